Background: an optimization exercise with open tools, aiming at small area and few clock cycles. Do not read the settings as production practice. Where RTL was checked, it was by simulation tests only, not by an equivalence proof against the original. The runs stand in the order in which they began. Some may have run side by side, so a run need not build on the results above it, and the first need not be the original design. Not every run is shown, and edits may drop behaviour that the tests do not exercise. No functional check of the RTL was part of run 2. Power and IR drop assume default switching activity. No driver is modelled on the clock port, so clocking that relies on it looks cheaper here than on a real chip.

===== design/flow/config.mk =====
export PLATFORM = sky130hd
export DESIGN_NAME = monome_engine
export DESIGN_NICKNAME = monome_engine
export VERILOG_FILES = /design/flow/design.v
export SDC_FILE = /design/flow/constraint.sdc
export NUM_CORES = 4
export LEC_CHECK = 0
export CAP_MARGIN = 20
export CORE_MARGIN = 2
export CORE_UTILIZATION = 40
export SLEW_MARGIN = 20

===== design/flow/constraint.sdc =====
create_clock -name core_clock -period 10.0 [get_ports {clk}]
set_input_delay 2.0000 -clock core_clock [delete_from_list [all_inputs] [get_ports {clk}]]
set_output_delay 2.0000 -clock core_clock [all_outputs]
set_load 0.01 [all_outputs]

===== design/flow/design.v =====
module monome_engine (
    input  wire         clk,
    input  wire         rst,             
    input  wire         connected,       
    input  wire         rx_valid,
    input  wire [7:0]   rx_data,
    output wire         rx_ready,
    output wire         tx_valid,
    output wire [7:0]   tx_data,
    input  wire         tx_ready,
    output wire         idle,
    output wire [511:0] grid_led,
    output reg          grid_dirty,
    output reg          arc_dirty,
    input  wire         grid_dirty_clr,
    input  wire         arc_dirty_clr,
    output wire         gq_valid,
    output wire [7:0]   gq_x,
    output wire [7:0]   gq_y,
    output wire         gq_pressed,
    input  wire         gq_pop,
    output wire         aq_valid,
    output wire         aq_press,        
    output wire [7:0]   aq_index,
    output wire [7:0]   aq_value,        
    input  wire         aq_pop
);
    function [5:0] plast;
        input [7:0] o;
        begin
            case (o)
                8'h17, 8'h19, 8'h51, 8'h52:                 plast = 6'd62;   
                8'h06, 8'h08, 8'h10, 8'h11, 8'h20, 8'h21,
                8'h50, 8'h91:                               plast = 6'd63;   
                8'h04, 8'h15, 8'h16, 8'h18, 8'h90:          plast = 6'd0;    
                8'h93:                                      plast = 6'd1;    
                8'h1B, 8'h1C:                               plast = 6'd3;    
                8'h14:                                      plast = 6'd7;    
                8'h02:                                      plast = 6'd29;   
                8'h92:                                      plast = 6'd30;   
                default:                                    plast = 6'd31;   
            endcase
        end
    endfunction
    function has_payload;
        input [7:0] o;
        begin
            case (o)
                8'h02, 8'h04, 8'h06, 8'h08, 8'h10, 8'h11, 8'h14, 8'h15, 8'h16,
                8'h17, 8'h18, 8'h19, 8'h1A, 8'h1B, 8'h1C, 8'h20, 8'h21, 8'h50,
                8'h51, 8'h52, 8'h90, 8'h91, 8'h92, 8'h93: has_payload = 1'b1;
                default:                                  has_payload = 1'b0;
            endcase
        end
    endfunction
    function is_query;
        input [7:0] o;
        begin
            is_query = (o == 8'h00) || (o == 8'h01) || (o == 8'h03) ||
                       (o == 8'h05) || (o == 8'h0F);
        end
    endfunction
    reg         phase;           
    reg  [7:0]  op;
    reg  [5:0]  pcnt;
    reg  [7:0]  p0;              
    reg         yv;              
    reg  [2:0]  yr;              
    localparam [2:0] K_CLR = 3'd0, K_00 = 3'd1, K_01 = 3'd2, K_03 = 3'd3,
                     K_05 = 3'd4, K_0F = 3'd5;
    reg  [2:0]  tx_kind;
    reg  [5:0]  tx_cnt;          
    wire        seq_busy = (tx_cnt != 6'd0);
    wire        clearing = seq_busy && (tx_kind == K_CLR);
    wire [7:0]  b = rx_data;
    wire        conflict = !phase && seq_busy && (is_query(b) || b == 8'h02);
    assign rx_ready = connected && !clearing && !conflict;
    wire        acc = rx_valid && rx_ready;
    wire        last = phase ? (pcnt == plast(op)) : !has_payload(b);
    wire        done = acc && last;                  
    wire [7:0]  eop  = phase ? op : b;               
    wire        at_p0  = acc && phase && (pcnt == 6'd62);
    wire        at_p1  = acc && phase && (pcnt == 6'd63);
    wire        at_dat = acc && phase && !pcnt[5];
    wire [4:0]  k      = pcnt[4:0];
    always @(posedge clk) begin
        if (rst) begin
            phase <= 1'b0;
        end else if (acc) begin
            if (!phase) begin
                op   <= b;
                pcnt <= 6'd62;
                phase <= has_payload(b);
            end else begin
                pcnt <= pcnt + 6'd1;
                if (last)
                    phase <= 1'b0;
            end
        end
    end
    always @(posedge clk) begin
        if (at_p0)
            p0 <= b;
        if (at_p1) begin
            yv <= (b[7:3] == 5'd0);
            yr <= b[2:0];
        end
    end
    assign idle = !phase && !seq_busy;
    reg [3:0] brightness;
    always @(posedge clk) begin
        if (rst)
            brightness <= 4'd15;
        else if (at_p0 && op == 8'h17)
            brightness <= b[3:0];
    end
    reg  [7:0] id [0:31];
    wire       tx_fire  = tx_valid && tx_ready;
    wire       id_load  = acc && phase && op == 8'h02;
    wire       id_rot   = tx_fire && tx_kind == K_01 && tx_cnt != 6'd33;
    wire       id_shift = clearing || id_load || id_rot;
    wire [7:0] id_in    = clearing ? 8'h00 : id_load ? b : id[0];
    integer j;
    always @(posedge clk) begin
        if (id_shift) begin
            for (j = 0; j < 31; j = j + 1)
                id[j] <= id[j + 1];
            id[31] <= id_in;
        end
    end
    wire grid_cmd = (eop >= 8'h10 && eop <= 8'h1C && eop != 8'h17);
    wire arc_cmd  = (eop >= 8'h90 && eop <= 8'h93);
    always @(posedge clk) begin
        if (rst) begin
            grid_dirty <= 1'b1;
            arc_dirty  <= 1'b0;
        end else begin
            if (done && grid_cmd)
                grid_dirty <= 1'b1;
            else if (grid_dirty_clr)
                grid_dirty <= 1'b0;
            if (done && arc_cmd)
                arc_dirty <= 1'b1;
            else if (arc_dirty_clr)
                arc_dirty <= 1'b0;
        end
    end
    wire        xv     = (p0[7:4] == 4'd0);
    wire        bv     = (b[7:3] == 5'd0);
    wire [3:0]  hi     = b[7:4];
    wire [3:0]  lo     = b[3:0];
    wire w_all   = rst || (acc && !phase && (b == 8'h12 || b == 8'h13)) ||
                   (at_p0 && op == 8'h19);
    wire w_one1  = at_p1 && (op == 8'h10 || op == 8'h11);     
    wire w_one2  = at_dat && op == 8'h18;                      
    wire w_map   = at_dat && op == 8'h14;
    wire w_row   = at_dat && op == 8'h15;
    wire w_colc  = at_p1 && op == 8'h16;                       
    wire w_col   = at_dat && op == 8'h16;
    wire w_nmap  = at_dat && op == 8'h1A;
    wire w_nrow  = at_dat && op == 8'h1B;
    wire w_ncol  = at_dat && op == 8'h1C;
    reg  [15:0] colen;
    reg  [7:0]  rowen;
    integer c, r;
    always @* begin
        for (c = 0; c < 16; c = c + 1) begin
            colen[c] = w_all ||
                       ((w_one1 || w_one2 || w_colc || w_col || w_ncol) && xv && p0[3:0] == c) ||
                       ((w_map || w_row) && xv && p0[3] == c[3]) ||
                       ((w_nmap || w_nrow) && xv && p0[3] == c[3] && k[1:0] == c[2:1]);
        end
        for (r = 0; r < 8; r = r + 1) begin
            rowen[r] = w_all ||
                       (w_one1 && bv && b[2:0] == r) ||
                       ((w_one2 || w_row || w_nrow) && yv && yr == r) ||
                       (w_colc && bv) ||
                       (w_col && yv && b[r]) ||
                       (w_map && yv && k[2:0] == r) ||
                       (w_nmap && yv && k[4:2] == r) ||
                       (w_ncol && yv && k[1:0] == r[2:1]);
        end
    end
    reg [3:0] bus [0:15];
    integer l, p;
    always @* begin
        for (l = 0; l < 8; l = l + 1) begin
            for (p = 0; p < 2; p = p + 1) begin
                if (rst)
                    bus[2 * l + p] = 4'd0;
                else if (phase && (op == 8'h1A || op == 8'h1B))
                    bus[2 * l + p] = (l % 2 == 0) ? hi : lo;
                else if (phase && op == 8'h1C)
                    bus[2 * l + p] = (p == 0) ? hi : lo;
                else if (phase && (op == 8'h18 || op == 8'h19))
                    bus[2 * l + p] = lo;
                else if (phase && op == 8'h14)
                    bus[2 * l + p] = b[l] ? brightness : 4'd0;
                else if (phase && op == 8'h15)
                    bus[2 * l + p] = b[l] ? 4'd15 : 4'd0;
                else if (phase && op == 8'h16)
                    bus[2 * l + p] = (pcnt == 6'd0) ? 4'd15 : 4'd0;
                else if (phase ? (op == 8'h11) : (b == 8'h13))
                    bus[2 * l + p] = brightness;
                else
                    bus[2 * l + p] = 4'd0;
            end
        end
    end
    genvar gx, gy;
    generate
        for (gy = 0; gy < 8; gy = gy + 1) begin : g_row
            for (gx = 0; gx < 16; gx = gx + 1) begin : g_col
                reg [3:0] level;
                always @(posedge clk) begin
                    if (colen[gx] && rowen[gy])
                        level <= bus[2 * (gx % 8) + (gy % 2)];
                end
                assign grid_led[4 * (16 * gy + gx) +: 4] = level;
            end
        end
    endgenerate
    wire        gq_push = at_p1 && (op == 8'h20 || op == 8'h21);
    wire [16:0] gq_in   = {op[0], b, p0};
    wire        aq_push = (at_p1 && op == 8'h50) || (at_p0 && (op == 8'h51 || op == 8'h52));
    wire [16:0] aq_in   = (op == 8'h50) ? {1'b0, p0, b} : {1'b1, b, 7'd0, op[1]};
    reg [16:0] gq_mem [0:7];
    reg [3:0]  gq_count;
    reg [16:0] aq_mem [0:7];
    reg [3:0]  aq_count;
    integer q;
    always @(posedge clk) begin
        if (gq_push) begin
            gq_mem[0] <= gq_in;
            for (q = 1; q < 8; q = q + 1)
                gq_mem[q] <= gq_mem[q - 1];
        end
        if (aq_push) begin
            aq_mem[0] <= aq_in;
            for (q = 1; q < 8; q = q + 1)
                aq_mem[q] <= aq_mem[q - 1];
        end
    end
    always @(posedge clk) begin
        if (rst) begin
            gq_count <= 4'd0;
            aq_count <= 4'd0;
        end else begin
            if (gq_push) begin
                if (!gq_count[3])
                    gq_count <= gq_count + 4'd1;
            end else if (gq_pop && gq_valid)
                gq_count <= gq_count - 4'd1;
            if (aq_push) begin
                if (!aq_count[3])
                    aq_count <= aq_count + 4'd1;
            end else if (aq_pop && aq_valid)
                aq_count <= aq_count - 4'd1;
        end
    end
    wire [2:0]  gq_hi   = gq_count[2:0] - 3'd1;
    wire [2:0]  aq_hi   = aq_count[2:0] - 3'd1;
    wire [16:0] gq_head = gq_mem[gq_hi];
    wire [16:0] aq_head = aq_mem[aq_hi];
    assign gq_valid   = (gq_count != 4'd0);
    assign gq_x       = gq_head[7:0];
    assign gq_y       = gq_head[15:8];
    assign gq_pressed = gq_head[16];
    assign aq_valid = (aq_count != 4'd0);
    assign aq_press = aq_head[16];
    assign aq_index = aq_head[15:8];
    assign aq_value = aq_head[7:0];
    wire start_q = acc && !phase && is_query(b);
    always @(posedge clk) begin
        if (rst) begin
            tx_kind <= K_CLR;
            tx_cnt  <= 6'd32;
        end else if (start_q) begin
            case (b)
                8'h00:   begin tx_kind <= K_00; tx_cnt <= 6'd6;  end
                8'h01:   begin tx_kind <= K_01; tx_cnt <= 6'd33; end
                8'h03:   begin tx_kind <= K_03; tx_cnt <= 6'd4;  end
                8'h05:   begin tx_kind <= K_05; tx_cnt <= 6'd3;  end
                default: begin tx_kind <= K_0F; tx_cnt <= 6'd8;  end
            endcase
        end else if (clearing || tx_fire) begin
            tx_cnt <= tx_cnt - 6'd1;
        end
    end
    reg [7:0] rom;
    always @* begin
        rom = 8'h00;
        case (tx_kind)
            K_00: case (tx_cnt[2:0])
                      3'd5: rom = 8'h01;
                      3'd4, 3'd2, 3'd1: rom = 8'h02;
                      default: rom = 8'h00;
                  endcase
            K_01: rom = (tx_cnt == 6'd33) ? 8'h01 : id[0];
            K_03: case (tx_cnt[2:0])
                      3'd4: rom = 8'h02;
                      3'd3: rom = 8'h01;
                      default: rom = 8'h00;
                  endcase
            K_05: case (tx_cnt[1:0])
                      2'd3: rom = 8'h03;
                      2'd2: rom = 8'h10;
                      default: rom = 8'h08;
                  endcase
            default: rom = 8'h00;
        endcase
    end
    assign tx_valid = seq_busy && !clearing;
    assign tx_data  = rom;
endmodule

===== design/flow/run.sh =====
#!/bin/bash
# synth_recipe.tcl (not shown) runs the flow's synth.tcl, then flattens the netlist and writes it again
# the make line also repeats each setting of config.mk as NAME=value (left out here)
make -C /OpenROAD-flow-scripts/flow DESIGN_CONFIG=/design/flow/config.mk WORK_HOME=/design/flow/orfs CLKGATE_MAP_FILE= SYNTH_SCRIPT=/design/flow/synth_recipe.tcl finish

==> impl_metrics.toml, run 1 <==
[outcome]
status = "timing/DRC/antenna clean"

[logic_synthesis]
netlist_area_um2 = 40700
yosysSeqAreaShare_pct = 79.9
ys_ff_latch = 1090
synth_cell_type_count = 94
ys_warn_count = 5
synth-edff-count = 1066
ys.flop_type = "edfxtp_1"
syn-num-nets = 2553
syn_avg_cell_area_um2 = 16.2
syn_inst = 2513
ys_async_sr_fraction_pct = 0

[timing]
period_needed_ns = 6.99
rsz0062_at_grt = "no"
setup_tns_ns = 0
finalSetupViolCount = 0
max_slew.worst_pin.slew_ns = 1.18
fin_skew_ns = 0.0346
fmax_mhz = 143
drv_slew = 0
period_share_pct = 69.9
slew_headroom_pct = 21.0
hold_violations = 0

[cells_and_area]
fill_cells = 8232
final_area_um2 = 52300
areaGrowthSynthToFinish_pct = 28.7
seqCellArea_um2 = 32500
fin_nets = 3177
drive_gt1_share_pct = 9.99
multi_input_area_um2 = 7730

[die]
start_util_pct = 40.5
die_x_um = 323
dieHeight_um = 323
coreArea_um2 = 100000
boundaryPins = 578
fp.dieArea_um2 = 104000
fp-row-count = 116

[setup_path]
cp_slowest_cell = "clkdlybuf4s50_1"
setup.worst_path.start_class = "input pin"
path_class = "input pin to output pin"
worst_ep_arrival_time_ns = 4.99
slowest_delay_ns = 0.75
critical_path_required_ns = 8.00
crit_family = "buffers and inverters"
cp_num_buf_inv = 3
crit_fanout = 17
cp-startpoint = "rx_data[0]"
worstPathCellList = "clkdlybuf4s50_1, buf_4, and2_1, and3_1, o211ai_1, a21oi_4, nor2b_1, clkdlybuf4s50_1"
cpMostUsedCell = "clkdlybuf4s50_1"
critical_path.endpoint_type = "output pin"
reg2reg_from = "phase"

[cts]
cts.sinks = 1090
cts_root_buf = "clkbuf_16"
cts_setup_buffers = 0
cts_inserted_buffers = 112
cts_resized = 0
cts_buffer_depth = 3
ctsHtreeMaxLevel = 3
clk_latency_ns = 0.71
hold_buffers = 0
cts_tree = "done"
path_clk_slew_ns = 0.06

[detailed_routing]
dr.pass1.iters = 5
route.detailed.drc = 0
first_iter_violations = 3069
ant_nets = 0
viasPerCell = 5.63
route.vias.total = 25800
drt_wl_total_um = 131000
wl_per_cell_um = 28.6

[min_path]
hold_start = "id[9][0]"
hold_path.class = "flop to flop"

[global_route]
grt_max_degree = 96
met2_usage_pct = 38.5
grt_pass1_vias = 25000
antenna_found_initial = 6
grt_use_total_pct = 24.6
met3_usage_pct = 6.45
grt_pass1_wl_um = 184000
grtUsageMet1_pct = 33.3
grt-busiest-layer = "met2"
grt-ovfl-total = 0

[pwr]
ir_worst_vdd_mv = 0.193
power_density_nw_per_um2 = 241
p_leak_nw = 18.4
fin_total_pwr_mw = 12.6

[place]
port_buffers = 577
gp_congestion = 0.906
post_dp_cell_area_um2 = 48300
hpwl_um = 90200

[job]
drv_cap = 0
area by class of cell:
cell class | instances | area share, %
Antenna cell | 2 | 0.00956
Timing Repair Buffer | 647 | 12.0
Multi-Input combinational cell | 1256 | 14.8
Tap cell | 1357 | 3.24
Inverter | 30 | 0.215
Clock buffer | 141 | 5.78
Clock inverter | 69 | 1.86
Sequential cell | 1090 | 62.1
cells by family (layout without fill, tap and decap cells):
kind of cell    Yosys count  in the layout  synth area share, %
flops                  1090           1090                 79.9
simple gates            731            731                 8.48
compound gates          465            465                 8.32
buf+inv                 167            887                 1.70
fa+ha+maj                24             24                0.732
mux                      21             21                0.532
xor+xnor                 15             15                0.323
other cells               0              2                    0
power breakdown:
| group | leakage, nW | internal [mW] | switching (mW) |
|---|---|---|---|
| clock network | 1.96 | 2.72 | 1.79 |
| logic | 5.58 | 0.894 | 1.31 |
| registers | 10.9 | 5.72 | 0.206 |
flip-flops by register name, indices dropped and copies added (netlist names):
name / flops
yr: 3
phase: 1
pcnt: 6
tx_kind: 3
aq_count: 4
p0: 8
grid_dirty: 1
g_row.g_col.level: 512
gq_mem: 136
aq_mem: 136
gq_count: 4
id: 256
op: 8
tx_cnt: 6
brightness: 4
yv: 1
arc_dirty: 1
through the flow:
step	std cells	util (%)	hold slack [ns]	setup slack, ns
floorplan	2513	-	0.400	0.188
global placement	4377	48.0	0.404	3.12
detailed placement	4378	48.1	0.405	3.09
CTS	4588	52.1	0.416	3.09
global route	4590	52.1	0.422	2.89
finish	4592	52.1	0.412	3.01
cells in the final DEF, fill, tap and decap left out, types with 6 or more instances in the layout:
master           count
o221ai_1             9
a21oi_1             62
nor3_1              36
nand2b_1            18
a221oi_1            12
dfxtp_1             24
mux2i_1             16
clkdlybuf4s50_1    576
nor4_1               6
nand4_1             13
nor2b_1             14
a22oi_1            178
ha_1                23
a31oi_1             53
xnor2_1              8
clkinv_1            11
nor4_4               6
or3_1               10
clkbuf_16          115
and2_1              11
edfxtp_1          1066
nor2_1             177
inv_1               29
o21ai_1             16
clkinv_2            23
buf_4               67
o21ai_0             32
a222oi_1            14
nor3_2               6
bufinv_16           22
clkbuf_1            21
nand2_1            302
nor3b_1              8
nand3_1             59
a211oi_1             9
o31ai_1              6
and3_1              15
nand3b_1             8
layer usage:
metal,vias to the layer above,wire length [um],part of all wire [%]
met5,-,41,0.031
li1,11000,-,-
met2,1339,62000,47
met3,251,12200,9.3
met4,6,4130,3.1
met1,13200,53000,40
worst register-to-register path: stages (launching register included):
cell	delay [ns]
dfxtp_1	0.94
nand3_1	0.51
nor3_2	1.00
nand2_1	0.27
a21oi_4	0.20
buf_4	0.68
buf_4	0.83
synthesized netlist by cell type (16+ instances only):
cell type,number,area [um2]
o21ai_0,32,160
clkbuf_1,97,364
a22oi_1,178,1340
nand3_1,60,300
mux2i_1,16,160
buf_2,26,130
nor3_1,40,200
dfxtp_1,24,480
inv_1,29,109
ha_1,23,288
nand2_1,302,1130
nor2_1,179,672
nand2b_1,18,113
edfxtp_1,1066,32000
a31oi_1,55,344
a21oi_1,65,325
o21ai_1,16,80.1
path summary, 6_finish.rpt:
path	slack, ns	end	depth (start not counted)
max reg2reg	5.12	aq_mem[7][13]	6
min reg2reg	0.41	id[8][0]	0
min	0.41	id[8][0]	0
max	3.01	rx_ready	8
Testbench counts, summed over its fixed seeds: cycles 35,268.
==> inputs of run 2 (changes only) <==
--- a/design/flow/design.v
+++ b/design/flow/design.v
@@ -74,5 +74,8 @@
     wire        clearing = seq_busy && (tx_kind == K_CLR);
     wire [7:0]  b = rx_data;
-    wire        conflict = !phase && seq_busy && (is_query(b) || b == 8'h02);
+    reg         pend;            
+    reg  [2:0]  pend_kind;
+    wire        id_busy  = (seq_busy && tx_kind == K_01) || (pend && pend_kind == K_01);
+    wire        conflict = !phase && ((seq_busy && is_query(b) && pend) || (id_busy && b == 8'h02));
     assign rx_ready = connected && !clearing && !conflict;
     wire        acc = rx_valid && rx_ready;
@@ -271,19 +274,49 @@
     assign aq_index = aq_head[15:8];
     assign aq_value = aq_head[7:0];
-    wire start_q = acc && !phase && is_query(b);
+    wire       start_q = acc && !phase && is_query(b);
+    reg  [2:0] q_kind;
+    always @* begin
+        case (b)
+            8'h00:   q_kind = K_00;
+            8'h01:   q_kind = K_01;
+            8'h03:   q_kind = K_03;
+            8'h05:   q_kind = K_05;
+            default: q_kind = K_0F;
+        endcase
+    end
+    function [5:0] klen;
+        input [2:0] kk;
+        begin
+            case (kk)
+                K_00:    klen = 6'd6;
+                K_01:    klen = 6'd33;
+                K_03:    klen = 6'd4;
+                K_05:    klen = 6'd3;
+                default: klen = 6'd8;
+            endcase
+        end
+    endfunction
+    wire tx_end = tx_fire && tx_cnt == 6'd1;
     always @(posedge clk) begin
         if (rst) begin
             tx_kind <= K_CLR;
             tx_cnt  <= 6'd32;
-        end else if (start_q) begin
-            case (b)
-                8'h00:   begin tx_kind <= K_00; tx_cnt <= 6'd6;  end
-                8'h01:   begin tx_kind <= K_01; tx_cnt <= 6'd33; end
-                8'h03:   begin tx_kind <= K_03; tx_cnt <= 6'd4;  end
-                8'h05:   begin tx_kind <= K_05; tx_cnt <= 6'd3;  end
-                default: begin tx_kind <= K_0F; tx_cnt <= 6'd8;  end
-            endcase
-        end else if (clearing || tx_fire) begin
-            tx_cnt <= tx_cnt - 6'd1;
+            pend    <= 1'b0;
+        end else begin
+            if (start_q && (!seq_busy || tx_end)) begin
+                tx_kind <= q_kind;
+                tx_cnt  <= klen(q_kind);
+            end else if (tx_end && pend) begin
+                tx_kind <= pend_kind;
+                tx_cnt  <= klen(pend_kind);
+            end else if (clearing || tx_fire) begin
+                tx_cnt <= tx_cnt - 6'd1;
+            end
+            if (start_q && seq_busy && !tx_end) begin
+                pend      <= 1'b1;
+                pend_kind <= q_kind;
+            end else if (tx_end) begin
+                pend <= 1'b0;
+            end
         end
     end
==> design/flow/flow/run.sh (new file) <==
#!/bin/bash
# The standard layout, with two changes: port buffers use the smallest
# buffer cell, and clock tree synthesis adds no dummy loads.
set -euo pipefail
export BUFFER_PORTS_ARGS="-buffer_cell sky130_fd_sc_hd__buf_1"
export CTS_ARGS="-sink_clustering_enable -repair_clock_nets -dont_use_dummy_load"
bash standard.sh finish > standard_flow.log 2>&1
==> design/flow/standard.sh (new file) <==
#!/bin/bash
# synth_recipe.tcl (not shown) runs the flow's synth.tcl, then flattens the netlist and writes it again
# the make line also repeats each setting of config.mk as NAME=value (left out here)
make -C /OpenROAD-flow-scripts/flow DESIGN_CONFIG=/design/flow/config.mk WORK_HOME=/design/flow/orfs CLKGATE_MAP_FILE= SYNTH_SCRIPT=/design/flow/synth_recipe.tcl "${@:-finish}"
--- a/design/flow/config.mk
+++ b/design/flow/config.mk
@@ -8,4 +8,4 @@
 export CAP_MARGIN = 20
 export CORE_MARGIN = 2
-export CORE_UTILIZATION = 40
+export CORE_UTILIZATION = 60
 export SLEW_MARGIN = 20
removed: design/flow/run.sh
==> run 2 against run 1 <==
Compared with the run above: highest routed layer unchanged; total power fell by 16%; clock skew rose by 0.044 ns; first-iteration DRC count fell by 1.5%; worst hold slack got worse by 0.043 ns; combinational power fell by 41%; sequential power barely moved; register-to-register slack improved by 0.09 ns; via count fell by 4.5%; die area fell by 33%; fmax rose by 9.4%; sequential share of layout area rose by 8.3 points; area after synthesis fell by 0.50%; critical endpoint is now aq_value[3].
==> impl_metrics.toml, run 2 <==
[logic_synthesis]
yosysTopAreaCellShare_pct = 79.4
synth_most_common_cell = "edfxtp_1"
ys_ff_latch = 1094
syn-num-nets = 2547
synth_cell_type_count = 88
yosysSeqAreaShare_pct = 80.6
netlist_area_um2 = 40500
synth_area_leader_cell = "edfxtp_1"
synth-edff-count = 1069
ys_async_sr_fraction_pct = 0
yosys-top-cells-area = "edfxtp_1 79%, nand2_1 3.3%, nor2_1 2.0%"
ys.flop_type = "edfxtp_1"
syn_avg_cell_area_um2 = 16.1
ys_warn_count = 5
ys_top_cells_by_count = "1069 x edfxtp_1, 356 x nand2_1, 214 x nor2_1, 110 x a21oi_1, 89 x clkbuf_1"
syn_inst = 2507

[detailed_routing]
first_iter_violations = 3023
ant_nets = 0
drt_wl_total_um = 112000
wl_per_cell_um = 28.1
dr.pass1.iters = 6
viasPerCell = 6.19
route.detailed.drc = 0
route.vias.total = 24700

[pwr]
seqPwrFrac_pct = 55.9
power_density_nw_per_um2 = 229
p_leak_nw = 16.0
pwr-share-comb_pct = 12.3
p_int_mw = 7.96
p_sw_mw = 2.63
fin_total_pwr_mw = 10.6
clock_power_share_pct = 31.9
ir_worst_vdd_mv = 0.169
power.share.switching_pct = 24.8

[setup_path]
worstPathCellList = "inv_1, ha_1, xor2_4, buf_4, and2_0, or4_1, nor2_1, a31oi_1, buf_1"
path_class = "flop to output pin"
crit_fanout = 48
crit_family = "simple AND/OR/NAND/NOR gates"
r2r_end = "gq_mem[0][3]"
setup.worst_path.start_class = "flop"
reg2regPathDepth = 5
worst_ep_arrival_time_ns = 4.39
cp_num_buf_inv = 3
critical_path_required_ns = 8.00
slowest_delay_ns = 0.92
rrSetupSlack_ns = 5.21
cp_slowest_cell = "or4_1"
critical_path.endpoint_type = "output pin"
reg2reg_from = "tx_cnt[2]"

[job]
drv_cap = 0

[cells_and_area]
fin_nets = 3154
most-common-layout-cells = "1069 x edfxtp_1, 572 x buf_1, 356 x nand2_1"
final_cells = 3985
top_register = "g_row.g_col.level"
final_common_cell = "edfxtp_1"
areaGrowthSynthToFinish_pct = 14.5
largest_reg_flops = 512
top_regs = "g_row.g_col.level x512, id x256"
n_antenna_cell = 0
fill_cells = 4494
drive_gt1_share_pct = 7.55

[timing]
drv_slew = 0
hold_violations = 0
rsz0062_at_grt = "no"
fmax_mhz = 157
setup_tns_ns = 0
slew_headroom_pct = 21.8
max_slew.worst_pin.slew_ns = 1.17
period_share_pct = 63.9
period_needed_ns = 6.39
finalSetupViolCount = 0
fin_skew_ns = 0.0781

[die]
die_x_um = 264
fp.dieArea_um2 = 69500
coreArea_um2 = 66900
start_util_pct = 60.4
fp-row-count = 95
dieHeight_um = 264
boundaryPins = 578

[cts]
ctsHtreeMaxLevel = 3
cts_setup_buffers = 0
cts_root_buf = "clkbuf_16"
cts_resized = 0
hold_buffers = 0
cts_buffer_depth = 3
path_clk_slew_ns = 0.06
cts_tree = "done"
cts.sinks = 1094
cts_inserted_buffers = 107
clk_latency_ns = 0.67

[place]
hpwl_um = 77600
gp_congestion = 0.905
port_buffers = 577
post-place-cells = 3878

[global_route]
grt_pass1_wl_um = 163000
met3_usage_pct = 9.03
grt_pass1_vias = 24400
grt-busiest-layer = "met2"
grt_use_total_pct = 32.0
grt-ovfl-total = 0
antenna_found_initial = 3
grtUsageMet1_pct = 41.7
met2_usage_pct = 51.5
grt_max_degree = 186

[outcome]
status = "timing/DRC/antenna clean"

[min_path]
hold_start = "id[24][7]"
hold_path.class = "flop to flop"
min_to = "id[23][7]"
min_path_cells = 0
[run 2: changes by cell type after synthesis, moves of 11 or more]
cell / before / now
nor2_1: 179 / 214
a21oi_1: 65 / 110
o21ai_1: 16 / 34
nand3_1: 60 / 47
nand2_1: 302 / 356
a22oi_1: 178 / 61
a31oi_1: 55 / 30
a21oi_2: 1 / 12
nor3_1: 40 / 20
a21boi_1: 0 / 11
[run 2: worst max path at each step]
stage / slack, ns / endpoint / from / cells after the start
4_1_cts: 3.56 / aq_value[3] / aq_count[0] / 9
5_1_grt: 3.31 / aq_index[3] / aq_count[0] / 9
2_1_floorplan: 0.19 / id[0][0] / rx_valid / 4
6_report: 3.61 / aq_value[3] / aq_count[0] / 9
3_3_place_gp: 4.09 / rx_ready / rx_data[4] / 7
3_5_place_dp: 4.01 / rx_ready / rx_data[4] / 7
[run 2: kinds of logic (layout without fill, tap and decap cells)]
group | count (synthesis) | after routing | synth area share, %
buffers and inverters | 145 | 750 | 1.49
muxes | 21 | 21 | 0.538
and+or+nand+nor | 803 | 803 | 9.24
DFF | 1094 | 1094 | 80.6
AOI/OAI and AO/OA | 404 | 404 | 7.06
xor gates and xnor gates | 16 | 16 | 0.346
adders and majority gates | 24 | 24 | 0.736
[run 2: power groups by stage]
stage          Clock, mW  Combinational [mW]  Sequential [mW]
2_1_floorplan          0               0.814             5.96
3_3_place_gp           0                1.27             5.99
3_5_place_dp           0                1.30             5.99
4_1_cts             3.41                1.30             5.92
5_1_grt             3.57                1.42             5.96
6_report            3.37                1.30             5.91
[run 2: cell type report]
cell class | count | area [um2] | share of cell area, %
Inverter | 28 | 108 | 0.232
Tap cell | 873 | 1090 | 2.36
Timing Repair Buffer | 615 | 2470 | 5.34
Clock buffer | 107 | 2680 | 5.78
Sequential cell | 1094 | 32600 | 70.4
Multi-Input combinational cell | 1268 | 7350 | 15.9
[run 2: metal layers]
metal | up-vias | wire (um)
met4 | 6 | 4450
li1 | 10700 | -
met3 | 238 | 11500
met2 | 1325 | 54100
met5 | - | 34
met1 | 12400 | 42000
[run 2: per-stage QoR]
step           area (um2)  util, %  worst slack, ns  hold slack [ns]
2_1_floorplan       40500        -            0.185            0.400
3_3_place_gp        43600     65.2             4.09            0.401
3_5_place_dp        43600     65.2             4.01            0.405
4_1_cts             46300     69.2             3.56            0.369
5_1_grt             46300     69.2             3.31            0.376
6_report            46300     69.2             3.61            0.370
[run 2: worst register-to-register path: stages, from the launching register on]
cell     delay (ns)
dfxtp_1        0.40
nor3_1         0.88
a21oi_1        0.23
nor3_1         0.97
and3_4         0.89
buf_4          0.95
==> inputs of run 3 (changes only) <==
--- a/design/flow/design.v
+++ b/design/flow/design.v
@@ -157,5 +157,7 @@
     wire w_one1  = at_p1 && (op == 8'h10 || op == 8'h11);     
     wire w_one2  = at_dat && op == 8'h18;                      
+    wire w_mapc  = at_p1 && op == 8'h14;                       
     wire w_map   = at_dat && op == 8'h14;
+    wire w_rowc  = at_p1 && op == 8'h15;                       
     wire w_row   = at_dat && op == 8'h15;
     wire w_colc  = at_p1 && op == 8'h16;                       
@@ -171,5 +173,6 @@
             colen[c] = w_all ||
                        ((w_one1 || w_one2 || w_colc || w_col || w_ncol) && xv && p0[3:0] == c) ||
-                       ((w_map || w_row) && xv && p0[3] == c[3]) ||
+                       ((w_mapc || w_rowc) && xv && p0[3] == c[3]) ||
+                       ((w_map || w_row) && xv && p0[3] == c[3] && b[c % 8]) ||
                        ((w_nmap || w_nrow) && xv && p0[3] == c[3] && k[1:0] == c[2:1]);
         end
@@ -177,6 +180,7 @@
             rowen[r] = w_all ||
                        (w_one1 && bv && b[2:0] == r) ||
+                       (w_rowc && bv && b[2:0] == r) ||
                        ((w_one2 || w_row || w_nrow) && yv && yr == r) ||
-                       (w_colc && bv) ||
+                       ((w_colc || w_mapc) && bv) ||
                        (w_col && yv && b[r]) ||
                        (w_map && yv && k[2:0] == r) ||
@@ -185,23 +189,21 @@
         end
     end
-    reg [3:0] bus [0:15];
+    reg [3:0] bus [0:3];
     integer l, p;
     always @* begin
-        for (l = 0; l < 8; l = l + 1) begin
+        for (l = 0; l < 2; l = l + 1) begin
             for (p = 0; p < 2; p = p + 1) begin
                 if (rst)
                     bus[2 * l + p] = 4'd0;
                 else if (phase && (op == 8'h1A || op == 8'h1B))
-                    bus[2 * l + p] = (l % 2 == 0) ? hi : lo;
+                    bus[2 * l + p] = (l == 0) ? hi : lo;
                 else if (phase && op == 8'h1C)
                     bus[2 * l + p] = (p == 0) ? hi : lo;
                 else if (phase && (op == 8'h18 || op == 8'h19))
                     bus[2 * l + p] = lo;
+                else if (phase && (op == 8'h15 || op == 8'h16))
+                    bus[2 * l + p] = pcnt[5] ? 4'd0 : 4'd15;
                 else if (phase && op == 8'h14)
-                    bus[2 * l + p] = b[l] ? brightness : 4'd0;
-                else if (phase && op == 8'h15)
-                    bus[2 * l + p] = b[l] ? 4'd15 : 4'd0;
-                else if (phase && op == 8'h16)
-                    bus[2 * l + p] = (pcnt == 6'd0) ? 4'd15 : 4'd0;
+                    bus[2 * l + p] = pcnt[5] ? 4'd0 : brightness;
                 else if (phase ? (op == 8'h11) : (b == 8'h13))
                     bus[2 * l + p] = brightness;
@@ -218,5 +220,5 @@
                 always @(posedge clk) begin
                     if (colen[gx] && rowen[gy])
-                        level <= bus[2 * (gx % 8) + (gy % 2)];
+                        level <= bus[2 * (gx % 2) + (gy % 2)];
                 end
                 assign grid_led[4 * (16 * gy + gx) +: 4] = level;
@@ -262,8 +264,14 @@
         end
     end
-    wire [2:0]  gq_hi   = gq_count[2:0] - 3'd1;
-    wire [2:0]  aq_hi   = aq_count[2:0] - 3'd1;
-    wire [16:0] gq_head = gq_mem[gq_hi];
-    wire [16:0] aq_head = aq_mem[aq_hi];
+    reg [16:0] gq_head, aq_head;
+    integer h;
+    always @* begin
+        gq_head = 17'd0;
+        aq_head = 17'd0;
+        for (h = 0; h < 8; h = h + 1) begin
+            gq_head = gq_head | ({17{gq_count == h + 1}} & gq_mem[h]);
+            aq_head = aq_head | ({17{aq_count == h + 1}} & aq_mem[h]);
+        end
+    end
     assign gq_valid   = (gq_count != 4'd0);
     assign gq_x       = gq_head[7:0];
==> design/flow/flow/run.sh (replaced) <==
#!/bin/bash
# The standard layout, with these changes: port buffers use the smallest
# buffer cell, and clock tree synthesis adds no dummy loads and clusters
# up to 25 flip-flops (within 150 um) per leaf buffer.
set -euo pipefail
export BUFFER_PORTS_ARGS="-buffer_cell sky130_fd_sc_hd__buf_1"
export CTS_ARGS="-sink_clustering_enable -repair_clock_nets -dont_use_dummy_load -sink_clustering_size 25 -sink_clustering_max_diameter 150"
bash standard.sh finish > standard_flow.log 2>&1
==> run 3 against run 2 <==
Compared with the run above: worst hold slack gained 0.033 ns; still clean; area after synthesis shrank 4.6%; largest cell class unchanged; global-route usage shrank 2.9 points; largest power group unchanged; combinational power shrank 26%.
==> impl_metrics.toml, run 3 <==
[logic_synthesis]
yosysTopAreaCellShare_pct = 83.2
ys.flop_type = "edfxtp_1"
syn-num-nets = 2145
ys_async_sr_fraction_pct = 0
synth_most_common_cell = "edfxtp_1"
synthAdderAreaFrac_pct = 0.765
yosysSeqAreaShare_pct = 84.5
synth_cell_type_count = 77
ys_ff_latch = 1094
yosys-top-cells-area = "edfxtp_1 83%, a22oi_1 2.5%, nor2_1 2.1%"
synth-edff-count = 1069
yosys.area_share.xor_xnor_pct = 0.340
syn_avg_cell_area_um2 = 18.3
netlist_area_um2 = 38600
synthSimpleGateAreaFrac_pct = 6.41
ys_top_cells_by_count = "1069 x edfxtp_1, 221 x nor2_1, 131 x a22oi_1, 77 x clkbuf_1, 64 x nand2_1"
ys_warn_count = 5
synthMuxAreaShare_pct = 0.597
synth_area_leader_cell = "edfxtp_1"
synth_comb_area_leader = "simple AND/OR/NAND/NOR gates"
synth-compound-area-share_pct = 6.15
syn_inst = 2106

[cts]
cts_resized = 0
cts_tree = "done"
path_clk_slew_ns = 0.10
cts_inserted_buffers = 49
cts_setup_buffers = 0
hold_buffers = 0
cts.sinks = 1094
cts_root_buf = "clkbuf_16"
cts_buffer_depth = 3
ctsHtreeMaxLevel = 2
clk_latency_ns = 0.64

[die]
dieHeight_um = 258
die_x_um = 258
coreArea_um2 = 63300
boundaryPins = 578
fp-row-count = 92
start_util_pct = 60.9
fp.dieArea_um2 = 66400

[setup_path]
rrSetupSlack_ns = 5.27
setup.worst_path.start_class = "input pin"
slowest_delay_ns = 0.45
crit_fanout = 21
worst_ep_arrival_time_ns = 3.67
worstPathCellList = "buf_1, buf_4, nor4b_1, a31oi_1, o41ai_1, a41o_1, nor2_1, buf_1"
cpMostUsedCell = "buf_1"
reg2regPathDepth = 7
cp_slowest_cell = "nor4b_1"
path_class = "input pin to output pin"
critical_path_required_ns = 8.00
reg2reg_from = "pcnt[0]"
critical_path.endpoint_type = "output pin"
r2r_end = "gq_mem[2][10]"

[detailed_routing]
wl_per_cell_um = 27.7
drt_wl_total_um = 98100
ant_nets = 0
first_iter_violations = 2858
dr.pass1.iters = 6
viasPerCell = 6.09
route.vias.total = 21600
route.detailed.drc = 0

[min_path]
hold_start = "id[5][7]"
min_to = "id[4][7]"
hold_path.class = "flop to flop"
min_path_cells = 0

[global_route]
grt-ovfl-total = 0
grt_pass1_vias = 21300
grt_pass1_wl_um = 142000
antenna_found_initial = 1
grt_max_degree = 189
grt_use_total_pct = 29.1

[cells_and_area]
drive_gt1_share_pct = 6.35
areaGrowthSynthToFinish_pct = 12.1
final_area_um2 = 43200
final_common_cell = "edfxtp_1"
most-common-layout-cells = "1069 x edfxtp_1, 576 x buf_1, 219 x nor2_1"
top_register = "g_row.g_col.level"
top_regs = "g_row.g_col.level x512, id x256"
n_antenna_cell = 0
fill_cells = 4300
largest_reg_flops = 512
fin_nets = 2734

[timing]
hold_violations = 0
finalSetupViolCount = 0
slew_headroom_pct = 25.8
setup_tns_ns = 0
fin_skew_ns = 0.0565
max_slew.worst_pin.slew_ns = 1.11
rsz0062_at_grt = "no"
period_needed_ns = 5.67
fmax_mhz = 176
period_share_pct = 56.7
worst_slack_ns = 4.33
drv_slew = 0

[pwr]
power.share.switching_pct = 23.8
power_density_nw_per_um2 = 209
clock_power_share_pct = 23.8
pwr-share-comb_pct = 10.7
ir_worst_vdd_mv = 0.181
p_sw_mw = 2.15
p_int_mw = 6.87
seqPwrFrac_pct = 65.5
p_leak_nw = 14.4

[place]
place_ws_ns = 4.33
hpwl_um = 66200
post_dp_cell_area_um2 = 42000
port_buffers = 577
gp_congestion = 0.915

[outcome]
status = "timing/DRC/antenna clean"

[job]
drv_cap = 0
==> run 3: worst max-delay path by stage <==
| stage | slack, ns | to | depth (start not counted) | startpoint |
|---|---|---|---|---|
| 2_1_floorplan | 0.73 | id[0][0] | 2 | tx_ready |
| 3_3_place_gp | 4.36 | rx_ready | 8 | rx_data[0] |
| 3_5_place_dp | 4.33 | rx_ready | 8 | rx_data[2] |
| 4_1_cts | 4.33 | rx_ready | 8 | rx_data[0] |
| 5_1_grt | 4.16 | rx_ready | 8 | rx_data[2] |
| 6_report | 4.33 | rx_ready | 8 | rx_data[2] |
==> run 3: per-layer routing <==
metal	GRT usage [%]	vias to the layer above	share of wire (%)
li1	-	9363	-
met1	39.4	10900	39
met2	46.4	1091	48
met3	8.38	183	10
met4	9.39	2	3.3
met5	0	-	0.013
==> run 3: power by group through the flow <==
stage / logic (mW) / registers [mW] / clock network [mW]
floorplan: 0.568 / 5.97 / 0
CTS: 0.966 / 5.92 / 2.19
detailed placement: 0.965 / 5.99 / 0
finish: 0.964 / 5.91 / 2.15
global placement: 0.944 / 5.99 / 0
global route: 1.05 / 5.96 / 2.32
==> run 3: final cells by class <==
type / count / area [um2] / area share [%]
multi-input cells: 887 / 5660 / 13.1
well taps: 846 / 1060 / 2.45
clock buffers: 49 / 1230 / 2.84
flip-flops and latches: 1094 / 32600 / 75.4
inverters: 33 / 126 / 0.292
repair buffers: 630 / 2580 / 5.96
==> run 3: kinds of logic after synthesis <==
group / count (synthesis)
DFF: 1094
and+or+nand+nor: 499
AOI/OAI and AO/OA: 327
buffers and inverters: 125
adders and majority gates: 24
muxes: 22
xor gates and xnor gates: 15
==> run 3: metrics by stage <==
step	hold WS [ns]	total power, mW	utilization [%]	instances
floorplan	0.400	6.54	-	2106
global placement	0.402	6.94	66.3	3490
global route	0.411	9.34	68.3	3539
detailed placement	0.405	6.96	66.3	3490
CTS	0.393	9.07	68.3	3539
finish	0.403	9.02	68.3	3539
==> run 3: critical path, delay by kind of cell <==
kind	cells	cell delay, ns
AO/OA/AOI/OAI	3	0.70
AND/OR/NAND/NOR	2	0.51
buffers and inverters	3	0.44
Testbench counts for the RTL of run 3, summed over its fixed seeds: cycles 34,809.
==> inputs of run 4 (changes only) <==
--- a/design/flow/design.v
+++ b/design/flow/design.v
@@ -74,9 +74,18 @@
     wire        clearing = seq_busy && (tx_kind == K_CLR);
     wire [7:0]  b = rx_data;
+    reg         gq_fill, aq_fill;  
+    reg  [2:0]  rp;              
+    reg  [4:0]  ph;              
     reg         pend;            
     reg  [2:0]  pend_kind;
     wire        id_busy  = (seq_busy && tx_kind == K_01) || (pend && pend_kind == K_01);
     wire        conflict = !phase && ((seq_busy && is_query(b) && pend) || (id_busy && b == 8'h02));
-    assign rx_ready = connected && !clearing && !conflict;
+    wire        gq_ok    = !gq_fill && (gq_n[3:1] == 3'd0 || rp == gq_tp);
+    wire        aq_ok    = !aq_fill && (aq_n[3:1] == 3'd0 || rp == aq_tp);
+    wire        q_wait   = phase && (((pcnt == 6'd63) && (op == 8'h20 || op == 8'h21) && !gq_ok) ||
+                                     ((pcnt == 6'd63) && op == 8'h50 && !aq_ok) ||
+                                     ((pcnt == 6'd62) && (op == 8'h51 || op == 8'h52) && !aq_ok));
+    wire        id_wait  = phase && op == 8'h02 && pcnt != 6'd62 && ph != pcnt[4:0] + 5'd2;
+    assign rx_ready = connected && !clearing && !conflict && !q_wait && !id_wait;
     wire        acc = rx_valid && rx_ready;
     wire        last = phase ? (pcnt == plast(op)) : !has_payload(b);
@@ -110,5 +119,5 @@
         end
     end
-    assign idle = !phase && !seq_busy;
+    assign idle = !phase && !seq_busy && !gq_fill && !aq_fill;
     reg [3:0] brightness;
     always @(posedge clk) begin
@@ -120,16 +129,21 @@
     reg  [7:0] id [0:31];
     wire       tx_fire  = tx_valid && tx_ready;
+    wire       id_p0    = at_p0 && op == 8'h02;
     wire       id_load  = acc && phase && op == 8'h02;
-    wire       id_rot   = tx_fire && tx_kind == K_01 && tx_cnt != 6'd33;
-    wire       id_shift = clearing || id_load || id_rot;
     wire [7:0] id_in    = clearing ? 8'h00 : id_load ? b : id[0];
     integer j;
     always @(posedge clk) begin
-        if (id_shift) begin
-            for (j = 0; j < 31; j = j + 1)
-                id[j] <= id[j + 1];
-            id[31] <= id_in;
-        end
+        for (j = 0; j < 31; j = j + 1)
+            id[j] <= id[j + 1];
+        id[31] <= id_in;
     end
+    always @(posedge clk) begin
+        if (rst)
+            ph <= 5'd0;
+        else
+            ph <= id_p0 ? 5'd1 : ph + 5'd1;
+    end
+    wire [4:0] id_slot  = 5'd0 - tx_cnt[4:0] - ph;
+    wire       id_ready = (id_slot[4:3] == 2'b00);
     wire grid_cmd = (eop >= 8'h10 && eop <= 8'h1C && eop != 8'h17);
     wire arc_cmd  = (eop >= 8'h90 && eop <= 8'h93);
@@ -230,56 +244,101 @@
     wire        aq_push = (at_p1 && op == 8'h50) || (at_p0 && (op == 8'h51 || op == 8'h52));
     wire [16:0] aq_in   = (op == 8'h50) ? {1'b0, p0, b} : {1'b1, b, 7'd0, op[1]};
-    reg [16:0] gq_mem [0:7];
-    reg [3:0]  gq_count;
-    reg [16:0] aq_mem [0:7];
-    reg [3:0]  aq_count;
-    integer q;
     always @(posedge clk) begin
-        if (gq_push) begin
-            gq_mem[0] <= gq_in;
-            for (q = 1; q < 8; q = q + 1)
-                gq_mem[q] <= gq_mem[q - 1];
-        end
-        if (aq_push) begin
-            aq_mem[0] <= aq_in;
-            for (q = 1; q < 8; q = q + 1)
-                aq_mem[q] <= aq_mem[q - 1];
+        if (rst)
+            rp <= 3'd0;
+        else
+            rp <= (rp == 3'd6) ? 3'd0 : rp + 3'd1;
+    end
+    reg [16:0] gq_h, aq_h;
+    reg [16:0] gq_r [0:6];
+    reg [16:0] aq_r [0:6];
+    reg [3:0]  gq_n, aq_n;
+    reg [2:0]  gq_hp, gq_tp, aq_hp, aq_tp;
+    wire gq_do_pop = gq_pop && gq_valid;
+    wire aq_do_pop = aq_pop && aq_valid;
+    wire gq_wr_ring = gq_push && gq_n != 4'd0;
+    wire gq_h_ring  = (gq_push && gq_n[3]) || (gq_fill && rp == gq_hp);
+    wire aq_wr_ring = aq_push && aq_n != 4'd0;
+    wire aq_h_ring  = (aq_push && aq_n[3]) || (aq_fill && rp == aq_hp);
+    function [2:0] inc7;
+        input [2:0] v;
+        begin
+            inc7 = (v == 3'd6) ? 3'd0 : v + 3'd1;
         end
+    endfunction
+    integer q;
+    always @(posedge clk) begin
+        for (q = 0; q < 6; q = q + 1) begin
+            gq_r[q] <= gq_r[q + 1];
+            aq_r[q] <= aq_r[q + 1];
+        end
+        gq_r[6] <= gq_wr_ring ? gq_in : gq_r[0];
+        aq_r[6] <= aq_wr_ring ? aq_in : aq_r[0];
+        if (gq_push && gq_n == 4'd0)
+            gq_h <= gq_in;
+        else if (gq_h_ring)
+            gq_h <= gq_r[0];
+        if (aq_push && aq_n == 4'd0)
+            aq_h <= aq_in;
+        else if (aq_h_ring)
+            aq_h <= aq_r[0];
     end
     always @(posedge clk) begin
         if (rst) begin
-            gq_count <= 4'd0;
-            aq_count <= 4'd0;
+            gq_n <= 4'd0; gq_hp <= 3'd0; gq_tp <= 3'd0; gq_fill <= 1'b0;
+            aq_n <= 4'd0; aq_hp <= 3'd0; aq_tp <= 3'd0; aq_fill <= 1'b0;
         end else begin
             if (gq_push) begin
-                if (!gq_count[3])
-                    gq_count <= gq_count + 4'd1;
-            end else if (gq_pop && gq_valid)
-                gq_count <= gq_count - 4'd1;
+                if (gq_n[3]) begin
+                    gq_hp <= inc7(gq_hp);
+                    gq_tp <= inc7(gq_tp);
+                end else begin
+                    gq_n <= gq_n + 4'd1;
+                    if (gq_n == 4'd1) begin        
+                        gq_hp <= rp;
+                        gq_tp <= inc7(rp);
+                    end else if (gq_n != 4'd0)
+                        gq_tp <= inc7(gq_tp);
+                end
+            end else if (gq_fill) begin
+                if (rp == gq_hp) begin
+                    gq_fill <= 1'b0;
+                    gq_hp   <= inc7(gq_hp);
+                end
+            end else if (gq_do_pop) begin
+                gq_n    <= gq_n - 4'd1;
+                gq_fill <= (gq_n != 4'd1);
+            end
             if (aq_push) begin
-                if (!aq_count[3])
-                    aq_count <= aq_count + 4'd1;
-            end else if (aq_pop && aq_valid)
-                aq_count <= aq_count - 4'd1;
-        end
-    end
-    reg [16:0] gq_head, aq_head;
-    integer h;
-    always @* begin
-        gq_head = 17'd0;
-        aq_head = 17'd0;
-        for (h = 0; h < 8; h = h + 1) begin
-            gq_head = gq_head | ({17{gq_count == h + 1}} & gq_mem[h]);
-            aq_head = aq_head | ({17{aq_count == h + 1}} & aq_mem[h]);
+                if (aq_n[3]) begin
+                    aq_hp <= inc7(aq_hp);
+                    aq_tp <= inc7(aq_tp);
+                end else begin
+                    aq_n <= aq_n + 4'd1;
+                    if (aq_n == 4'd1) begin        
+                        aq_hp <= rp;
+                        aq_tp <= inc7(rp);
+                    end else if (aq_n != 4'd0)
+                        aq_tp <= inc7(aq_tp);
+                end
+            end else if (aq_fill) begin
+                if (rp == aq_hp) begin
+                    aq_fill <= 1'b0;
+                    aq_hp   <= inc7(aq_hp);
+                end
+            end else if (aq_do_pop) begin
+                aq_n    <= aq_n - 4'd1;
+                aq_fill <= (aq_n != 4'd1);
+            end
         end
     end
-    assign gq_valid   = (gq_count != 4'd0);
-    assign gq_x       = gq_head[7:0];
-    assign gq_y       = gq_head[15:8];
-    assign gq_pressed = gq_head[16];
-    assign aq_valid = (aq_count != 4'd0);
-    assign aq_press = aq_head[16];
-    assign aq_index = aq_head[15:8];
-    assign aq_value = aq_head[7:0];
+    assign gq_valid   = (gq_n != 4'd0);
+    assign gq_x       = gq_h[7:0];
+    assign gq_y       = gq_h[15:8];
+    assign gq_pressed = gq_h[16];
+    assign aq_valid = (aq_n != 4'd0);
+    assign aq_press = aq_h[16];
+    assign aq_index = aq_h[15:8];
+    assign aq_value = aq_h[7:0];
     wire       start_q = acc && !phase && is_query(b);
     reg  [2:0] q_kind;
@@ -338,5 +397,5 @@
                       default: rom = 8'h00;
                   endcase
-            K_01: rom = (tx_cnt == 6'd33) ? 8'h01 : id[0];
+            K_01: rom = (tx_cnt == 6'd33) ? 8'h01 : id[id_slot[2:0]];
             K_03: case (tx_cnt[2:0])
                       3'd4: rom = 8'h02;
@@ -352,5 +411,6 @@
         endcase
     end
-    assign tx_valid = seq_busy && !clearing;
+    assign tx_valid = seq_busy && !clearing &&
+                      !(tx_kind == K_01 && tx_cnt != 6'd33 && !id_ready);
     assign tx_data  = rom;
 endmodule
==> run 4 against run 3 <==
Compared with the run above: non-clock buffer count up 5; final area down 6.5%; die area down 6.6%; highest routed layer unchanged; combinational power down 11%; clock skew down 0.0011 ns; wire length down 1.0%; synthesized cell count up 13%; register-to-register slack worse by 0.18 ns; via count up 1.1%; utilization up 0.098 points; still clean on timing, DRC and antenna; largest power group unchanged.
==> impl_metrics.toml, run 4 <==
[die]
die_x_um = 249
fp.dieArea_um2 = 61900
dieHeight_um = 249
start_util_pct = 60.8
fp-row-count = 89
boundaryPins = 578
coreArea_um2 = 59100

[detailed_routing]
dr.pass1.iters = 5
route.detailed.drc = 0
drt_wl_total_um = 97000
ant_nets = 0
first_iter_violations = 1898
wl_per_cell_um = 26.0
viasPerCell = 5.84
route.vias.total = 21800

[cells_and_area]
areaGrowthSynthToFinish_pct = 12.4
most-common-layout-cells = "576 x buf_1, 575 x edfxtp_1, 541 x dfxtp_1"
multi_input_area_um2 = 7340
drive_gt1_share_pct = 7.88
top_regs = "g_row.g_col.level x512, id x256"
seqCellArea_um2 = 28100
largest_reg_flops = 512
fin_nets = 3005
n_antenna_cell = 0
final_common_cell = "buf_1"
top_register = "g_row.g_col.level"
fill_cells = 4216
final_area_um2 = 40400

[setup_path]
cpMostUsedCell = "buf_1"
worst_ep_arrival_time_ns = 4.73
slowest_delay_ns = 0.80
critical_path.endpoint_type = "output pin"
reg2reg_from = "op[7]"
cp_num_buf_inv = 3
setup.worst_path.start_class = "input pin"
critical_path_required_ns = 8.00
crit_fanout = 34
cp_slowest_cell = "or4_4"
cp-startpoint = "rx_data[1]"
path_class = "input pin to output pin"
worstPathCellList = "buf_1, buf_4, or3_1, o211ai_1, and4_4, or4_4, nor2_4, buf_1"
crit_family = "simple AND/OR/NAND/NOR gates"

[min_path]
hold_start = "id[25][7]"
hold_path.class = "flop to flop"

[cts]
cts_setup_buffers = 0
cts_inserted_buffers = 50
hold_buffers = 0
cts_root_buf = "clkbuf_16"
cts_tree = "done"
path_clk_slew_ns = 0.09
cts.sinks = 1116
ctsHtreeMaxLevel = 2
cts_buffer_depth = 3
clk_latency_ns = 0.63
cts_resized = 0

[timing]
finalSetupViolCount = 0
hold_violations = 0
fmax_mhz = 149
max_slew.worst_pin.slew_ns = 1.02
period_needed_ns = 6.73
period_share_pct = 67.3
setup_tns_ns = 0
drv_slew = 0
rsz0062_at_grt = "no"
slew_headroom_pct = 31.3
fin_skew_ns = 0.0554

[logic_synthesis]
yosys-top-cells-area = "edfxtp_1 48%, dfxtp_1 30%, nor2_1 2.1%"
ys_async_sr_fraction_pct = 0
yosysTopAreaCellShare_pct = 48.0
ys.flop_type = "edfxtp_1"
syn-num-nets = 2423
ys_warn_count = 5
syn_inst = 2377
netlist_area_um2 = 36000
yosysSeqAreaShare_pct = 78.1
ys_ff_latch = 1116
ys_top_cells_by_count = "575 x edfxtp_1, 541 x dfxtp_1, 199 x nor2_1, 138 x nand2_1, 94 x a21oi_1"
synth_most_common_cell = "edfxtp_1"
synth_area_leader_cell = "edfxtp_1"
synth_cell_type_count = 91
syn_avg_cell_area_um2 = 15.1
synth-edff-count = 575

[pwr]
power_density_nw_per_um2 = 199
ir_worst_vdd_mv = 0.177
p_leak_nw = 14.0

[global_route]
grt_pass1_vias = 20600
grt_max_degree = 47
antenna_found_initial = 1
grt_use_total_pct = 30.8
grt_pass1_wl_um = 142000
grt-ovfl-total = 0

[job]
drv_cap = 0

[outcome]
status = "timing/DRC/antenna clean"

[place]
gp_congestion = 0.919
hpwl_um = 69000
port_buffers = 577
post_dp_cell_area_um2 = 39200
run 4: changes by cell type after synthesis, moves of 22 or more:
| cell | previous run | this run |
|---|---|---|
| a21oi_1 | 42 | 94 |
| a22oi_1 | 131 | 3 |
| dfxtp_1 | 25 | 541 |
| edfxtp_1 | 1069 | 575 |
| mux2_2 | 8 | 51 |
| mux2i_1 | 14 | 44 |
| nand2_1 | 64 | 138 |
| nand3_1 | 23 | 55 |
| nor2_1 | 221 | 199 |
| o21ai_0 | 38 | 69 |
run 4: per-layer routing:
metal  track usage (%)  vias up  routed length, um
met5                 0        -                 10
met1              41.2    10800              38400
met4              7.79        2               2610
met3              4.98      142               7380
met2              53.0     1062              48600
li1                  -     9740                  -
run 4: worst paths after layout:
check / depth (start not counted) / slack, ns / endpoint
setup / recovery: 8 / 3.27 / rx_ready
hold / removal: 0 / 0.32 / id[24][7]
setup reg to reg: 8 / 5.09 / g_row[1].g_col[4].level[1]
hold reg to reg: 0 / 0.32 / id[24][7]
run 4: per-stage QoR:
| stage | power, mW | hold WS [ns] | cells | setup slack (ns) | util (%) |
|---|---|---|---|---|---|
| 2_1_floorplan | 5.67 | 0.310 | 2377 | 4.33 | - |
| 3_3_place_gp | 5.95 | 0.310 | 3678 | 3.43 | 66.2 |
| 3_5_place_dp | 5.97 | 0.312 | 3679 | 3.34 | 66.3 |
| 4_1_cts | 8.07 | 0.320 | 3729 | 3.33 | 68.4 |
| 5_1_grt | 8.33 | 0.316 | 3730 | 3.19 | 68.4 |
| 6_report | 8.04 | 0.318 | 3730 | 3.27 | 68.4 |
run 4: final cells by class:
cell class / instances / area share [%]
sequential: 1116 / 69.5
multi-input combinational: 1107 / 18.1
timing repair buffer: 635 / 6.46
clock buffer: 50 / 3.09
tap: 773 / 2.39
inverter: 49 / 0.455
run 4: power by group:
group / switching (mW) / leakage [nW] / internal, mW / total [mW]
Combinational: 0.578 / 3.50 / 0.278 / 0.856
Clock: 1.27 / 0.616 / 0.896 / 2.16
Sequential: 0.0965 / 9.88 / 4.92 / 5.02
run 4: kinds of logic after synthesis:
logic type | after synthesis | share of synthesized area (%)
and+or+nand+nor | 614 | 8.95
buffers and inverters | 154 | 1.81
adders and majority gates | 30 | 1.06
DFF | 1116 | 78.1
xor gates and xnor gates | 38 | 1.00
muxes | 96 | 2.88
AOI/OAI and AO/OA | 329 | 6.21
Testbench counts for the RTL of run 4, summed over its fixed seeds: cycles 35,278.
==> inputs of run 5 (changes only) <==
--- a/design/flow/design.v
+++ b/design/flow/design.v
@@ -90,6 +90,4 @@
     wire        acc = rx_valid && rx_ready;
     wire        last = phase ? (pcnt == plast(op)) : !has_payload(b);
-    wire        done = acc && last;                  
-    wire [7:0]  eop  = phase ? op : b;               
     wire        at_p0  = acc && phase && (pcnt == 6'd62);
     wire        at_p1  = acc && phase && (pcnt == 6'd63);
@@ -145,7 +143,8 @@
     end
     wire [4:0] id_slot  = 5'd0 - tx_cnt[4:0] - ph;
-    wire       id_ready = (id_slot[4:3] == 2'b00);
-    wire grid_cmd = (eop >= 8'h10 && eop <= 8'h1C && eop != 8'h17);
-    wire arc_cmd  = (eop >= 8'h90 && eop <= 8'h93);
+    wire       id_ready = (id_slot[1:0] == 2'b00);
+    wire grid_cmd = (b >= 8'h10 && b <= 8'h1C && b != 8'h17);
+    wire arc_cmd  = (b >= 8'h90 && b <= 8'h93);
+    wire op_acc   = acc && !phase;
     always @(posedge clk) begin
         if (rst) begin
@@ -153,9 +152,9 @@
             arc_dirty  <= 1'b0;
         end else begin
-            if (done && grid_cmd)
+            if (op_acc && grid_cmd)
                 grid_dirty <= 1'b1;
             else if (grid_dirty_clr)
                 grid_dirty <= 1'b0;
-            if (done && arc_cmd)
+            if (op_acc && arc_cmd)
                 arc_dirty <= 1'b1;
             else if (arc_dirty_clr)
@@ -397,5 +396,5 @@
                       default: rom = 8'h00;
                   endcase
-            K_01: rom = (tx_cnt == 6'd33) ? 8'h01 : id[id_slot[2:0]];
+            K_01: rom = (tx_cnt == 6'd33) ? 8'h01 : id[{id_slot[4:2], 2'b00}];
             K_03: case (tx_cnt[2:0])
                       3'd4: rom = 8'h02;
==> run 5 against run 4 <==
Compared with the run above: worst setup slack gained 0.28 ns; register-to-register slack lost 0.31 ns; final area shrank 0.36%; synthesized cell count shrank 1.9%; sequential share of layout area grew 0.25 points; sequential power is essentially flat; first-iteration DRC count grew 27%; clock skew grew 0.0034 ns; clock power is essentially flat; largest cell class unchanged; final cell count shrank 1.3%; area after synthesis shrank 0.42%.
==> impl_metrics.toml, run 5 <==
[logic_synthesis]
yosys-top-cells-area = "edfxtp_1 48%, dfxtp_1 30%, a21oi_1 2.0%"
ys_top_cells_by_count = "575 x edfxtp_1, 541 x dfxtp_1, 141 x a21oi_1, 122 x nand2_1, 118 x nor2_1"
synth-edff-count = 575
syn-num-nets = 2378
netlist_area_um2 = 35800
synth_cell_type_count = 100
yosysSeqAreaShare_pct = 78.4
ys.flop_type = "edfxtp_1"
ys_warn_count = 5
ys_async_sr_fraction_pct = 0
syn_inst = 2333
ys_ff_latch = 1116
synth_area_leader_cell = "edfxtp_1"
yosysTopAreaCellShare_pct = 48.2
synth_most_common_cell = "edfxtp_1"
syn_avg_cell_area_um2 = 15.4

[setup_path]
slowest_delay_ns = 0.56
r2r_end = "g_row[3].g_col[12].level[1]"
worst_ep_arrival_time_ns = 4.45
reg2regPathDepth = 8
reg2reg_from = "op[1]"
cp_slowest_cell = "nor2_1"
crit_fanout = 22
path_class = "input pin to output pin"
cp_num_buf_inv = 4
rrSetupSlack_ns = 4.78
crit_family = "simple AND/OR/NAND/NOR gates"
worstPathCellList = "buf_1, buf_4, inv_1, nor2_1, o2111ai_4, and3_1, and3_1, buf_1"
critical_path.endpoint_type = "output pin"
setup.worst_path.start_class = "input pin"
critical_path_required_ns = 8.00

[cells_and_area]
largest_reg_flops = 512
fill_cells = 4192
areaGrowthSynthToFinish_pct = 12.5
most-common-layout-cells = "576 x buf_1, 575 x edfxtp_1, 541 x dfxtp_1"
final_common_cell = "buf_1"
top_regs = "g_row.g_col.level x512, id x256"
drive_gt1_share_pct = 8.26
top_register = "g_row.g_col.level"
fin_nets = 2954

[min_path]
min_to = "id[12][0]"
hold_start = "id[13][0]"
min_path_cells = 0
hold_path.class = "flop to flop"

[detailed_routing]
wl_met1_um = 38600
ant_nets = 0
routed.top_layer = "met5"
route.detailed.drc = 0
dr.pass1.iters = 5
wl_met2_um = 48600
viasPerCell = 5.90
wl_per_cell_um = 26.7
route.vias.total = 21700
drt_wl_total_um = 98200
route.met3.wl_um = 7800
first_iter_violations = 2401

[place]
hpwl_um = 68500
port_buffers = 577
gp_congestion = 0.969

[die]
boundaryPins = 578
fp-row-count = 89
fp.dieArea_um2 = 61700
die_x_um = 248
start_util_pct = 60.7
dieHeight_um = 248
coreArea_um2 = 59000

[timing]
fin_skew_ns = 0.0588
max_slew.worst_pin.slew_ns = 1.13
rsz0062_at_grt = "no"
period_share_pct = 64.5
period_needed_ns = 6.45
finalSetupViolCount = 0
setup_tns_ns = 0
drv_slew = 0
fmax_mhz = 155
hold_violations = 0
slew_headroom_pct = 24.5

[cts]
cts_root_buf = "clkbuf_16"
hold_buffers = 0
path_clk_slew_ns = 0.10
clk_latency_ns = 0.65
cts.sinks = 1116
cts_inserted_buffers = 50
ctsHtreeMaxLevel = 2
cts_setup_buffers = 0
cts_tree = "done"
cts_buffer_depth = 3
cts_resized = 0

[pwr]
p_leak_nw = 14.0
ir_worst_vdd_mv = 0.212
fin_total_pwr_mw = 8.26
power_density_nw_per_um2 = 205

[global_route]
grt_pass1_vias = 20300
grt_max_degree = 81
grt_pass1_wl_um = 139000
grt-ovfl-total = 0
grt_use_total_pct = 30.9
antenna_found_initial = 2

[job]
drv_cap = 0

[outcome]
status = "timing/DRC/antenna clean"
## run 5: changes by cell type in the layout (fill, tap and decap cells not counted), moves of 16 or more
cell      change
o211ai_1     +22
nand2_1      -16
a21oi_1      +51
nand3_1      -21
mux2i_1      -20
nor2_1       -84
o21ai_0      +18
## run 5: cell families after synthesis
| kind of cell | share of synthesized area (%) |
|---|---|
| muxes | 2.28 |
| DFF | 78.4 |
| AOI/OAI and AO/OA | 7.62 |
| and+or+nand+nor | 7.56 |
| buffers and inverters | 2.02 |
| adders and majority gates | 1.05 |
| xor gates and xnor gates | 1.04 |
## run 5: power by group
part	switching, mW	internal [mW]	leakage (nW)
Combinational	0.740	0.329	3.47
Sequential	0.0964	4.92	9.91
Clock	1.28	0.895	0.616
## run 5: worst max-delay path by stage
stage | from | endpoint | slack, ns | depth (start not counted)
floorplan | rx_data[5] | rx_ready | 4.35 | 8
global placement | rx_data[6] | rx_ready | 3.64 | 8
detailed placement | rx_data[4] | rx_ready | 3.60 | 7
CTS | rx_data[4] | rx_ready | 3.59 | 7
global route | rx_data[4] | rx_ready | 3.45 | 7
finish | rx_data[1] | rx_ready | 3.55 | 8
## run 5: layout make-up
cell class,instances,area (um2),share of cell area (%)
Tap cell,773,967,2.40
Timing Repair Buffer,633,2590,6.44
Sequential cell,1116,28100,69.7
Clock buffer,50,1250,3.10
Multi-Input combinational cell,1055,7190,17.8
Inverter,53,199,0.494
Antenna cell,1,2.50,0.00621
## run 5: metrics by stage
stage / setup slack [ns] / hold slack (ns) / area, um2 / utilization, % / cells
2_1_floorplan: 4.35 / 0.310 / 35800 / - / 2333
3_3_place_gp: 3.64 / 0.310 / 39000 / 66.1 / 3629
3_5_place_dp: 3.60 / 0.312 / 39000 / 66.1 / 3629
4_1_cts: 3.59 / 0.294 / 40300 / 68.2 / 3679
5_1_grt: 3.45 / 0.311 / 40300 / 68.3 / 3680
6_report: 3.55 / 0.296 / 40300 / 68.3 / 3681
## run 5: metal layers
layer	GRT usage, %	vias up
li1	-	9642
met3	5.28	160
met4	9.65	2
met2	51.3	1125
met5	0	-
met1	42.0	10800
## run 5: worst reg2reg max path: cells and delay by family, from the launching register on
| kind | cells | cell delay [ns] |
|---|---|---|
| and+or+nand+nor | 4 | 1.63 |
| AOI/OAI and AO/OA | 3 | 1.50 |
| DFF | 1 | 0.97 |
| buffers and inverters | 1 | 0.79 |
Testbench counts for the RTL of run 5, summed over its fixed seeds: cycles 35,137.
==> inputs of run 6 (changes only) <==
==> design/flow/flow/run.sh (replaced) <==
#!/bin/bash
# The standard layout, with these changes:
# - after the standard synthesis, its combinational cells are mapped again
#   with an area-oriented ABC script (reopt.tcl, area.abc); flip-flops are
#   kept as they are, with their names and cell types;
# - port buffers use the smallest buffer cell;
# - clock tree synthesis adds no dummy loads and clusters up to 25
#   flip-flops (within 150 um) per leaf buffer.
set -euo pipefail
export BUFFER_PORTS_ARGS="-buffer_cell sky130_fd_sc_hd__buf_1"
export CTS_ARGS="-sink_clustering_enable -repair_clock_nets -dont_use_dummy_load -sink_clustering_size 25 -sink_clustering_max_diameter 150"
R=orfs/results/${FLOW_PLATFORM}/monome_engine/base
YOSYS=${YOSYS_EXE:-$FLOW_HOME/../tools/install/yosys/bin/yosys}
LIB=$FLOW_HOME/platforms/sky130hd/lib/sky130_fd_sc_hd__tt_025C_1v80.lib

bash standard.sh synth > standard_synth.log 2>&1

cp $R/1_2_yosys.v $R/1_2_yosys_standard.v
export REOPT_IN=$R/1_2_yosys_standard.v
export REOPT_OUT=$R/1_2_yosys.v
export REOPT_LIB=$LIB
export REOPT_SCRIPT=flow/area.abc
export REOPT_DONT_USE="$(grep -oE 'cell *\("?sky130_fd_sc_hd__(lpflow|probe)[a-z0-9_]*' $LIB | sed -E 's/cell *\("?//' | sort -u | tr '\n' ' ')"
$YOSYS -c flow/reopt.tcl > reopt.log 2>&1
rm -f $R/1_synth.odb $R/1_synth.sdc

bash standard.sh finish > standard_flow.log 2>&1
==> design/flow/flow/area.abc (new file) <==
strash
dch -f
map -a
mfs2
strash
dch -f
map -a
topo
==> design/flow/flow/reopt.tcl (new file) <==
# Re-map the combinational cells of the standard synthesis's netlist with
# an area-oriented ABC script. Flip-flops are kept as black boxes, so every
# register keeps its instance name and cell type.
# env: REOPT_IN, REOPT_OUT, REOPT_LIB, REOPT_SCRIPT, REOPT_DONT_USE
yosys read_liberty -ignore_miss_func $::env(REOPT_LIB)
yosys read_verilog $::env(REOPT_IN)
yosys hierarchy -top monome_engine
yosys setattr -mod -set blackbox 1 sky130_fd_sc_hd__*df*
yosys flatten
yosys opt -purge
set du {}
foreach c $::env(REOPT_DONT_USE) { lappend du -dont_use $c }
yosys abc -liberty $::env(REOPT_LIB) -script $::env(REOPT_SCRIPT) {*}$du
yosys opt_clean -purge
yosys hilomap -singleton -hicell sky130_fd_sc_hd__conb_1 HI -locell sky130_fd_sc_hd__conb_1 LO
yosys splitnets
yosys opt_clean -purge
yosys rename -enumerate
yosys blackbox sky130_fd_sc_hd__*
yosys hierarchy -top monome_engine
yosys tee -o reopt_stat.txt stat -liberty $::env(REOPT_LIB)

yosys write_verilog -noattr -nohex -nodec $::env(REOPT_OUT)
==> run 6 against run 5 <==
Compared with the run above: first-iteration DRC count fell by 7.2%; final cell count grew 1.1%; synthesized cell count decreased by 2.0%; wire length down 5.5%; worst setup slack lost 0.40 ns; total power fell by 4.8%; utilization rose by 1.9 points; clock power about the same; combinational power is about 30% lower.
==> impl_metrics.toml, run 6 <==
[cells_and_area]
top_regs = "g_row.g_col.level x512, id x256"
final_common_cell = "buf_1"
areaGrowthSynthToFinish_pct = 15.3
drive_gt1_share_pct = 5.05
fin_nets = 2991
most-common-layout-cells = "577 x buf_1, 575 x edfxtp_1, 541 x dfxtp_1"
final_cells = 3720
top_register = "g_row.g_col.level"
utilization_pct = 70.1
final_area_um2 = 38700
n_antenna_cell = 0
largest_reg_flops = 512

[min_path]
hold_path.class = "flop to flop"
min_path_cells = 0

[timing]
period_needed_ns = 6.86
fmax_mhz = 146
worst_slack_ns = 3.14
hold_violations = 0
slew_headroom_pct = 21.4
max_slew.worst_pin.slew_ns = 1.17
setup_tns_ns = 0
period_share_pct = 68.6
finalSetupViolCount = 0
hold_slack_ns = 0.309
drv_slew = 0
rsz0062_at_grt = "no"
fin_skew_ns = 0.0449

[setup_path]
reg2regPathDepth = 17
setup.worst_path.start_class = "flop"
worst_ep_arrival_time_ns = 4.86
crit_fanout = 18
critical_path_required_ns = 8.00
critical_path.endpoint_type = "output pin"
path_class = "flop to output pin"
rrSetupSlack_ns = 3.94

[place]
post_dp_cell_area_um2 = 37400
hpwl_um = 65900
gp_congestion = 0.927
place_ws_ns = 3.00
port_buffers = 577
post-place-cells = 3668

[die]
boundaryPins = 578
fp.dieArea_um2 = 57900
fp-row-count = 86
die_x_um = 241
start_util_pct = 60.9
coreArea_um2 = 55200
dieHeight_um = 241

[cts]
cts_tree = "done"
cts_inserted_buffers = 50
cts_buffer_depth = 3
cts_setup_buffers = 0
hold_buffers = 0
cts.sinks = 1116
ctsHtreeMaxLevel = 2
path_clk_slew_ns = 0.10
clk_latency_ns = 0.63
cts_root_buf = "clkbuf_16"
cts_resized = 0

[global_route]
antenna_found_initial = 1
grt_pass1_wl_um = 132000
grt-ovfl-total = 0
grt_max_degree = 36
grt_use_total_pct = 31.3
grt_pass1_vias = 19900

[detailed_routing]
route.detailed.drc = 0
route.vias.total = 21200
first_iter_violations = 2228
ant_nets = 0
viasPerCell = 5.71
dr.pass1.iters = 5
drt_wl_total_um = 92800
wl_per_cell_um = 25.0

[pwr]
ir_worst_vdd_mv = 0.209
power_density_nw_per_um2 = 203
p_leak_nw = 13.4
fin_total_pwr_mw = 7.87

[logic_synthesis]
syn_avg_cell_area_um2 = 14.7
ys_warn_count = 5
syn_inst = 2286
syn-num-nets = 2303
netlist_area_um2 = 33600

[outcome]
status = "timing/DRC/antenna clean"

[job]
drv_cap = 0
==> run 6: final timing paths <==
kind / start / end
min: gq_r[4][12] / gq_r[3][12]
max reg2reg: op[1] / g_row[6].g_col[12].level[2]
min reg2reg: gq_r[4][12] / gq_r[3][12]
max: tx_cnt[1] / tx_data[0]
==> run 6: where the power goes <==
group | switching, mW | total [mW] | internal (mW)
clock network | 1.26 | 2.16 | 0.895
registers | 0.0646 | 4.96 | 4.89
logic | 0.547 | 0.751 | 0.204
==> run 6: layout make-up <==
class                           instances  area (um2)
Clock buffer                           50        1250
Fill cell                            3843       16500
Inverter                              152         571
Multi-Input combinational cell       1018        5200
Sequential cell                      1116       28100
Tap cell                              748         936
Timing Repair Buffer                  636        2660
==> run 6: worst max-delay path, cell delays in order, from the launching register on <==
cell and delay [ns]:
dfxtp_1 0.46, clkinv_1 0.16, nor2_1 0.24, nor2_1 0.09
nor3_1 0.16, clkinv_1 0.13, nor2_1 0.19, clkinv_1 0.09
nand2_1 0.53, clkinv_1 0.63, nor2_1 0.41, clkinv_1 0.15
nor2_1 0.12, clkinv_1 0.18, o311ai_0 0.32, o211ai_1 0.20
buf_1 0.17
==> run 6: routing by layer <==
metal	wire, um	global-route usage, %	up-vias
met5	10	0	-
met4	3540	11.2	2
met3	8010	5.41	176
met2	44700	50.7	1117
met1	36600	43.2	10500
li1	-	-	9429
==> inputs of run 7 (changes only) <==
--- a/design/flow/flow/run.sh
+++ b/design/flow/flow/run.sh
@@ -5,9 +5,9 @@
 #   kept as they are, with their names and cell types;
 # - port buffers use the smallest buffer cell;
-# - clock tree synthesis adds no dummy loads and clusters up to 25
+# - clock tree synthesis adds no dummy loads and clusters up to 30
 #   flip-flops (within 150 um) per leaf buffer.
 set -euo pipefail
 export BUFFER_PORTS_ARGS="-buffer_cell sky130_fd_sc_hd__buf_1"
-export CTS_ARGS="-sink_clustering_enable -repair_clock_nets -dont_use_dummy_load -sink_clustering_size 25 -sink_clustering_max_diameter 150"
+export CTS_ARGS="-sink_clustering_enable -repair_clock_nets -dont_use_dummy_load -sink_clustering_size 30 -sink_clustering_max_diameter 150"
 R=orfs/results/${FLOW_PLATFORM}/monome_engine/base
 YOSYS=${YOSYS_EXE:-$FLOW_HOME/../tools/install/yosys/bin/yosys}
--- a/design/flow/config.mk
+++ b/design/flow/config.mk
@@ -6,6 +6,6 @@
 export NUM_CORES = 4
 export LEC_CHECK = 0
-export CAP_MARGIN = 20
+export CAP_MARGIN = 10
 export CORE_MARGIN = 2
 export CORE_UTILIZATION = 60
-export SLEW_MARGIN = 20
+export SLEW_MARGIN = 10
==> run 7 against run 6 <==
Compared with the run above: clock skew increased by 0.0099 ns; sequential share of layout area increased by 0.46 points; largest cell class unchanged; highest routed layer unchanged; first-iteration DRC count decreased by 12%; wire length decreased by 1.2%; utilization decreased by 0.44 points; worst hold slack got worse by 0.029 ns; critical path type unchanged; worst setup slack improved by 0.12 ns; flip-flop and latch count unchanged.
==> impl_metrics.toml, run 7 <==
[die]
start_util_pct = 60.9
die_x_um = 241
coreArea_um2 = 55200
dieHeight_um = 241
boundaryPins = 578
fp.dieArea_um2 = 57900
fp-row-count = 86

[job]
drv_cap = 0

[setup_path]
worstPathCellList = "clkinv_1, nor2_1, nor2_1, nor3_1, clkinv_1, nor2_1, clkinv_1, nand2_1, clkinv_1, nor2_1, clkinv_1, nor2_1, clkinv_1, o311ai_0, o211ai_1, buf_1"
crit_family = "simple AND/OR/NAND/NOR gates"
worst_ep_arrival_time_ns = 4.74
path_class = "flop to output pin"
cp_slowest_cell = "clkinv_1"
cpMostUsedCell = "clkinv_1"
rrSetupSlack_ns = 3.90
crit_fanout = 18
reg2reg_from = "op[1]"
critical_path.endpoint_type = "output pin"
setup.worst_path.start_class = "flop"
r2r_end = "g_row[7].g_col[1].level[0]"
cp_num_buf_inv = 7
critical_path_required_ns = 8.00
reg2regPathDepth = 17
slowest_delay_ns = 0.61

[min_path]
hold_path.class = "flop to flop"
min_to = "id[17][6]"
hold_start = "id[18][6]"
min_path_cells = 0

[detailed_routing]
ant_nets = 0
route.vias.total = 21000
route.detailed.drc = 0
viasPerCell = 5.65
wl_per_cell_um = 24.7
dr.pass1.iters = 6
first_iter_violations = 1968
drt_wl_total_um = 91700

[place]
port_buffers = 577
hpwl_um = 65600
gp_congestion = 0.927
post-place-cells = 3666
place_ws_ns = 2.95

[timing]
finalSetupViolCount = 0
period_needed_ns = 6.74
fmax_mhz = 148
max_slew.worst_pin.slew_ns = 1.26
hold_violations = 0
fin_skew_ns = 0.0548
period_share_pct = 67.4
rsz0062_at_grt = "no"
setup_tns_ns = 0
drv_slew = 0
slew_headroom_pct = 15.7
hold_slack_ns = 0.280
worst_slack_ns = 3.26

[cts]
cts_buffer_depth = 3
ctsHtreeMaxLevel = 2
cts_inserted_buffers = 43
cts_resized = 0
clk_latency_ns = 0.61
cts_setup_buffers = 0
path_clk_slew_ns = 0.11
cts_root_buf = "clkbuf_16"
cts_tree = "done"
hold_buffers = 0
cts.sinks = 1116

[global_route]
grt-ovfl-total = 0
antenna_found_initial = 3
grt_max_degree = 36
grt_use_total_pct = 30.7
grt_pass1_vias = 19600
grt_pass1_wl_um = 129000

[pwr]
clock_power_share_pct = 26.1
power.share.switching_pct = 23.9
p_int_mw = 5.88
power_density_nw_per_um2 = 201
pwr-share-comb_pct = 9.7
p_sw_mw = 1.84
ir_worst_vdd_mv = 0.190
seqPwrFrac_pct = 64.2
p_leak_nw = 13.3

[cells_and_area]
top_regs = "g_row.g_col.level x512, id x256"
top_register = "g_row.g_col.level"
largest_reg_flops = 512
most-common-layout-cells = "577 x buf_1, 575 x edfxtp_1, 541 x dfxtp_1"
drive_gt1_share_pct = 4.73
final_cells = 3711
final_common_cell = "buf_1"
utilization_pct = 69.7
fill_cells = 3834
fin_nets = 2981
areaGrowthSynthToFinish_pct = 14.5

[logic_synthesis]
ys_warn_count = 5
netlist_area_um2 = 33600
syn_avg_cell_area_um2 = 14.7
syn_inst = 2286
syn-num-nets = 2303

[outcome]
status = "timing/DRC/antenna clean"
run 7: final cells by class:
cell class	instances	area, um2	share of cell area [%]
tap	748	936	2.43
multi-input combinational	1018	5200	13.5
antenna	1	2.50	0.00650
inverter	152	571	1.48
timing repair buffer	633	2590	6.73
sequential	1116	28100	73.0
clock buffer	43	1080	2.80
run 7: how the worst max path moves through the flow:
stage | cells past startpoint | start | to
finish | 16 | tx_cnt[1] | tx_data[0]
global route | 16 | tx_cnt[1] | tx_data[0]
CTS | 16 | tx_cnt[1] | tx_data[0]
detailed placement | 13 | rx_data[1] | g_row[7].g_col[1].level[1]
global placement | 13 | rx_data[1] | g_row[7].g_col[14].level[1]
floorplan | 12 | rx_data[6] | g_row[2].g_col[0].level[0]
run 7: routing by layer:
layer / wire length, um / track usage, %
met4: 3180 / 10.7
met5: 23 / 0
met2: 44200 / 49.8
met3: 7370 / 5.09
met1: 37000 / 42.6
run 7: per-stage QoR:
step / cell area, um2 / total power, mW
final: 38500 / 7.72
after CTS: 38500 / 7.72
after detailed placement: 37400 / 5.79
after global routing: 38500 / 7.95
after global placement: 37400 / 5.77
after floorplan: 33600 / 5.49
run 7: power by group through the flow:
stage	registers, mW	logic (mW)	clock network [mW]
after global routing	4.97	0.816	2.17
after CTS	4.95	0.738	2.03
after floorplan	5.08	0.408	0
after detailed placement	5.06	0.733	0
after global placement	5.06	0.710	0
final	4.96	0.747	2.02
==> inputs of run 8 (changes only) <==
--- a/design/flow/flow/run.sh
+++ b/design/flow/flow/run.sh
@@ -5,9 +5,9 @@
 #   kept as they are, with their names and cell types;
 # - port buffers use the smallest buffer cell;
-# - clock tree synthesis adds no dummy loads and clusters up to 30
+# - clock tree synthesis adds no dummy loads and clusters up to 25
 #   flip-flops (within 150 um) per leaf buffer.
 set -euo pipefail
 export BUFFER_PORTS_ARGS="-buffer_cell sky130_fd_sc_hd__buf_1"
-export CTS_ARGS="-sink_clustering_enable -repair_clock_nets -dont_use_dummy_load -sink_clustering_size 30 -sink_clustering_max_diameter 150"
+export CTS_ARGS="-sink_clustering_enable -repair_clock_nets -dont_use_dummy_load -sink_clustering_size 25 -sink_clustering_max_diameter 150"
 R=orfs/results/${FLOW_PLATFORM}/monome_engine/base
 YOSYS=${YOSYS_EXE:-$FLOW_HOME/../tools/install/yosys/bin/yosys}
--- a/design/flow/config.mk
+++ b/design/flow/config.mk
@@ -6,6 +6,6 @@
 export NUM_CORES = 4
 export LEC_CHECK = 0
-export CAP_MARGIN = 10
+export CAP_MARGIN = 20
 export CORE_MARGIN = 2
-export CORE_UTILIZATION = 60
-export SLEW_MARGIN = 10
+export CORE_UTILIZATION = 75
+export SLEW_MARGIN = 20
==> run 8 against run 7 <==
Compared with the run above: still clean on timing, DRC and antenna; non-clock buffer count grew 2; wire length rose by 21%; sequential share of layout area is essentially flat; die area fell by 20%.
==> impl_metrics.toml, run 8 <==
[setup_path]
cpMostUsedCell = "nor2_1"
setup.worst_path.start_class = "flop"
crit_family = "simple AND/OR/NAND/NOR gates"
cp_num_buf_inv = 4
slowest_delay_ns = 0.65
cp_slowest_cell = "nand2_1"
worstPathCellList = "clkinv_1, nor2_1, nor2_1, nor3_1, clkinv_1, nor2_1, o211ai_1, nand2_1, clkinv_1, nor2_1, o21ai_0, o311ai_0, o311ai_0, o211ai_1, buf_1"
path_class = "flop to output pin"
critical_path.endpoint_type = "output pin"
crit_fanout = 18
worst_ep_arrival_time_ns = 5.40
critical_path_required_ns = 8.00

[cts]
cts_tree = "done"
clk_latency_ns = 0.66
cts_resized = 0
cts_setup_buffers = 0
ctsHtreeMaxLevel = 2
hold_buffers = 0
path_clk_slew_ns = 0.10
cts_inserted_buffers = 50
cts_root_buf = "clkbuf_16"
cts.sinks = 1116
cts_buffer_depth = 3

[pwr]
clock_power_share_pct = 27.5
seqPwrFrac_pct = 61.5
fin_total_pwr_mw = 8.09
power.share.switching_pct = 25.9
p_leak_nw = 13.4
p_int_mw = 5.99
pwr-share-comb_pct = 11.0
power_density_nw_per_um2 = 210
ir_worst_vdd_mv = 0.233
p_sw_mw = 2.10

[cells_and_area]
drive_gt1_share_pct = 5.12
fin_nets = 2990
final_common_cell = "buf_1"
largest_reg_flops = 512
areaGrowthSynthToFinish_pct = 14.6
top_register = "g_row.g_col.level"
most-common-layout-cells = "577 x buf_1, 575 x edfxtp_1, 541 x dfxtp_1"
top_regs = "g_row.g_col.level x512, id x256"

[timing]
finalSetupViolCount = 0
max_slew.worst_pin.slew_ns = 1.12
worst_slack_ns = 2.60
setup_tns_ns = 0
drv_slew = 0
hold_violations = 0
period_share_pct = 74.0
fmax_mhz = 135
period_needed_ns = 7.40
slew_headroom_pct = 24.7
fin_skew_ns = 0.0640
rsz0062_at_grt = "no"
hold_slack_ns = 0.309

[detailed_routing]
route.vias.total = 23800
route.detailed.drc = 0
viasPerCell = 6.68
wl_per_cell_um = 31.0
drt_wl_total_um = 111000
first_iter_violations = 4167
ant_nets = 0
dr.pass1.iters = 8

[logic_synthesis]
syn_avg_cell_area_um2 = 14.7
syn_inst = 2286
netlist_area_um2 = 33600
syn-num-nets = 2303
ys_warn_count = 5

[die]
fp-row-count = 77
die_x_um = 216
dieHeight_um = 216
coreArea_um2 = 44200
start_util_pct = 76.0
fp.dieArea_um2 = 46500
boundaryPins = 578

[outcome]
status = "timing/DRC/antenna clean"

[global_route]
grt_pass1_wl_um = 158000
grt_max_degree = 35
grt_use_total_pct = 47.3
grt_pass1_vias = 23100
antenna_found_initial = 7
grt-ovfl-total = 0

[place]
hpwl_um = 72900
place_ws_ns = 3.19
gp_congestion = 0.996
port_buffers = 577

[job]
drv_cap = 0

[min_path]
hold_path.class = "flop to flop"
==> run 8: metal layers <==
| metal | track usage, % | part of all wire, % | wire [um] |
|---|---|---|---|
| met2 | 75.0 | 47 | 52200 |
| met5 | 0 | 0.045 | 50 |
| met4 | 26.0 | 7.2 | 7930 |
| met3 | 13.9 | 14 | 15100 |
| met1 | 59.5 | 32 | 35300 |
==> run 8: per-stage QoR <==
stage / util, % / instances / area, um2
after floorplan: - / 2286 / 33600
final: 87.0 / 3565 / 38500
after global placement: 84.1 / 3511 / 37200
after CTS: 86.9 / 3562 / 38400
after detailed placement: 84.1 / 3512 / 37200
after global routing: 87.0 / 3564 / 38500
==> run 8: worst paths after layout <==
| path | from | endpoint | slack, ns | cells after the start |
|---|---|---|---|---|
| max | tx_cnt[1] | tx_data[0] | 2.60 | 15 |
| min | id[25][5] | id[24][5] | 0.31 | 0 |
| max reg2reg | op[1] | g_row[1].g_col[2].level[1] | 3.84 | 18 |
| min reg2reg | id[25][5] | id[24][5] | 0.31 | 0 |
==> run 8: area by class of cell <==
type                            count  area (um2)
Clock buffer                       50        1250
Fill cell                        1764        5730
Sequential cell                  1116       28100
Multi-Input combinational cell   1018        5190
Antenna cell                        2        5.00
Tap cell                          592         741
Timing Repair Buffer              635        2630
Inverter                          152         571
==> run 8: power by group through the flow <==
stage / clock (mW) / sequential [mW] / combinational (mW)
floorplan: 0 / 5.08 / 0.408
CTS: 2.18 / 4.97 / 0.836
finish: 2.23 / 4.98 / 0.888
detailed placement: 0 / 5.07 / 0.779
global route: 2.32 / 4.98 / 0.909
global placement: 0 / 5.06 / 0.692
==> inputs of run 9 (changes only) <==
--- a/design/flow/config.mk
+++ b/design/flow/config.mk
@@ -6,6 +6,7 @@
 export NUM_CORES = 4
 export LEC_CHECK = 0
-export CAP_MARGIN = 20
+export CAP_MARGIN = 10
 export CORE_MARGIN = 2
-export CORE_UTILIZATION = 75
-export SLEW_MARGIN = 20
+export CORE_UTILIZATION = 60
+export GPL_TIMING_DRIVEN = 0
+export SLEW_MARGIN = 10
==> run 9 against run 8 <==
Compared with the run above: critical path type is now input pin to output pin; wire length fell by 19%; final cell count rose by 4.2%; combinational power fell by 15%; non-clock buffer count fell by 4; clock-buffer cell count did not move; sequential power barely moved; die area rose by 25%; area after synthesis did not move.
==> impl_metrics.toml, run 9 <==
[cells_and_area]
drive_gt1_share_pct = 5.39
n_antenna_cell = 0
top_register = "g_row.g_col.level"
largest_reg_flops = 512
most-common-layout-cells = "576 x buf_1, 575 x edfxtp_1, 541 x dfxtp_1"
utilization_pct = 70.7
top_regs = "g_row.g_col.level x512, id x256"
fill_cells = 3831
final_area_um2 = 39000
areaGrowthSynthToFinish_pct = 16.2
fin_nets = 2986
final_common_cell = "buf_1"

[setup_path]
critical_path_required_ns = 8.00
setup.worst_path.start_class = "input pin"
path_class = "input pin to output pin"
worst_ep_arrival_time_ns = 5.75
crit_fanout = 12
critical_path.endpoint_type = "output pin"

[pwr]
p_sw_mw = 1.88
clock_power_share_pct = 27.5
seqPwrFrac_pct = 62.9
p_leak_nw = 13.5
power_density_nw_per_um2 = 202
ir_worst_vdd_mv = 0.179
power.share.switching_pct = 23.9
p_int_mw = 5.98
pwr-share-comb_pct = 9.6
fin_total_pwr_mw = 7.87

[timing]
period_needed_ns = 7.75
max_slew.worst_pin.slew_ns = 1.25
rsz0062_at_grt = "no"
slew_headroom_pct = 15.7
drv_slew = 0
period_share_pct = 77.5
hold_violations = 0
worst_slack_ns = 2.25
setup_tns_ns = 0
finalSetupViolCount = 0
fin_skew_ns = 0.0770
fmax_mhz = 129

[detailed_routing]
route.vias.total = 21000
ant_nets = 0
route.detailed.drc = 0
wl_per_cell_um = 24.2
first_iter_violations = 2158
drt_wl_total_um = 89800
viasPerCell = 5.65
dr.pass1.iters = 6

[cts]
cts_setup_buffers = 0
path_clk_slew_ns = 0.10
cts_resized = 0
ctsHtreeMaxLevel = 2
cts_inserted_buffers = 50
cts.sinks = 1116
clk_latency_ns = 0.65
cts_root_buf = "clkbuf_16"
cts_buffer_depth = 3
cts_tree = "done"
hold_buffers = 0

[global_route]
grt_max_degree = 37
grt_use_total_pct = 30.3
antenna_found_initial = 1
grt_pass1_vias = 19900
grt_pass1_wl_um = 128000
grt-ovfl-total = 0

[die]
dieHeight_um = 241
fp.dieArea_um2 = 57900
fp-row-count = 86
coreArea_um2 = 55200
boundaryPins = 578
start_util_pct = 60.9
die_x_um = 241

[logic_synthesis]
syn-num-nets = 2303
netlist_area_um2 = 33600
syn_inst = 2286
ys_warn_count = 5
syn_avg_cell_area_um2 = 14.7

[place]
hpwl_um = 65700
port_buffers = 577
place_ws_ns = 1.83
post_dp_cell_area_um2 = 37800
gp_congestion = 0.912

[outcome]
status = "timing/DRC/antenna clean"

[min_path]
hold_path.class = "flop to flop"

[job]
drv_cap = 0
## run 9: metal layers
layer  routed length [um]  track usage [%]  vias to the layer above
met5                    0                0                        -
met4                 3220             11.0                        0
met3                 7320             4.71                      171
met2                43200             49.2                     1036
met1                36100             41.9                    10400
li1                     -                -                     9430
## run 9: power groups by stage
stage,combinational [mW],sequential [mW],clock (mW)
2_1_floorplan,0.408,5.08,0
3_3_place_gp,0.703,5.06,0
3_5_place_dp,0.745,5.06,0
4_1_cts,0.751,4.95,2.19
5_1_grt,0.832,4.96,2.33
6_report,0.756,4.95,2.16
## run 9: layout make-up
cell class	count	area, um2	area share, %
Multi-Input combinational cell	1018	5330	13.7
Inverter	152	571	1.46
Clock buffer	50	1250	3.21
Timing Repair Buffer	631	2830	7.26
Sequential cell	1116	28100	72.0
Tap cell	748	936	2.40
## run 9: critical path: stages
cell	delay (ns)
buf_1	0.82
clkinv_1	0.81
nor2_1	0.68
nor2_1	0.11
o21ai_0	0.21
o21ai_0	0.12
nand3_1	0.12
nor2_1	0.07
a21oi_1	0.16
clkinv_1	0.12
nor2_1	0.32
buf_1	0.19
## run 9: final timing paths
check,from,to,slack (ns),depth (start not counted)
worst max-delay path,rx_data[1],rx_ready,2.25,12
worst min-delay path,gq_r[3][9],gq_r[2][9],0.30,0
worst max register to register,op[1],g_row[3].g_col[10].level[1],3.67,20
worst min register to register,gq_r[3][9],gq_r[2][9],0.30,0
## run 9: stage by stage
stage | cells | hold WS [ns]
5_1_grt | 3715 | 0.311
4_1_cts | 3715 | 0.306
2_1_floorplan | 2286 | 0.310
6_report | 3715 | 0.301
3_3_place_gp | 3611 | 0.310
3_5_place_dp | 3665 | 0.312
==> inputs of run 10 (changes only) <==
--- a/design/flow/design.v
+++ b/design/flow/design.v
@@ -81,6 +81,9 @@
     wire        id_busy  = (seq_busy && tx_kind == K_01) || (pend && pend_kind == K_01);
     wire        conflict = !phase && ((seq_busy && is_query(b) && pend) || (id_busy && b == 8'h02));
-    wire        gq_ok    = !gq_fill && (gq_n[3:1] == 3'd0 || rp == gq_tp);
-    wire        aq_ok    = !aq_fill && (aq_n[3:1] == 3'd0 || rp == aq_tp);
+    wire        gq_next  = phase && pcnt == 6'd63 && (op == 8'h20 || op == 8'h21);
+    wire        aq_next  = phase && ((pcnt == 6'd63 && op == 8'h50) ||
+                                     (pcnt == 6'd62 && (op == 8'h51 || op == 8'h52)));
+    wire        gq_ok    = !gq_fill && !gq_n[3] && (gq_n[2:1] == 2'd0 || rp == gq_tp);
+    wire        aq_ok    = !aq_fill && !aq_n[3] && (aq_n[2:1] == 2'd0 || rp == aq_tp);
     wire        q_wait   = phase && (((pcnt == 6'd63) && (op == 8'h20 || op == 8'h21) && !gq_ok) ||
                                      ((pcnt == 6'd63) && op == 8'h50 && !aq_ok) ||
@@ -256,8 +259,10 @@
     wire gq_do_pop = gq_pop && gq_valid;
     wire aq_do_pop = aq_pop && aq_valid;
-    wire gq_wr_ring = gq_push && gq_n != 4'd0;
-    wire gq_h_ring  = (gq_push && gq_n[3]) || (gq_fill && rp == gq_hp);
-    wire aq_wr_ring = aq_push && aq_n != 4'd0;
-    wire aq_h_ring  = (aq_push && aq_n[3]) || (aq_fill && rp == aq_hp);
+    wire        gq_drop = gq_next && gq_n[3] && !gq_fill && rp == gq_hp;
+    wire        aq_drop = aq_next && aq_n[3] && !aq_fill && rp == aq_hp;
+    wire [16:0] gq_sel  = gq_push ? gq_in : gq_r[0];
+    wire [16:0] aq_sel  = aq_push ? aq_in : aq_r[0];
+    wire        gq_hld  = (gq_push && gq_n == 4'd0) || gq_drop || (gq_fill && rp == gq_hp);
+    wire        aq_hld  = (aq_push && aq_n == 4'd0) || aq_drop || (aq_fill && rp == aq_hp);
     function [2:0] inc7;
         input [2:0] v;
@@ -272,14 +277,10 @@
             aq_r[q] <= aq_r[q + 1];
         end
-        gq_r[6] <= gq_wr_ring ? gq_in : gq_r[0];
-        aq_r[6] <= aq_wr_ring ? aq_in : aq_r[0];
-        if (gq_push && gq_n == 4'd0)
-            gq_h <= gq_in;
-        else if (gq_h_ring)
-            gq_h <= gq_r[0];
-        if (aq_push && aq_n == 4'd0)
-            aq_h <= aq_in;
-        else if (aq_h_ring)
-            aq_h <= aq_r[0];
+        gq_r[6] <= gq_sel;
+        aq_r[6] <= aq_sel;
+        if (gq_hld)
+            gq_h <= gq_sel;
+        if (aq_hld)
+            aq_h <= aq_sel;
     end
     always @(posedge clk) begin
@@ -289,15 +290,13 @@
         end else begin
             if (gq_push) begin
-                if (gq_n[3]) begin
-                    gq_hp <= inc7(gq_hp);
+                gq_n <= gq_n + 4'd1;
+                if (gq_n == 4'd1) begin            
+                    gq_hp <= rp;
+                    gq_tp <= inc7(rp);
+                end else if (gq_n != 4'd0)
                     gq_tp <= inc7(gq_tp);
-                end else begin
-                    gq_n <= gq_n + 4'd1;
-                    if (gq_n == 4'd1) begin        
-                        gq_hp <= rp;
-                        gq_tp <= inc7(rp);
-                    end else if (gq_n != 4'd0)
-                        gq_tp <= inc7(gq_tp);
-                end
+            end else if (gq_drop) begin
+                gq_n  <= 4'd7;
+                gq_hp <= inc7(gq_hp);
             end else if (gq_fill) begin
                 if (rp == gq_hp) begin
@@ -310,15 +309,13 @@
             end
             if (aq_push) begin
-                if (aq_n[3]) begin
-                    aq_hp <= inc7(aq_hp);
+                aq_n <= aq_n + 4'd1;
+                if (aq_n == 4'd1) begin            
+                    aq_hp <= rp;
+                    aq_tp <= inc7(rp);
+                end else if (aq_n != 4'd0)
                     aq_tp <= inc7(aq_tp);
-                end else begin
-                    aq_n <= aq_n + 4'd1;
-                    if (aq_n == 4'd1) begin        
-                        aq_hp <= rp;
-                        aq_tp <= inc7(rp);
-                    end else if (aq_n != 4'd0)
-                        aq_tp <= inc7(aq_tp);
-                end
+            end else if (aq_drop) begin
+                aq_n  <= 4'd7;
+                aq_hp <= inc7(aq_hp);
             end else if (aq_fill) begin
                 if (rp == aq_hp) begin
--- a/design/flow/config.mk
+++ b/design/flow/config.mk
@@ -6,7 +6,6 @@
 export NUM_CORES = 4
 export LEC_CHECK = 0
-export CAP_MARGIN = 10
+export CAP_MARGIN = 20
 export CORE_MARGIN = 2
 export CORE_UTILIZATION = 60
-export GPL_TIMING_DRIVEN = 0
-export SLEW_MARGIN = 10
+export SLEW_MARGIN = 20
==> run 10 against run 9 <==
Compared with the run above: still clean; clock power hardly changed; worst setup slack better by 0.70 ns; flip-flop and latch count stayed put; non-clock buffer count is 18 lower; clock-buffer cell count stayed put; sequential power is 1% higher; utilization is 1.2 points lower; clock skew is 0.041 ns lower; register-to-register slack better by 0.78 ns; final area is 1.9% lower; critical path type unchanged; critical endpoint unchanged; largest cell class unchanged; largest power group unchanged.
==> impl_metrics.toml, run 10 <==
[pwr]
fin_total_pwr_mw = 7.95
power_density_nw_per_um2 = 208
p_leak_nw = 13.2
ir_worst_vdd_mv = 0.202

[setup_path]
rrSetupSlack_ns = 4.45
worst_ep_arrival_time_ns = 5.06
crit_fanout = 11
r2r_end = "g_row[3].g_col[14].level[0]"
reg2reg_from = "op[1]"
reg2regPathDepth = 15
critical_path_required_ns = 8.00
setup.worst_path.start_class = "input pin"
path_class = "input pin to output pin"
critical_path.endpoint_type = "output pin"

[cts]
cts_root_buf = "clkbuf_16"
cts.sinks = 1116
cts_resized = 0
hold_buffers = 0
cts_inserted_buffers = 50
cts_setup_buffers = 0
ctsHtreeMaxLevel = 2
path_clk_slew_ns = 0.09
cts_tree = "done"
cts_buffer_depth = 3
clk_latency_ns = 0.62

[min_path]
min_path_cells = 0
min_to = "id[8][7]"
hold_start = "id[9][7]"
hold_path.class = "flop to flop"

[cells_and_area]
most-common-layout-cells = "576 x buf_1, 575 x edfxtp_1, 541 x dfxtp_1"
final_common_cell = "buf_1"
largest_reg_flops = 512
final_area_um2 = 38300
n_antenna_cell = 0
utilization_pct = 69.4
top_register = "g_row.g_col.level"
final_cells = 3677
areaGrowthSynthToFinish_pct = 14.4
top_regs = "g_row.g_col.level x512, id x256"
drive_gt1_share_pct = 4.06
fill_cells = 3902
fin_nets = 2948

[detailed_routing]
viasPerCell = 5.68
route.vias.total = 20900
dr.pass1.iters = 6
drt_wl_total_um = 94100
first_iter_violations = 2300
ant_nets = 0
route.detailed.drc = 0
wl_per_cell_um = 25.6

[timing]
hold_slack_ns = 0.299
period_share_pct = 70.6
worst_slack_ns = 2.94
fmax_mhz = 142
hold_violations = 0
max_slew.worst_pin.slew_ns = 1.10
rsz0062_at_grt = "no"
finalSetupViolCount = 0
setup_tns_ns = 0
slew_headroom_pct = 26.1
fin_skew_ns = 0.0363
drv_slew = 0
period_needed_ns = 7.06

[logic_synthesis]
ys_warn_count = 5
netlist_area_um2 = 33400
syn-num-nets = 2283
syn_inst = 2266
syn_avg_cell_area_um2 = 14.8

[job]
drv_cap = 0

[place]
post_dp_cell_area_um2 = 37000
gp_congestion = 0.979
hpwl_um = 66400
place_ws_ns = 3.11
post-place-cells = 3627
port_buffers = 577

[die]
fp.dieArea_um2 = 57700
die_x_um = 240
coreArea_um2 = 55100
boundaryPins = 578
dieHeight_um = 240
start_util_pct = 60.7
fp-row-count = 86

[global_route]
grt_pass1_vias = 19600
grt_max_degree = 40
grt_use_total_pct = 32.0
grt-ovfl-total = 0
grt_pass1_wl_um = 133000
antenna_found_initial = 4

[outcome]
status = "timing/DRC/antenna clean"
run 10: worst max-delay path by stage:
stage          startpoint    endpoint  slack (ns)  cells past startpoint
5_1_grt         tx_cnt[1]  tx_data[1]        2.55                     20
2_1_floorplan  rx_data[0]     gq_h[0]        4.48                     13
3_3_place_gp   rx_data[0]    rx_ready        3.31                     14
4_1_cts        rx_data[0]    rx_ready        3.10                     14
6_report       rx_data[0]    rx_ready        2.94                     14
3_5_place_dp   rx_data[0]    rx_ready        3.11                     14
run 10: layer usage:
layer  track usage [%]  wire length [um]
met3              6.80              8360
met5                 0                15
met2              51.6             44900
met4              12.3              3700
met1              43.2             37100
run 10: worst max-delay path, stage by stage:
cell and delay, ns:
buf_1 0.07, buf_4 0.21, clkinv_1 0.45, nor2_1 0.51, clkinv_1 0.27, o31ai_1 0.26
nand2_1 0.12, nor2_1 0.13, nand2_1 0.07, o21ai_0 0.08, nand2_1 0.09, nand2_1 0.39
a21oi_1 0.16, buf_1 0.21
run 10: power breakdown:
part           switching (mW)  internal, mW  total, mW
clock network            1.26         0.895       2.15
logic                   0.577         0.208      0.785
registers              0.0748          4.94       5.02
total                    1.91          6.05       7.95
run 10: cell type report:
class	count	area, um2	area share (%)
inverter	182	683	1.79
sequential	1116	28100	73.4
timing repair buffer	613	2440	6.37
clock buffer	50	1250	3.27
tap	748	936	2.45
multi-input combinational	968	4850	12.7
Testbench counts for the RTL of run 10, summed over its fixed seeds: cycles 35,207.
==> inputs of run 11 (changes only) <==
--- a/design/flow/flow/run.sh
+++ b/design/flow/flow/run.sh
@@ -3,11 +3,12 @@
 # - after the standard synthesis, its combinational cells are mapped again
 #   with an area-oriented ABC script (reopt.tcl, area.abc); flip-flops are
-#   kept as they are, with their names and cell types;
+#   kept as they are, with their names and cell types (the standard
+#   netlist is kept if the new one looks broken);
 # - port buffers use the smallest buffer cell;
-# - clock tree synthesis adds no dummy loads and clusters up to 25
+# - clock tree synthesis adds no dummy loads and clusters up to 30
 #   flip-flops (within 150 um) per leaf buffer.
 set -euo pipefail
 export BUFFER_PORTS_ARGS="-buffer_cell sky130_fd_sc_hd__buf_1"
-export CTS_ARGS="-sink_clustering_enable -repair_clock_nets -dont_use_dummy_load -sink_clustering_size 25 -sink_clustering_max_diameter 150"
+export CTS_ARGS="-sink_clustering_enable -repair_clock_nets -dont_use_dummy_load -sink_clustering_size 30 -sink_clustering_max_diameter 150"
 R=orfs/results/${FLOW_PLATFORM}/monome_engine/base
 YOSYS=${YOSYS_EXE:-$FLOW_HOME/../tools/install/yosys/bin/yosys}
@@ -23,4 +24,17 @@
 export REOPT_DONT_USE="$(grep -oE 'cell *\("?sky130_fd_sc_hd__(lpflow|probe)[a-z0-9_]*' $LIB | sed -E 's/cell *\("?//' | sort -u | tr '\n' ' ')"
 $YOSYS -c flow/reopt.tcl > reopt.log 2>&1
+# keep the standard netlist if the new one lost more than half of the
+# combinational area (a sign that ABC's script went wrong)
+python3 - <<'PY' || cp $R/1_2_yosys_standard.v $R/1_2_yosys.v
+import re, sys
+def get(f):
+    t = open(f).read()
+    a = float(re.search(r"Chip area for module '\\monome_engine': ([0-9.]+)", t).group(1))
+    q = float(re.search(r"used for sequential elements: ([0-9.]+)", t).group(1))
+    return a - q
+old, new = get('reopt_stat_in.txt'), get('reopt_stat.txt')
+print('combinational area', old, '->', new)
+sys.exit(0 if new > 0.5 * old else 1)
+PY
 rm -f $R/1_synth.odb $R/1_synth.sdc
 
==> design/flow/flow/area.abc (replaced) <==
strash
dch -f
amap
mfs2
strash
dch -f
amap
mfs2
strash
dch -f
amap
topo
--- a/design/flow/flow/reopt.tcl
+++ b/design/flow/flow/reopt.tcl
@@ -6,4 +6,5 @@
 yosys read_verilog $::env(REOPT_IN)
 yosys hierarchy -top monome_engine
+yosys tee -o reopt_stat_in.txt stat -liberty $::env(REOPT_LIB)
 yosys setattr -mod -set blackbox 1 sky130_fd_sc_hd__*df*
 yosys flatten
--- a/design/flow/config.mk
+++ b/design/flow/config.mk
@@ -6,6 +6,6 @@
 export NUM_CORES = 4
 export LEC_CHECK = 0
-export CAP_MARGIN = 20
+export CAP_MARGIN = 10
 export CORE_MARGIN = 2
 export CORE_UTILIZATION = 60
-export SLEW_MARGIN = 20
+export SLEW_MARGIN = 10
==> run 11 against run 10 <==
Compared with the run above: register-to-register slack better by 0.08 ns; global-route usage fell by 1.4 points; clock skew increased by 0.017 ns; critical path type unchanged; combinational power down 24%; wire length fell by 4.5%; worst hold slack got worse by 0.025 ns; total power down 4.0%; still clean on timing, DRC and antenna.
==> impl_metrics.toml, run 11 <==
[outcome]
status = "timing/DRC/antenna clean"

[timing]
finalSetupViolCount = 0
period_share_pct = 78.8
drv_slew = 0
max_slew.worst_pin.slew_ns = 1.21
setup_tns_ns = 0
hold_violations = 0
fmax_mhz = 127
rsz0062_at_grt = "no"
worst_slack_ns = 2.12
slew_headroom_pct = 19.1
period_needed_ns = 7.88
fin_skew_ns = 0.0528

[detailed_routing]
first_iter_violations = 2020
dr.pass1.iters = 7
wl_per_cell_um = 25.7
viasPerCell = 5.75
route.detailed.drc = 0
drt_wl_total_um = 89900
ant_nets = 0
route.vias.total = 20100

[cells_and_area]
top_register = "g_row.g_col.level"
final_area_um2 = 37800
seqCellArea_um2 = 28100
fin_nets = 2814
areaGrowthSynthToFinish_pct = 13.8
most-common-layout-cells = "576 x buf_1, 575 x edfxtp_1, 541 x dfxtp_1"
multi_input_area_um2 = 4800
drive_gt1_share_pct = 3.72
final_common_cell = "buf_1"
largest_reg_flops = 512
top_regs = "g_row.g_col.level x512, id x256"
fill_cells = 3817

[cts]
clk_latency_ns = 0.61
cts_buffer_depth = 3
ctsHtreeMaxLevel = 2
cts_root_buf = "clkbuf_16"
cts_tree = "done"
path_clk_slew_ns = 0.10
cts_resized = 0
cts_setup_buffers = 0
hold_buffers = 0
cts_inserted_buffers = 43
cts.sinks = 1116

[pwr]
power_density_nw_per_um2 = 202
p_leak_nw = 12.9
ir_worst_vdd_mv = 0.186

[setup_path]
cpMostUsedCell = "nor2_1"
crit_family = "buffers and inverters"
crit_fanout = 14
path_class = "input pin to output pin"
setup.worst_path.start_class = "input pin"
worstPathCellList = "buf_1, clkinv_1, nor2_1, nand2_1, o211ai_1, or2_0, o31a_1, nor2_1, a21oi_1, clkinv_1, nor2_1, nor2_1, clkinv_1, buf_1"
worst_ep_arrival_time_ns = 5.88
critical_path.endpoint_type = "output pin"
slowest_delay_ns = 0.71
critical_path_required_ns = 8.00
cp_num_buf_inv = 5
cp_slowest_cell = "clkinv_1"

[place]
hpwl_um = 63700
post_dp_cell_area_um2 = 36700
place_ws_ns = 2.43
port_buffers = 577
gp_congestion = 1.01

[logic_synthesis]
syn_avg_cell_area_um2 = 15.6
netlist_area_um2 = 33200
syn_inst = 2133
syn-num-nets = 2150
ys_warn_count = 5

[min_path]
hold_path.class = "flop to flop"

[die]
fp-row-count = 86
boundaryPins = 578
fp.dieArea_um2 = 57300
coreArea_um2 = 54900
dieHeight_um = 239
start_util_pct = 60.5
die_x_um = 239

[global_route]
grt_use_total_pct = 30.6
grt_pass1_vias = 18800
grt_max_degree = 45
grt-ovfl-total = 0
grt_pass1_wl_um = 127000
antenna_found_initial = 3

[job]
drv_cap = 0
run 11: where the power goes:
| group | leakage, nW | total, mW | internal [mW] | switching, mW |
|---|---|---|---|---|
| logic | 2.45 | 0.597 | 0.160 | 0.436 |
| registers | 9.94 | 5.02 | 4.95 | 0.0696 |
| clock network | 0.530 | 2.02 | 0.779 | 1.24 |
| total | 12.9 | 7.63 | 5.89 | 1.75 |
run 11: worst reg2reg max path: stages, from the launching register on:
cell and delay, ns:
edfxtp_1 0.56, clkinv_1 0.36, nor2_1 0.44, clkinv_1 0.23, nor2_1 0.23, nor2_1 0.08
a31o_1 0.27, a21oi_1 0.50, clkinv_1 0.41, nor2_1 0.25, clkinv_1 0.12, nor3_2 0.11
buf_4 0.37, clkinv_1 0.57, o21ai_0 0.30, clkinv_1 0.13, a221oi_1 0.35, a211oi_1 0.08
run 11: layout make-up:
type                            count  share of cell area, %
Timing Repair Buffer              619                   6.57
Multi-Input combinational cell    891                   12.7
Inverter                          126                   1.25
Sequential cell                  1116                   74.3
Antenna cell                        2                 0.0132
Tap cell                          704                   2.33
Clock buffer                       43                   2.85
run 11: metal layers:
layer / part of all wire (%) / global-route usage [%]
met5: 0.014 / 0
met3: 7.7 / 5.30
met4: 3.7 / 10.4
met1: 40 / 42.0
met2: 48 / 50.1
run 11: path summary, 6_finish.rpt:
check	startpoint	end	slack (ns)	depth (start not counted)
worst min register to register	id[19][7]	id[18][7]	0.27	0
worst max register to register	pcnt[1]	gq_hp[0]	4.53	17
worst min-delay path	id[19][7]	id[18][7]	0.27	0
worst max-delay path	rx_data[2]	rx_ready	2.12	14
run 11: metrics by stage:
step	total power, mW	hold WS [ns]	std cells	util, %
after global routing	7.87	0.274	3499	68.9
after detailed placement	5.71	0.312	3456	66.9
after floorplan	5.45	0.310	2133	-
final	7.63	0.274	3501	68.9
after global placement	5.69	0.310	3456	66.9
after CTS	7.65	0.279	3499	68.9
==> inputs of run 12 (changes only) <==
--- a/design/flow/flow/run.sh
+++ b/design/flow/flow/run.sh
@@ -6,9 +6,9 @@
 #   netlist is kept if the new one looks broken);
 # - port buffers use the smallest buffer cell;
-# - clock tree synthesis adds no dummy loads and clusters up to 30
+# - clock tree synthesis adds no dummy loads and clusters up to 25
 #   flip-flops (within 150 um) per leaf buffer.
 set -euo pipefail
 export BUFFER_PORTS_ARGS="-buffer_cell sky130_fd_sc_hd__buf_1"
-export CTS_ARGS="-sink_clustering_enable -repair_clock_nets -dont_use_dummy_load -sink_clustering_size 30 -sink_clustering_max_diameter 150"
+export CTS_ARGS="-sink_clustering_enable -repair_clock_nets -dont_use_dummy_load -sink_clustering_size 25 -sink_clustering_max_diameter 150"
 R=orfs/results/${FLOW_PLATFORM}/monome_engine/base
 YOSYS=${YOSYS_EXE:-$FLOW_HOME/../tools/install/yosys/bin/yosys}
--- a/design/flow/config.mk
+++ b/design/flow/config.mk
@@ -6,6 +6,6 @@
 export NUM_CORES = 4
 export LEC_CHECK = 0
-export CAP_MARGIN = 10
+export CAP_MARGIN = 20
 export CORE_MARGIN = 2
 export CORE_UTILIZATION = 60
-export SLEW_MARGIN = 10
+export SLEW_MARGIN = 20
==> run 12 against run 11 <==
Compared with the run above: still clean on timing, DRC and antenna; fmax grew 1.4%; non-clock buffer count is the same; first-iteration DRC count grew 7.6%; clock-buffer cell count grew 7; via count grew 0.66%; critical path type unchanged; largest power group unchanged.
==> impl_metrics.toml, run 12 <==
[outcome]
status = "timing/DRC/antenna clean"

[detailed_routing]
first_iter_violations = 2174
ant_nets = 0
route.detailed.drc = 0
viasPerCell = 5.78
wl_per_cell_um = 25.7
dr.pass1.iters = 6
drt_wl_total_um = 90200
route.vias.total = 20300

[setup_path]
critical_path.endpoint_type = "output pin"
worst_ep_arrival_time_ns = 5.77
path_class = "input pin to output pin"
cp-startpoint = "rx_data[2]"
critical_path_required_ns = 8.00
crit_fanout = 14
setup.worst_path.start_class = "input pin"
reg2reg_from = "pcnt[1]"

[die]
fp-row-count = 86
start_util_pct = 60.5
fp.dieArea_um2 = 57300
die_x_um = 239
coreArea_um2 = 54900
boundaryPins = 578
dieHeight_um = 239

[cells_and_area]
largest_reg_flops = 512
most-common-layout-cells = "576 x buf_1, 575 x edfxtp_1, 541 x dfxtp_1"
top_regs = "g_row.g_col.level x512, id x256"
drive_gt1_share_pct = 4.00
fin_nets = 2821
final_common_cell = "buf_1"
areaGrowthSynthToFinish_pct = 14.4
top_register = "g_row.g_col.level"

[global_route]
grt_max_degree = 45
antenna_found_initial = 3
grt_pass1_wl_um = 128000
grt-ovfl-total = 0
grt_pass1_vias = 19000
grt_use_total_pct = 30.8

[cts]
cts_inserted_buffers = 50
ctsHtreeMaxLevel = 2
cts.sinks = 1116
hold_buffers = 0
cts_buffer_depth = 3
clk_latency_ns = 0.64
cts_resized = 0
cts_root_buf = "clkbuf_16"
cts_setup_buffers = 0
path_clk_slew_ns = 0.08
cts_tree = "done"

[place]
gp_congestion = 1.01
place_ws_ns = 2.44
port_buffers = 577
hpwl_um = 63800

[timing]
worst_slack_ns = 2.23
slew_headroom_pct = 19.2
max_slew.worst_pin.slew_ns = 1.21
hold_violations = 0
period_share_pct = 77.7
drv_slew = 0
hold_slack_ns = 0.306
setup_tns_ns = 0
finalSetupViolCount = 0
period_needed_ns = 7.77
rsz0062_at_grt = "no"
fmax_mhz = 129
fin_skew_ns = 0.0531

[pwr]
p_leak_nw = 13.0
ir_worst_vdd_mv = 0.192
power_density_nw_per_um2 = 205

[logic_synthesis]
syn-num-nets = 2150
syn_avg_cell_area_um2 = 15.6
ys_warn_count = 5
netlist_area_um2 = 33200
syn_inst = 2133

[min_path]
hold_path.class = "flop to flop"
hold_start = "id[18][7]"

[job]
drv_cap = 0
[run 12: worst paths after layout]
path / to / slack, ns / depth (start not counted)
max reg2reg: gq_hp[2] / 4.63 / 19
min reg2reg: id[17][7] / 0.31 / 0
min: id[17][7] / 0.31 / 0
max: rx_ready / 2.23 / 14
[run 12: report_power, final]
part | total (mW) | switching, mW | internal, mW
registers | 5.02 | 0.0696 | 4.95
clock network | 2.16 | 1.27 | 0.895
logic | 0.601 | 0.440 | 0.161
[run 12: final cells by class]
class | instances | area [um2]
multi-input cells | 891 | 4810
fillers | 3776 | 16900
well taps | 704 | 881
diodes | 1 | 2.50
repair buffers | 619 | 2480
flip-flops and latches | 1116 | 28100
inverters | 126 | 473
clock buffers | 50 | 1250
[run 12: metal layers]
layer	global-route usage [%]	routed length [um]	vias to the layer above
li1	-	-	9057
met1	41.2	35700	10000
met2	50.6	44000	1016
met3	6.05	7330	171
met4	11.1	3150	4
met5	0	28	-
[run 12: through the flow]
step / power (mW) / instances / area [um2] / utilization [%]
after detailed placement: 5.71 / 3456 / 36700 / 66.9
after global routing: 8.01 / 3506 / 38000 / 69.2
final: 7.78 / 3507 / 38000 / 69.2
after global placement: 5.69 / 3456 / 36700 / 66.9
after CTS: 7.80 / 3506 / 38000 / 69.2
after floorplan: 5.45 / 2133 / 33200 / -
[run 12: critical path, cell delays in order]
cell and delay (ns):
buf_1 0.61, clkinv_1 0.71, nor2_1 0.30, nand2_1 0.08
o211ai_1 0.13, or2_0 0.20, o31a_1 0.15, nor2_1 0.04
a21oi_1 0.47, clkinv_1 0.40, nor2_1 0.26, nor2_1 0.11
clkinv_1 0.11, buf_1 0.19

## separate check: timing with driven ports
Ports are ideal in the flow. The routed layouts listed here were re-timed in OpenROAD.
Step 1 (the two cells are an assumption about what drives the block):
set clk [get_ports {clk}]
set_driving_cell -lib_cell sky130_fd_sc_hd__clkbuf_16 $clk
set_driving_cell -lib_cell sky130_fd_sc_hd__buf_2 [delete_from_list [all_inputs] $clk]
Step 2, shift: input delay + t, output delay - t, t = (earliest + latest rising clock arrival at the registers) / 2. This alone moves slack from input paths to output paths.
Slacks: no drivers / after step 1 / after step 2; pairs: no drivers / after step 1.
run | t, ns | setup slack, ns | worst setup path after step 2
run 1 | 0.762 | 3.011 / 2.918 / 2.918 | input to output
run 2 | 0.696 | 3.612 / 3.550 / 3.989 | input to output
run 3 | 0.679 | 4.326 / 4.268 / 4.268 | input to output
run 4 | 0.668 | 3.267 / 3.242 / 3.242 | input to output
run 5 | 0.683 | 3.545 / 3.491 / 3.491 | input to output
run 6 | 0.674 | 3.145 / 3.080 / 2.804 | input to register
run 7 | 0.649 | 3.262 / 3.197 / 2.781 | input to register
run 8 | 0.694 | 2.603 / 2.540 / 2.849 | input to register
run 9 | 0.675 | 2.247 / 2.214 / 1.648 | input to register
run 10 | 0.667 | 2.945 / 2.918 / 2.918 | input to output
run 11 | 0.646 | 2.125 / 2.051 / 2.051 | input to output
run 12 | 0.674 | 2.231 / 2.159 / 2.159 | input to output
After both steps setup and hold are still met in every run listed. The setup slack of run 9, which loses most, moves by -0.033 ns with the drivers and by -0.599 ns with both steps.
